From an optimization exercise on the open Yosys and OpenROAD flow, aimed at small area, a short achievable clock period and few clock cycles; shortcuts taken in it are not production practice.
At most, simulation tests tie the RTL to the original design; equivalence was not proved.
Order is by start time. A run may have started before the one above it ended, and the first run may already hold edits.
Some runs may be left out. An edit can pass the tests and still lose a function that they never use.
No functional check of the RTL was part of run 1.
Power is estimated from default activity; no workload was simulated.

==> flow/design.v <==
module crc16m (
    input  wire        clk,
    input  wire        rst,
    input  wire        bus_valid,
    input  wire        bus_write,
    input  wire [7:0]  bus_addr,
    input  wire [2:0]  bus_size,
    input  wire [31:0] bus_wdata,
    output wire        bus_ready,
    output reg  [31:0] bus_rdata,
    output wire        bus_err,
    input  wire        rx_valid,
    input  wire        rx_lerr,
    input  wire [7:0]  rx_data,
    output wire        rx_ready,
    output wire        tx_valid,
    output wire [7:0]  tx_data,
    input  wire        tx_ready,
    output wire        tx_busy,
    output wire        irq,
    output wire [22:0] linecfg
);
    localparam RXCAP = 64;
    localparam TXCAP = 32;
    localparam [31:0] ID_VALUE = 32'h43524D31;
    localparam [22:0] LINECFG_RESET = 23'h080060;
    localparam [1:0] M_IDLE = 2'd0, M_FIXED = 2'd1, M_HUNT = 2'd2, M_OPEN = 2'd3;
    localparam [7:0] A_ID = 8'h00, A_CAP = 8'h04, A_STATUS = 8'h08, A_IRQEN = 8'h0C,
                     A_CMD = 8'h10, A_CRC_DIN = 8'h14, A_CRC_VAL = 8'h18,
                     A_TX_DATA = 8'h1C, A_TX_RAW = 8'h20, A_TX_LVL = 8'h24,
                     A_TX_CRC = 8'h28, A_RX_DATA = 8'h2C, A_RX_PTR = 8'h30,
                     A_RX_CRC = 8'h34, A_RX_MODE = 8'h38, A_RX_DISC = 8'h3C,
                     A_LINECFG = 8'h40;
    function [15:0] crc_step;
        input [15:0] c;
        input [7:0]  b;
        integer k;
        reg [15:0] t;
        begin
            t = c ^ {8'h00, b};
            for (k = 0; k < 8; k = k + 1)
                t = t[0] ? ((t >> 1) ^ 16'hA001) : (t >> 1);
            crc_step = t;
        end
    endfunction
    reg [15:0] crc;
    reg [15:0] tx_crc;
    reg [7:0]  txq [0:TXCAP-1];
    reg [4:0]  tx_head;
    reg [5:0]  tx_cnt;
    reg [7:0]  rxb [0:RXCAP-1];
    reg [6:0]  rx_cnt;
    reg [15:0] rx_crc;        
    reg [1:0]  rx_mode;
    reg [15:0] rx_len;
    reg [15:0] rx_rd;
    reg [15:0] rx_disc;
    reg        st_rxdone, st_illcmd, st_txovf, st_rxovf, st_rxunx,
               st_rxlerr, st_rxcrcerr, st_rxunf, st_cfgerr;
    reg [15:0] irqen;
    reg [22:0] linecfg_r;
    reg        recomp;
    reg [5:0]  rc_idx;
    wire idle = !recomp;
    assign bus_ready = idle;
    assign rx_ready  = idle;
    assign tx_valid  = idle && (tx_cnt != 6'd0);
    assign tx_data   = txq[tx_head];
    assign tx_busy   = (tx_cnt != 6'd0);
    assign linecfg   = linecfg_r;
    wire bus_fire = bus_valid && bus_ready;
    wire rx_fire  = rx_valid && rx_ready;
    wire tx_fire  = tx_valid && tx_ready;
    wire rx_valid_frame = (rx_cnt >= 7'd4) && (rx_crc == 16'h0000);
    wire [31:0] status = {
        9'd0, rx_cnt,
        st_cfgerr, st_rxunf, st_rxcrcerr, st_rxlerr,
        st_rxunx, st_rxovf, st_txovf, st_illcmd,
        2'b00,
        rx_valid_frame, st_rxdone, (rx_mode != M_IDLE),
        (tx_cnt == TXCAP), (tx_cnt == 6'd0), (crc == 16'h0000)
    };
    assign irq = |(status[15:0] & irqen);
    wire addr_ok = (bus_size == 3'd4) && (bus_addr[1:0] == 2'b00) && (bus_addr <= A_LINECFG);
    assign bus_err = !addr_ok;
    wire acc    = bus_fire && addr_ok;
    wire wr_acc = acc && bus_write;
    wire rd_acc = acc && !bus_write;
    wire rx_rd_in_range = (rx_rd < {9'd0, rx_cnt});
    always @(*) begin
        bus_rdata = 32'd0;
        if (addr_ok && !bus_write) begin
            case (bus_addr)
                A_ID:      bus_rdata = ID_VALUE;
                A_CAP:     bus_rdata = {TXCAP[15:0], RXCAP[15:0]};
                A_STATUS:  bus_rdata = status;
                A_IRQEN:   bus_rdata = {16'd0, irqen};
                A_CRC_VAL: bus_rdata = {16'd0, crc};
                A_TX_LVL:  bus_rdata = {26'd0, tx_cnt};
                A_TX_CRC:  bus_rdata = {16'd0, tx_crc};
                A_RX_DATA: bus_rdata = rx_rd_in_range ? {24'd0, rxb[rx_rd[5:0]]} : 32'd0;
                A_RX_PTR:  bus_rdata = {16'd0, rx_rd};
                A_RX_CRC:  bus_rdata = {16'd0, rx_crc};
                A_RX_MODE: bus_rdata = {rx_len, 14'd0, rx_mode};
                A_RX_DISC: bus_rdata = {16'd0, rx_disc};
                A_LINECFG: bus_rdata = {9'd0, linecfg_r};
                default:   bus_rdata = 32'd0;
            endcase
        end
    end
    wire [7:0]  cmd_opc = bus_wdata[7:0];
    wire [7:0]  cmd_rsv = bus_wdata[15:8];
    wire [15:0] cmd_arg = bus_wdata[31:16];
    wire        cmd_len_ok = (cmd_arg >= 16'd4) && (cmd_arg <= RXCAP);
    wire        cmd_noarg  = (cmd_arg == 16'd0);
    reg         cmd_legal;
    always @(*) begin
        cmd_legal = 1'b0;
        if (cmd_rsv == 8'd0) begin
            case (cmd_opc)
                8'h00, 8'h01, 8'h10, 8'h11, 8'h22, 8'h23: cmd_legal = cmd_noarg;
                8'h20, 8'h21:                             cmd_legal = cmd_len_ok;
                default:                                  cmd_legal = 1'b0;
            endcase
        end
    end
    wire is_cmd    = wr_acc && (bus_addr == A_CMD);
    wire cmd_ok    = is_cmd && cmd_legal;
    wire do_arm    = cmd_ok && (cmd_opc == 8'h20 || cmd_opc == 8'h21 || cmd_opc == 8'h22);
    wire do_rxstop = cmd_ok && (cmd_opc == 8'h23);
    wire do_txend  = cmd_ok && (cmd_opc == 8'h10);
    wire do_txfl   = cmd_ok && (cmd_opc == 8'h11);
    wire do_crcini = cmd_ok && (cmd_opc == 8'h01);
    wire do_txpush = wr_acc && (bus_addr == A_TX_DATA || bus_addr == A_TX_RAW);
    wire lcfg_ok = (bus_wdata[19:16] == 4'd7 || bus_wdata[19:16] == 4'd8) &&
                   (bus_wdata[21:20] != 2'd3);
    wire [15:0] rx_crc_next = crc_step(rx_crc, rx_data);
    wire [6:0]  rx_cnt_inc  = rx_cnt + 7'd1;
    wire        rx_byte     = rx_fire && !rx_lerr;
    integer i;
    wire [4:0] tx_tail = tx_head + tx_cnt[4:0];
    always @(posedge clk) begin
        if (do_txpush && tx_cnt != TXCAP) begin
            txq[tx_tail] <= bus_wdata[7:0];
        end else if (do_txend && tx_cnt <= TXCAP - 2) begin
            txq[tx_tail]        <= tx_crc[7:0];
            txq[tx_tail + 5'd1] <= tx_crc[15:8];
        end
    end
    always @(posedge clk) begin
        if (rx_byte && rx_mode == M_HUNT && rx_cnt_inc == rx_len[6:0] && rx_crc_next != 16'h0000) begin
            for (i = 0; i < RXCAP - 1; i = i + 1)
                if (i + 1 < rx_cnt)
                    rxb[i] <= rxb[i + 1];
            rxb[rx_cnt - 7'd1] <= rx_data;
        end else if (rx_byte && rx_mode != M_IDLE && rx_cnt != RXCAP) begin
            rxb[rx_cnt[5:0]] <= rx_data;
        end
    end
    always @(posedge clk) begin
        if (rst) begin
            crc         <= 16'hFFFF;
            tx_crc      <= 16'hFFFF;
            tx_head     <= 5'd0;
            tx_cnt      <= 6'd0;
            rx_cnt      <= 7'd0;
            rx_crc      <= 16'hFFFF;
            rx_mode     <= M_IDLE;
            rx_len      <= 16'd0;
            rx_rd       <= 16'd0;
            rx_disc     <= 16'd0;
            st_rxdone   <= 1'b0;
            st_illcmd   <= 1'b0;
            st_txovf    <= 1'b0;
            st_rxovf    <= 1'b0;
            st_rxunx    <= 1'b0;
            st_rxlerr   <= 1'b0;
            st_rxcrcerr <= 1'b0;
            st_rxunf    <= 1'b0;
            st_cfgerr   <= 1'b0;
            irqen       <= 16'd0;
            linecfg_r   <= LINECFG_RESET;
            recomp      <= 1'b0;
            rc_idx      <= 6'd0;
        end else if (recomp) begin
            rx_crc <= crc_step(rx_crc, rxb[rc_idx]);
            if ({1'b0, rc_idx} == rx_cnt - 7'd1)
                recomp <= 1'b0;
            rc_idx <= rc_idx + 6'd1;
        end else begin
            if (tx_fire) begin
                tx_head <= tx_head + 5'd1;
                tx_cnt  <= tx_cnt - 6'd1;
            end
            if (rx_fire) begin
                if (rx_lerr) begin
                    st_rxlerr <= 1'b1;
                end else begin
                    case (rx_mode)
                        M_IDLE: st_rxunx <= 1'b1;
                        M_FIXED: begin
                            rx_cnt <= rx_cnt_inc;
                            rx_crc <= rx_crc_next;
                            if (rx_cnt_inc == rx_len[6:0]) begin
                                rx_mode   <= M_IDLE;
                                st_rxdone <= 1'b1;
                                if (rx_crc_next != 16'h0000)
                                    st_rxcrcerr <= 1'b1;
                            end
                        end
                        M_HUNT: begin
                            if (rx_cnt_inc == rx_len[6:0]) begin
                                if (rx_crc_next == 16'h0000) begin
                                    rx_cnt    <= rx_cnt_inc;
                                    rx_crc    <= rx_crc_next;
                                    rx_mode   <= M_IDLE;
                                    st_rxdone <= 1'b1;
                                end else begin
                                    if (rx_disc != 16'hFFFF)
                                        rx_disc <= rx_disc + 16'd1;
                                    rx_crc <= 16'hFFFF;
                                    recomp <= 1'b1;
                                    rc_idx <= 6'd0;
                                end
                            end else begin
                                rx_cnt <= rx_cnt_inc;
                                rx_crc <= rx_crc_next;
                            end
                        end
                        M_OPEN: begin
                            if (rx_cnt != RXCAP) begin
                                rx_cnt <= rx_cnt_inc;
                                rx_crc <= rx_crc_next;
                            end else begin
                                st_rxovf <= 1'b1;
                            end
                        end
                    endcase
                end
            end
            if (rd_acc && bus_addr == A_RX_DATA) begin
                if (rx_rd_in_range)
                    rx_rd <= rx_rd + 16'd1;
                else
                    st_rxunf <= 1'b1;
            end
            if (wr_acc) begin
                case (bus_addr)
                    A_STATUS: begin
                        if (bus_wdata[4])  st_rxdone   <= 1'b0;
                        if (bus_wdata[8])  st_illcmd   <= 1'b0;
                        if (bus_wdata[9])  st_txovf    <= 1'b0;
                        if (bus_wdata[10]) st_rxovf    <= 1'b0;
                        if (bus_wdata[11]) st_rxunx    <= 1'b0;
                        if (bus_wdata[12]) st_rxlerr   <= 1'b0;
                        if (bus_wdata[13]) st_rxcrcerr <= 1'b0;
                        if (bus_wdata[14]) st_rxunf    <= 1'b0;
                        if (bus_wdata[15]) st_cfgerr   <= 1'b0;
                    end
                    A_IRQEN:   irqen <= bus_wdata[15:0] & 16'hFF32;
                    A_CRC_DIN: crc   <= crc_step(crc, bus_wdata[7:0]);
                    A_TX_DATA: begin
                        if (tx_cnt != TXCAP) begin
                            tx_cnt <= tx_cnt + 6'd1;
                            tx_crc <= crc_step(tx_crc, bus_wdata[7:0]);
                        end else begin
                            st_txovf <= 1'b1;
                        end
                    end
                    A_TX_RAW: begin
                        if (tx_cnt != TXCAP)
                            tx_cnt <= tx_cnt + 6'd1;
                        else
                            st_txovf <= 1'b1;
                    end
                    A_RX_PTR:  rx_rd <= bus_wdata[15:0];
                    A_LINECFG: begin
                        if (lcfg_ok)
                            linecfg_r <= bus_wdata[22:0];
                        else
                            st_cfgerr <= 1'b1;
                    end
                    A_CMD: begin
                        if (!cmd_legal)
                            st_illcmd <= 1'b1;
                        if (do_crcini)
                            crc <= 16'hFFFF;
                        if (do_txend) begin
                            if (tx_cnt <= TXCAP - 2) begin
                                tx_cnt <= tx_cnt + 6'd2;
                                tx_crc <= 16'hFFFF;
                            end else begin
                                st_txovf <= 1'b1;
                            end
                        end
                        if (do_txfl) begin
                            tx_cnt  <= 6'd0;
                            tx_head <= 5'd0;
                            tx_crc  <= 16'hFFFF;
                        end
                        if (do_arm) begin
                            rx_cnt    <= 7'd0;
                            rx_crc    <= 16'hFFFF;
                            rx_rd     <= 16'd0;
                            rx_disc   <= 16'd0;
                            st_rxdone <= 1'b0;
                            rx_len    <= (cmd_opc == 8'h22) ? 16'd0 : cmd_arg;
                            rx_mode   <= (cmd_opc == 8'h20) ? M_FIXED :
                                         (cmd_opc == 8'h21) ? M_HUNT : M_OPEN;
                        end
                        if (do_rxstop)
                            rx_mode <= M_IDLE;
                    end
                    default: ;
                endcase
            end
        end
    end
endmodule
==> flow/run.sh <==
#!/bin/bash
# synth_recipe.tcl (not shown) runs the flow's synth.tcl, then flattens the netlist and writes it again
# the make line also repeats each setting of config.mk as NAME=value (left out here)
make -C /OpenROAD-flow-scripts/flow DESIGN_CONFIG=/design/flow/config.mk WORK_HOME=/design/flow/orfs CLKGATE_MAP_FILE= SYNTH_SCRIPT=/design/flow/synth_recipe.tcl finish
==> flow/config.mk <==
export PLATFORM = sky130hd
export DESIGN_NAME = crc16m
export DESIGN_NICKNAME = crc16m
export VERILOG_FILES = /design/flow/design.v
export SDC_FILE = /design/flow/constraint.sdc
export NUM_CORES = 4
export LEC_CHECK = 0
export CAP_MARGIN = 20
export CORE_MARGIN = 2
export CORE_UTILIZATION = 40
export PLACE_DENSITY = 0.6
export SLEW_MARGIN = 20
==> flow/constraint.sdc <==
create_clock -name core_clock -period 7.0 [get_ports {clk}]
set_input_delay 1.4000 -clock core_clock [delete_from_list [all_inputs] [get_ports {clk}]]
set_output_delay 1.4000 -clock core_clock [all_outputs]
set_load 0.01 [all_outputs]
==> reports/results.txt, run 1 <==
Detail Route Antenna Nets - 0
outcome - no timing/DRC/antenna violations
Nets - 4540
Setup violations, final - 0
synthesized instance count - 4414
Max Freq - 158 MHz
Non-Filler Instances - 6342
TritonRoute pass-1 iters - 6
Die Area - 142000 µm²
placement row count - 136
# resized after CTS - 0
actual slew at the worst max-slew pin - 1.11 ns
Post-CTS Hold Buffers - 0
fin crit share - 0.902
Synth warnings - 1
later-pin clock latency in the skew report - 0.75 ns
Critical Path RT - 5.60 ns
Post-DP HPWL - 137 mm
Async SR Flop Fraction - 0
DR WL/cell - 30.7 µm
gpl congestion - 0.996
Inserted Clock Buffers - 107
Yosys reg bits - 951
min cycle time layout - 6.31 ns
number of global-route vias before repair - 38700
Seq/Total Area, Yosys - 0.480
Leakage Power - 0.0193 µW
maximum VDD drop - 0.234 mV
setup TNS - 0 ns
Distinct cells, synth - 100
critical path class - flop to output pin
Critical Path Sink Type - output pin
H-Tree Depth - 3
max_slew headroom - 0.257
die width - 377 µm
global-route wire length before repair - 281 mm
DRT iter0 DRCs - 5477
Hold Vio Cnt, Final - 0
Synth Area per Inst - 12.6 µm²
Slew Limit Fails - 0
clk slew on worst S/H paths - 0.06 ns
final WL - 195 mm
clk root buf - clkbuf_16
crit-path max FO - 10
Synth Cell Area - 55700 µm²
share of post-route cells with drive strength above 1 - 0.280
initial antenna violation count - 3
Placed Cells - 6134
RSZ-0062 raised after global routing - no
most used flip-flop cell after synthesis - edfxtp_1
Ports - 127
gr usage total - 0.270
total number of vias - 40800
IO buf count - 126
clk buf depth - 3
Post-route DRC - 0
Area Overhead vs Synth - 12.5%
fillers - 12400
Die H - 377 µm
area of the core - 138000 µm²
worst min path class - flop to flop
power density cells - 211 nW/µm²
Startpoint Class - flop
setup bufs post-CTS - 0
Initial Util - 0.404
Critical Path AT - 4.91 ns
Vias/cell - 6.43
CTS Sinks - 951
GRT overflow - 0
TritonCTS clock tree - built
Max Cap Violations - 0
largest net degree at the start of global routing - 83
Post-Route Skew - 0.0574 ns
Post-synth EDFFs - 768
==> report_power, final <==
part           internal [µW]  total [µW]  switching, µW
Sequential              6070        6200            131
Combinational            592        1350            762
Clock                   3120        5630           2510
==> final cells by class <==
cell class              instances  area, µm²  area share
flip-flops and latches        951      26800       0.427
repair buffers                325       2890      0.0462
multi-input cells            3026      27100       0.433
diodes                          2       5.00   0.0000799
clock inverters                65        556     0.00887
clock buffers                 137       2890      0.0462
inverters                      42        158     0.00252
well taps                    1794       2240      0.0358
==> layer usage <==
layer / vias up / part of all wire / GRT usage
li1: 17100 / - / -
met1: 20700 / 0.40 / 0.371
met2: 2564 / 0.45 / 0.412
met3: 409 / 0.11 / 0.0646
met4: 4 / 0.041 / 0.102
met5: - / 0.00012 / 0
==> cells in the final DEF, fill, tap and decap left out, types with 117 or more instances in the layout <==
cell type,n
a21oi_1,291
buf_4,188
clkdlybuf4s50_1,117
dfxtp_1,169
edfxtp_1,768
mux2_2,451
mux4_2,357
nand2_1,353
nor2_1,339
o21a_1,123
==> metrics by stage <==
stage / setup WS (ns) / hold WS (ns) / total power, µW / area (µm²) / util
after floorplan: 1.63 / 0.421 / 7160 / 55700 / -
after global placement: 0.728 / 0.438 / 7630 / 59000 / 0.428
after detailed placement: 0.677 / 0.438 / 7650 / 59000 / 0.428
after CTS: 0.742 / 0.454 / 13200 / 62500 / 0.453
after global routing: 0.505 / 0.482 / 13500 / 62600 / 0.454
final: 0.688 / 0.451 / 13200 / 62600 / 0.454
==> cell usage after synthesis, types with 44 or more instances <==
cell / count / area (µm²)
edfxtp_1: 768 / 23100
mux2_2: 451 / 5080
mux4_2: 357 / 8040
nand2_1: 353 / 1330
nor2_1: 341 / 1280
a21oi_1: 298 / 1490
clkbuf_1: 275 / 1030
dfxtp_1: 183 / 3660
o21a_1: 123 / 923
o21ai_0: 106 / 531
xnor2_1: 99 / 867
mux2_1: 75 / 845
nand3_1: 72 / 360
nor3_1: 60 / 300
a22oi_1: 50 / 375
buf_2: 47 / 235
o21bai_1: 44 / 330
==> worst max-delay path: stages (launching register included) <==
cell and delay, ns:
dfxtp_1 0.56, clkinv_1 0.54, ha_1 0.47, a21o_1 0.16, a21o_1 0.17, a21o_1 0.17, a21o_1 0.19, a21oi_1 0.23
o21ai_0 0.14, nand2b_1 0.31, nand2b_1 0.26, a41oi_1 0.35, clkdlybuf4s50_1 0.62
==> cell families after synthesis <==
logic type | after synthesis | synth area share
AND/OR/NAND/NOR | 1076 | 0.0892
flip-flops | 951 | 0.480
multiplexers | 943 | 0.267
AO/OA/AOI/OAI | 833 | 0.0978
buffers and inverters | 437 | 0.0352
XOR/XNOR | 145 | 0.0237
adder cells (fa/ha/maj) | 29 | 0.00665
==> sequential cells by signal, indices dropped and copies added, names as in the netlist, 2 cells and up, named ones only <==
register,flops
rxb,512
txq,256
linecfg_r,23
crc,16
rx_crc,16
rx_disc,16
rx_len,16
rx_rd,16
tx_crc,16
irqen,11
rx_cnt,7
rc_idx,6
tx_cnt,6
tx_head,5
rx_mode,2
==> path summary, 6_finish.rpt <==
path              slack (ns)           end  depth (start not counted)  startpoint
hold / removal          0.45    rx_len[13]                          1  rx_len[13]
setup reg to reg        1.46    rxb[38][6]                         12   rx_cnt[3]
setup / recovery        0.69  bus_rdata[4]                         12   rx_cnt[1]
hold reg to reg         0.45    rx_len[13]                          1  rx_len[13]
==> inputs of run 2 (changes only) <==
==> flow/design.v (replaced) <==
module crc16m (
    input  wire        clk,
    input  wire        rst,
    input  wire        bus_valid,
    input  wire        bus_write,
    input  wire [7:0]  bus_addr,
    input  wire [2:0]  bus_size,
    input  wire [31:0] bus_wdata,
    output wire        bus_ready,
    output reg  [31:0] bus_rdata,
    output wire        bus_err,
    input  wire        rx_valid,
    input  wire        rx_lerr,
    input  wire [7:0]  rx_data,
    output wire        rx_ready,
    output wire        tx_valid,
    output wire [7:0]  tx_data,
    input  wire        tx_ready,
    output wire        tx_busy,
    output wire        irq,
    output wire [22:0] linecfg
);
    localparam RXCAP = 64;
    localparam TXCAP = 32;
    localparam [31:0] ID_VALUE = 32'h43524D31;
    localparam [22:0] LINECFG_RESET = 23'h080060;
    localparam [1:0] M_IDLE = 2'd0, M_FIXED = 2'd1, M_HUNT = 2'd2, M_OPEN = 2'd3;
    localparam [7:0] A_ID = 8'h00, A_CAP = 8'h04, A_STATUS = 8'h08, A_IRQEN = 8'h0C,
                     A_CMD = 8'h10, A_CRC_DIN = 8'h14, A_CRC_VAL = 8'h18,
                     A_TX_DATA = 8'h1C, A_TX_RAW = 8'h20, A_TX_LVL = 8'h24,
                     A_TX_CRC = 8'h28, A_RX_DATA = 8'h2C, A_RX_PTR = 8'h30,
                     A_RX_CRC = 8'h34, A_RX_MODE = 8'h38, A_RX_DISC = 8'h3C,
                     A_LINECFG = 8'h40;
    function [15:0] crc_step;
        input [15:0] c;
        input [7:0]  b;
        integer k;
        reg [15:0] t;
        begin
            t = c ^ {8'h00, b};
            for (k = 0; k < 8; k = k + 1)
                t = t[0] ? ((t >> 1) ^ 16'hA001) : (t >> 1);
            crc_step = t;
        end
    endfunction
    function [15:0] mulx;
        input [15:0] v;
        begin
            mulx = v[0] ? ((v >> 1) ^ 16'hA001) : (v >> 1);
        end
    endfunction
    reg [15:0] crc;
    reg [15:0] tx_crc;
    reg [7:0]  txq [0:TXCAP-1];
    reg [4:0]  tx_head;
    reg [5:0]  tx_cnt;
    reg [7:0]  rxb [0:RXCAP-1];
    reg [5:0]  rx_head;
    reg [6:0]  rx_cnt;
    reg [15:0] rx_crc;        
    reg [1:0]  rx_mode;
    reg [6:0]  rx_len;        
    reg [15:0] rx_rd;
    reg [15:0] rx_disc;
    reg        st_rxdone, st_illcmd, st_txovf, st_rxovf, st_rxunx,
               st_rxlerr, st_rxcrcerr, st_rxunf, st_cfgerr;
    reg [15:0] irqen;
    reg [22:0] linecfg_r;
    reg [5:0]  rd_p;          
    reg [7:0]  rd_q;          
    reg        rd_ok;         
    reg [1:0]  pst;           
    reg [7:0]  rx_b0;         
    reg        b0_ok;
    reg [15:0] hunt_d;        
    reg [15:0] hunt_e;
    localparam [1:0] P_NORM = 2'd0, P_RELOAD = 2'd1, P_B0 = 2'd2;
    wire need_b0 = (rx_mode == M_HUNT) && (rx_rd != 16'd0) && !b0_ok && (rx_cnt != 7'd0);
    wire busy    = (pst != P_NORM) || need_b0;
    wire tx_nempty = (tx_cnt != 6'd0);
    assign bus_ready = !busy;
    assign rx_ready  = !busy;
    assign tx_valid  = tx_nempty;
    assign tx_data   = txq[tx_head];
    assign tx_busy   = tx_nempty;
    assign linecfg   = linecfg_r;
    wire [7:0] rd_byte = rxb[rd_p];
    wire rx_valid_frame = (rx_cnt >= 7'd4) && (rx_crc == 16'h0000);
    wire [31:0] status = {
        9'd0, rx_cnt,
        st_cfgerr, st_rxunf, st_rxcrcerr, st_rxlerr,
        st_rxunx, st_rxovf, st_txovf, st_illcmd,
        2'b00,
        rx_valid_frame, st_rxdone, (rx_mode != M_IDLE),
        (tx_cnt == TXCAP), !tx_nempty, (crc == 16'h0000)
    };
    assign irq = |(status[15:0] & irqen);
    wire addr_ok = (bus_size == 3'd4) && (bus_addr[1:0] == 2'b00) && (bus_addr <= A_LINECFG);
    assign bus_err = !addr_ok;
    wire acc    = bus_valid && !busy && addr_ok;
    wire wr_acc = acc && bus_write;
    wire rd_acc = acc && !bus_write;
    always @(*) begin
        bus_rdata = 32'd0;
        if (addr_ok && !bus_write) begin
            case (bus_addr)
                A_ID:      bus_rdata = ID_VALUE;
                A_CAP:     bus_rdata = {TXCAP[15:0], RXCAP[15:0]};
                A_STATUS:  bus_rdata = status;
                A_IRQEN:   bus_rdata = {16'd0, irqen};
                A_CRC_VAL: bus_rdata = {16'd0, crc};
                A_TX_LVL:  bus_rdata = {26'd0, tx_cnt};
                A_TX_CRC:  bus_rdata = {16'd0, tx_crc};
                A_RX_DATA: bus_rdata = rd_ok ? {24'd0, rd_q} : 32'd0;
                A_RX_PTR:  bus_rdata = {16'd0, rx_rd};
                A_RX_CRC:  bus_rdata = {16'd0, rx_crc};
                A_RX_MODE: bus_rdata = {9'd0, rx_len, 14'd0, rx_mode};
                A_RX_DISC: bus_rdata = {16'd0, rx_disc};
                A_LINECFG: bus_rdata = {9'd0, linecfg_r};
                default:   bus_rdata = 32'd0;
            endcase
        end
    end
    wire [7:0]  cmd_opc = bus_wdata[7:0];
    wire [7:0]  cmd_rsv = bus_wdata[15:8];
    wire [15:0] cmd_arg = bus_wdata[31:16];
    wire        cmd_len_ok = (cmd_arg >= 16'd4) && (cmd_arg <= RXCAP);
    wire        cmd_noarg  = (cmd_arg == 16'd0);
    reg         cmd_legal;
    always @(*) begin
        cmd_legal = 1'b0;
        if (cmd_rsv == 8'd0) begin
            case (cmd_opc)
                8'h00, 8'h01, 8'h10, 8'h11, 8'h22, 8'h23: cmd_legal = cmd_noarg;
                8'h20, 8'h21:                             cmd_legal = cmd_len_ok;
                default:                                  cmd_legal = 1'b0;
            endcase
        end
    end
    wire is_cmd    = wr_acc && (bus_addr == A_CMD);
    wire cmd_ok    = is_cmd && cmd_legal;
    wire do_arm    = cmd_ok && (cmd_opc == 8'h20 || cmd_opc == 8'h21 || cmd_opc == 8'h22);
    wire do_rxstop = cmd_ok && (cmd_opc == 8'h23);
    wire do_txend  = cmd_ok && (cmd_opc == 8'h10);
    wire do_txfl   = cmd_ok && (cmd_opc == 8'h11);
    wire do_crcini = cmd_ok && (cmd_opc == 8'h01);
    wire wr_rxptr  = wr_acc && (bus_addr == A_RX_PTR);
    wire rd_data   = rd_acc && (bus_addr == A_RX_DATA);
    wire rd_inc    = rd_data && rd_ok;
    wire lcfg_ok = (bus_wdata[19:16] == 4'd7 || bus_wdata[19:16] == 4'd8) &&
                   (bus_wdata[21:20] != 2'd3);
    wire [4:0] tx_tail  = tx_head + tx_cnt[4:0];
    wire tx_room1 = (tx_cnt != TXCAP);
    wire tx_room2 = (tx_cnt <= TXCAP - 2);
    wire tx_push  = wr_acc && (bus_addr == A_TX_DATA || bus_addr == A_TX_RAW) && tx_room1;
    wire tx_app2  = do_txend && tx_room2;
    wire tx_fire  = tx_nempty && tx_ready;
    wire       tx_sel_crc = !bus_addr[2] && !bus_addr[5];
    wire [7:0] tx_wd_e = tx_sel_crc ? (tx_tail[0] ? tx_crc[15:8] : tx_crc[7:0]) : bus_wdata[7:0];
    wire [7:0] tx_wd_o = tx_sel_crc ? (tx_tail[0] ? tx_crc[7:0] : tx_crc[15:8]) : bus_wdata[7:0];
    wire [4:0] tx_tail1 = tx_tail + 5'd1;
    integer i;
    always @(posedge clk) begin
        for (i = 0; i < TXCAP; i = i + 1)
            if ((tx_room1 && tx_tail == i) || (tx_room2 && tx_tail1 == i))
                txq[i] <= (i % 2 == 0) ? tx_wd_e : tx_wd_o;
    end
    wire        rx_fire    = rx_valid && !busy;
    wire        rx_byte    = rx_fire && !rx_lerr;
    wire [15:0] rx_crc_nx  = crc_step(rx_crc, rx_data);
    wire        rx_zero    = (rx_crc[15:8] == 8'h00) && (rx_data == rx_crc[7:0]);
    wire        win_last   = ({1'b0, rx_cnt[5:0]} + 7'd1 == rx_len);
    wire        rx_room    = (rx_cnt != RXCAP);
    wire        rx_append  = rx_byte && (rx_mode == M_FIXED || rx_mode == M_HUNT ||
                                         (rx_mode == M_OPEN && rx_room));
    wire        hunt_drop  = rx_byte && rx_mode == M_HUNT && win_last && !rx_zero;
    reg  [15:0] drop_g;
    reg  [15:0] drop_c;
    integer j;
    wire [7:0] lead = (rx_rd == 16'd0) ? rd_q : rx_b0;
    always @(*) begin
        drop_g = hunt_d;
        drop_c = hunt_e;
        for (j = 7; j >= 0; j = j - 1) begin
            if (lead[j])
                drop_c = drop_c ^ drop_g;
            drop_g = mulx(drop_g);
        end
    end
    wire [5:0] rx_tail = rx_head + rx_cnt[5:0];
    always @(posedge clk) begin
        if (rx_room)
            rxb[rx_tail] <= rx_data;
    end
    wire [5:0] rx_hr1    = rx_head + rx_rd[5:0] + 6'd1;
    wire [5:0] rx_hw     = rx_head + bus_wdata[5:0];
    wire       rd_ok_inc = ({9'd0, rx_rd[6:0] + 7'd1} < {9'd0, rx_cnt});
    wire       rd_ok_ptr = (bus_wdata[15:0] < {9'd0, rx_cnt});
    wire       rd_at_tail  = (rx_rd == {9'd0, rx_cnt});        
    wire       rd_ok_app   = rd_ok || rd_at_tail;               
    wire       rd_p_tail   = (rd_p == rx_tail);                 
    always @(posedge clk) begin
        if (rst) begin
            rx_head <= 6'd0;
            rx_cnt  <= 7'd0;
            rx_rd   <= 16'd0;
            rd_p    <= 6'd1;
            rd_ok   <= 1'b0;
            pst     <= P_NORM;
            b0_ok   <= 1'b0;
        end else if (pst == P_RELOAD) begin
            rd_q <= rd_byte;
            rd_p <= rd_p + 6'd1;
            pst  <= P_NORM;
        end else if (pst == P_B0) begin
            rx_b0 <= rd_byte;
            b0_ok <= 1'b1;
            rd_p  <= rx_hr1;
            pst   <= P_NORM;
        end else if (need_b0) begin
            rd_p <= rx_head;
            pst  <= P_B0;
        end else begin
            if (do_arm) begin
                rx_head <= 6'd0;
                rx_cnt  <= 7'd0;
                rx_rd   <= 16'd0;
                rd_p    <= 6'd1;
                rd_ok   <= 1'b0;
                b0_ok   <= 1'b0;
            end
            if (hunt_drop) begin
                rx_head <= rx_head + 6'd1;
                rd_q    <= rd_p_tail ? rx_data : rd_byte;
                rd_p    <= rd_p + 6'd1;
                b0_ok   <= 1'b0;
            end else if (rx_append) begin
                rx_cnt  <= rx_cnt + 7'd1;
                rd_ok   <= rd_ok_app;
                if (rd_at_tail)
                    rd_q <= rx_data;
                if (rx_cnt == 7'd0) begin
                    rx_b0 <= rx_data;
                    b0_ok <= 1'b1;
                end
            end
            if (rd_inc) begin
                rx_rd <= {9'd0, rx_rd[6:0] + 7'd1};    
                rd_q  <= rd_byte;
                rd_p  <= rd_p + 6'd1;
                rd_ok <= rd_ok_inc;
            end
            if (wr_rxptr) begin
                rx_rd <= bus_wdata[15:0];
                rd_p  <= rx_hw;
                rd_ok <= rd_ok_ptr;
                pst   <= P_RELOAD;
            end
        end
    end
    always @(posedge clk) begin
        if (do_arm) begin
            hunt_d <= 16'hA001;             
            hunt_e <= 16'hBF40;             
        end else if (rx_append && !win_last) begin
            hunt_d <= crc_step(hunt_d, 8'h00);
            hunt_e <= crc_step(hunt_e, 8'h00);
        end
    end
    always @(posedge clk) begin
        if (rst) begin
            crc         <= 16'hFFFF;
            tx_crc      <= 16'hFFFF;
            tx_head     <= 5'd0;
            tx_cnt      <= 6'd0;
            rx_crc      <= 16'hFFFF;
            rx_mode     <= M_IDLE;
            rx_len      <= 7'd0;
            rx_disc     <= 16'd0;
            st_rxdone   <= 1'b0;
            st_illcmd   <= 1'b0;
            st_txovf    <= 1'b0;
            st_rxovf    <= 1'b0;
            st_rxunx    <= 1'b0;
            st_rxlerr   <= 1'b0;
            st_rxcrcerr <= 1'b0;
            st_rxunf    <= 1'b0;
            st_cfgerr   <= 1'b0;
            irqen       <= 16'd0;
            linecfg_r   <= LINECFG_RESET;
        end else begin
            if (tx_fire) begin
                tx_head <= tx_head + 5'd1;
                tx_cnt  <= tx_cnt - 6'd1;
            end
            if (tx_push) begin
                tx_cnt  <= tx_cnt + 6'd1;
            end
            if (tx_app2) begin
                tx_cnt  <= tx_cnt + 6'd2;
            end
            if (do_txfl) begin
                tx_cnt  <= 6'd0;
            end
            if (rx_fire) begin
                if (rx_lerr) begin
                    st_rxlerr <= 1'b1;
                end else begin
                    case (rx_mode)
                        M_IDLE: st_rxunx <= 1'b1;
                        M_FIXED: begin
                            rx_crc <= rx_crc_nx;
                            if (win_last) begin
                                rx_mode   <= M_IDLE;
                                st_rxdone <= 1'b1;
                                if (!rx_zero)
                                    st_rxcrcerr <= 1'b1;
                            end
                        end
                        M_HUNT: begin
                            if (win_last) begin
                                if (rx_zero) begin
                                    rx_crc    <= rx_crc_nx;
                                    rx_mode   <= M_IDLE;
                                    st_rxdone <= 1'b1;
                                end else begin
                                    if (rx_disc != 16'hFFFF)
                                        rx_disc <= rx_disc + 16'd1;
                                    rx_crc <= rx_crc_nx ^ drop_c;
                                end
                            end else begin
                                rx_crc <= rx_crc_nx;
                            end
                        end
                        M_OPEN: begin
                            if (rx_room)
                                rx_crc <= rx_crc_nx;
                            else
                                st_rxovf <= 1'b1;
                        end
                    endcase
                end
            end
            if (rd_data && !rd_ok)
                st_rxunf <= 1'b1;
            if (wr_acc) begin
                case (bus_addr)
                    A_STATUS: begin
                        if (bus_wdata[4])  st_rxdone   <= 1'b0;
                        if (bus_wdata[8])  st_illcmd   <= 1'b0;
                        if (bus_wdata[9])  st_txovf    <= 1'b0;
                        if (bus_wdata[10]) st_rxovf    <= 1'b0;
                        if (bus_wdata[11]) st_rxunx    <= 1'b0;
                        if (bus_wdata[12]) st_rxlerr   <= 1'b0;
                        if (bus_wdata[13]) st_rxcrcerr <= 1'b0;
                        if (bus_wdata[14]) st_rxunf    <= 1'b0;
                        if (bus_wdata[15]) st_cfgerr   <= 1'b0;
                    end
                    A_IRQEN:   irqen <= bus_wdata[15:0] & 16'hFF32;
                    A_CRC_DIN: crc   <= crc_step(crc, bus_wdata[7:0]);
                    A_TX_DATA: begin
                        if (tx_room1)
                            tx_crc <= crc_step(tx_crc, bus_wdata[7:0]);
                        else
                            st_txovf <= 1'b1;
                    end
                    A_TX_RAW: begin
                        if (!tx_room1)
                            st_txovf <= 1'b1;
                    end
                    A_LINECFG: begin
                        if (lcfg_ok)
                            linecfg_r <= bus_wdata[22:0];
                        else
                            st_cfgerr <= 1'b1;
                    end
                    A_CMD: begin
                        if (!cmd_legal)
                            st_illcmd <= 1'b1;
                        if (do_crcini)
                            crc <= 16'hFFFF;
                        if (do_txend) begin
                            if (tx_room2)
                                tx_crc <= 16'hFFFF;
                            else
                                st_txovf <= 1'b1;
                        end
                        if (do_txfl)
                            tx_crc <= 16'hFFFF;
                        if (do_arm) begin
                            rx_crc    <= 16'hFFFF;
                            rx_disc   <= 16'd0;
                            st_rxdone <= 1'b0;
                            rx_len    <= (cmd_opc == 8'h22) ? 7'd0 : cmd_arg[6:0];
                            rx_mode   <= (cmd_opc == 8'h20) ? M_FIXED :
                                         (cmd_opc == 8'h21) ? M_HUNT : M_OPEN;
                        end
                        if (do_rxstop)
                            rx_mode <= M_IDLE;
                    end
                    default: ;
                endcase
            end
        end
    end
endmodule
==> flow/flow/run.sh (new file) <==
#!/bin/bash
# Standard layout, except that the port buffers are buf_2 cells rather than
# the default (a slow delay-buffer cell that the resizer cannot swap out).
set -o pipefail
echo 'export BUFFER_PORTS_ARGS = -buffer_cell sky130_fd_sc_hd__buf_2' >> config.mk
export BUFFER_PORTS_ARGS="-buffer_cell sky130_fd_sc_hd__buf_2"
bash standard.sh 2>&1 | tee standard.log
==> flow/standard.sh (new file) <==
#!/bin/bash
# synth_recipe.tcl (not shown) runs the flow's synth.tcl, then flattens the netlist and writes it again
# the make line also repeats each setting of config.mk as NAME=value (left out here)
make -C /OpenROAD-flow-scripts/flow DESIGN_CONFIG=/design/flow/config.mk WORK_HOME=/design/flow/orfs CLKGATE_MAP_FILE= SYNTH_SCRIPT=/design/flow/synth_recipe.tcl "${@:-finish}"
--- a/flow/config.mk
+++ b/flow/config.mk
@@ -8,5 +8,9 @@
 export CAP_MARGIN = 20
 export CORE_MARGIN = 2
 export CORE_UTILIZATION = 40
+export CTS_CLUSTER_DIAMETER = 100
+export CTS_CLUSTER_SIZE = 20
 export PLACE_DENSITY = 0.6
+export SETUP_SLACK_MARGIN = 2.5
 export SLEW_MARGIN = 20
+export BUFFER_PORTS_ARGS = -buffer_cell sky130_fd_sc_hd__buf_2
removed: flow/run.sh
==> run 2 against run 1 <==
  * Clock skew up 0.0034 ns
  * Cell count down 20%
  * Via count down 25%
  * Area after synthesis down 18%
  * Worst hold slack better by 0.034 ns
  * Fmax up 32%
  * Synthesized cell count down 23%
  * Flip-flop and latch count up 37
  * Register-to-register slack better by 0.84 ns
  * Still clean on timing, DRC and antenna
  * Combinational power up 24%
  * Utilization down 0.37 points
  * Largest cell class is now sequential cells
==> reports/results.txt, run 2 <==
outcome - no timing/DRC/antenna violations
maximum VDD drop - 0.219 mV (-6.2%)
Seq pwr share - 0.564 (+0.094)
Max Freq - 209 MHz (+32%)
fin crit share - 0.683 (-0.218)
Post-CTS Hold Buffers - 0 (unchanged)
clk slew on worst S/H paths - 0.10 ns (+0.04 ns)
most frequent cells in the layout - 784 x edfxtp_1, 327 x nand2_1, 270 x nor2_1, 196 x dfxtp_1, 170 x xnor2_1
Post-route DRC - 0 (unchanged)
Critical Path Sink Type - output pin
min cycle time layout - 4.78 ns (-1.53 ns)
Distinct cells, synth - 93 (-7.0%)
top cell type's share of synthesized area - 0.516 (+0.101)
setup TNS - 0 ns (unchanged)
Setup violations, final - 0 (unchanged)
Synth Cell Area - 45600 µm² (-18%)
worst min path class - flop to flop
Pint - 8850 µW (-9.5%)
die width - 342 µm (-9.3%)
Synth Area per Inst - 13.4 µm² (+6.4%)
initial antenna violation count - 9 (+6)
top cells by area, synth - edfxtp_1 52%, dfxtp_1 8.9%, mux4_2 8.3%
Nets - 3628 (-20%)
later-pin clock latency in the skew report - 0.71 ns (-0.04 ns)
number of global-route vias before repair - 28800 (-26%)
area of the core - 113000 µm² (-18%)
Hold Vio Cnt, Final - 0 (unchanged)
count leader, synth - edfxtp_1
commonest non-fill, non-tap cell in the layout - edfxtp_1
share of post-route cells with drive strength above 1 - 0.188 (-0.0921)
Vias/cell - 6.04 (-6.1%)
crit-path max FO - 6 (-4)
GRT overflow - 0 (unchanged)
final WL - 142 mm (-27%)
Comb power frac - 0.138 (+0.035)
Die Area - 117000 µm² (-18%)
Startpoint Class - flop
gr usage total - 0.239 (-0.0307)
Die H - 342 µm (-9.3%)
Area Overhead vs Synth - 11.4%
CTS Sinks - 988 (+3.9%)
DR WL/cell - 28.2 µm (-8.1%)
TritonRoute pass-1 iters - 7 (+1)
registers with the most flip-flops - rxb x512, txq x256, linecfg_r x23
synthesized instance count - 3402 (-23%)
RSZ-0062 raised after global routing - yes
Clk pwr share - 0.299 (-0.128)
Largest Register - rxb
Max Cap Violations - 0 (unchanged)
Slew Limit Fails - 0 (unchanged)
Hold Slack - 0.485 ns (+0.0339 ns)
top cells by count, synth - 784 x edfxtp_1, 338 x nand2_1, 319 x nor2_1
Async SR Flop Fraction - 0 (unchanged)
H-Tree Depth - 2 (-1)
critical path class - flop to output pin
Post-synth EDFFs - 784 (+2.1%)
clk root buf - clkbuf_16
Critical Path AT - 3.38 ns (-1.53 ns)
Post-Route Skew - 0.0608 ns (+0.00341 ns)
Detail Route Antenna Nets - 0 (unchanged)
max_slew headroom - 0.214 (-0.0422)
Inserted Clock Buffers - 58 (-46%)
Yosys reg bits - 988 (+3.9%)
Ports - 127 (unchanged)
global-route wire length before repair - 205 mm (-27%)
Critical Path RT - 5.60 ns (about the same)
Net Sw Frac - 0.273 (+0.0147)
IO buf count - 120 (-4.8%)
placement row count - 123 (-9.6%)
cell taking the most area after synthesis - edfxtp_1
actual slew at the worst max-slew pin - 1.17 ns (+0.0590 ns)
Synth warnings - 2 (+1)
total number of vias - 30500 (-25%)
Leakage Power - 0.0165 µW (-15%)
Initial Util - 0.405 (+0.000822)
DRT iter0 DRCs - 4036 (-26%)
Seq/Total Area, Yosys - 0.605 (+0.125)
Post-DP HPWL - 96.4 mm (-30%)
TritonCTS clock tree - built
gpl congestion - 0.976 (-2.0%)
most used flip-flop cell after synthesis - edfxtp_1
max reg flops - 512 (unchanged)
clk buf depth - 3 (unchanged)
net switching power - 3320 µW (-2.4%)
power density cells - 239 nW/µm² (+14%)
largest net degree at the start of global routing - 67 (-19%)
## run 2: changes by cell type in the layout (fill, tap and decap cells not counted), moves of 42 or more
cell             change
nor2_1              -69
clkbuf_16           -50
a221oi_1            +50
clkdlybuf4s50_1    -117
mux4_2             -189
a21oi_1            -142
buf_2              +106
xnor2_1             +71
mux2_2             -426
buf_4               -99
o21a_1             -116
mux2_1              -74
o21bai_1            -42
## run 2: power by group through the flow
stage          clock, µW  combinational, µW  sequential (µW)
3_3_place_gp           0               1470             6990
2_1_floorplan          0                905             6920
4_1_cts             3710               1590             6860
3_5_place_dp           0               1490             7000
5_1_grt             3910               1790             6890
6_report            3640               1680             6860
## run 2: area by class of cell
cell class	count	area [µm²]
multi-input combinational	2170	17700
clock inverter	11	144
clock buffer	97	1630
inverter	57	214
tap	1500	1880
sequential	988	27700
antenna	2	5.00
fill	10100	62000
timing repair buffer	227	1580
## run 2: cells by family after synthesis
logic type	Yosys count	share of synthesized area
flops	988	0.605
compound gates	609	0.0942
buf+inv	253	0.0231
mux	252	0.103
xor+xnor	260	0.0568
other cells	1	0.0000822
fa+ha+maj	68	0.0195
simple gates	971	0.0983
## run 2: critical path, stage by stage, from the launching register on
cell	delay [ns]
dfxtp_4	0.37
ha_4	0.17
and3_4	0.20
ha_4	0.18
a222oi_1	0.58
o211ai_1	0.32
a221oi_2	0.29
nand4_1	0.18
nor3_2	0.19
a21oi_1	0.05
buf_2	0.14
## run 2: final timing paths
check                                   start             to  slack (ns)  cells after the start
worst min register to register  linecfg_r[10]  linecfg_r[10]        0.49                      2
worst min-delay path            linecfg_r[10]  linecfg_r[10]        0.49                      2
worst max register to register      tx_cnt[1]      txq[5][4]        2.30                     10
worst max-delay path               tx_head[0]     tx_data[6]        2.22                     10
## run 2: timing repair
item	4_1_cts	5_1_grt
setup endpoints to repair	137	165
endpoints found under the hold margin	0	0
setup buffers	30	13
gates resized for setup	111	76
cloned	6	2
pin swaps	31	39
## run 2: through the flow
step / setup WS, ns / cell area (µm²) / cells / util / power (µW)
2_1_floorplan: 2.51 / 45700 / 3407 / - / 7820
3_3_place_gp: 1.67 / 47800 / 4889 / 0.424 / 8460
3_5_place_dp: 1.63 / 47800 / 4890 / 0.424 / 8480
4_1_cts: 2.23 / 50300 / 5034 / 0.446 / 12200
5_1_grt: 2.23 / 50800 / 5052 / 0.451 / 12600
6_report: 2.22 / 50800 / 5052 / 0.451 / 12200
## run 2: per-layer routing
metal  vias to the layer above  GRT usage  wire length, µm
li1                      13300          -                -
met1                     15400      0.340            59600
met2                      1556      0.377            65000
met3                       279     0.0396            12600
met4                         0     0.0708             5170
met5                         -          0                0
Testbench counts for the RTL of run 2, summed over its fixed seeds: cycles 20,518.
==> inputs of run 3 (changes only) <==
--- a/flow/design.v
+++ b/flow/design.v
@@ -53,9 +53,11 @@
     reg [15:0] tx_crc;
     reg [7:0]  txq [0:TXCAP-1];
     reg [4:0]  tx_head;
+    reg [4:0]  tx_tail;
     reg [5:0]  tx_cnt;
     reg [7:0]  rxb [0:RXCAP-1];
     reg [5:0]  rx_head;
+    reg [5:0]  rx_tail;
     reg [6:0]  rx_cnt;
     reg [15:0] rx_crc;        
     reg [1:0]  rx_mode;
@@ -149,7 +151,6 @@
     wire rd_inc    = rd_data && rd_ok;
     wire lcfg_ok = (bus_wdata[19:16] == 4'd7 || bus_wdata[19:16] == 4'd8) &&
                    (bus_wdata[21:20] != 2'd3);
-    wire [4:0] tx_tail  = tx_head + tx_cnt[4:0];
     wire tx_room1 = (tx_cnt != TXCAP);
     wire tx_room2 = (tx_cnt <= TXCAP - 2);
     wire tx_push  = wr_acc && (bus_addr == A_TX_DATA || bus_addr == A_TX_RAW) && tx_room1;
@@ -187,7 +188,6 @@
             drop_g = mulx(drop_g);
         end
     end
-    wire [5:0] rx_tail = rx_head + rx_cnt[5:0];
     always @(posedge clk) begin
         if (rx_room)
             rxb[rx_tail] <= rx_data;
@@ -195,13 +195,14 @@
     wire [5:0] rx_hr1    = rx_head + rx_rd[5:0] + 6'd1;
     wire [5:0] rx_hw     = rx_head + bus_wdata[5:0];
     wire       rd_ok_inc = ({9'd0, rx_rd[6:0] + 7'd1} < {9'd0, rx_cnt});
+    wire       rd_ok_app = (rx_rd <= {9'd0, rx_cnt});
     wire       rd_ok_ptr = (bus_wdata[15:0] < {9'd0, rx_cnt});
     wire       rd_at_tail  = (rx_rd == {9'd0, rx_cnt});        
-    wire       rd_ok_app   = rd_ok || rd_at_tail;               
     wire       rd_p_tail   = (rd_p == rx_tail);                 
     always @(posedge clk) begin
         if (rst) begin
             rx_head <= 6'd0;
+            rx_tail <= 6'd0;
             rx_cnt  <= 7'd0;
             rx_rd   <= 16'd0;
             rd_p    <= 6'd1;
@@ -223,6 +224,7 @@
         end else begin
             if (do_arm) begin
                 rx_head <= 6'd0;
+                rx_tail <= 6'd0;
                 rx_cnt  <= 7'd0;
                 rx_rd   <= 16'd0;
                 rd_p    <= 6'd1;
@@ -231,10 +233,12 @@
             end
             if (hunt_drop) begin
                 rx_head <= rx_head + 6'd1;
+                rx_tail <= rx_tail + 6'd1;
                 rd_q    <= rd_p_tail ? rx_data : rd_byte;
                 rd_p    <= rd_p + 6'd1;
                 b0_ok   <= 1'b0;
             end else if (rx_append) begin
+                rx_tail <= rx_tail + 6'd1;
                 rx_cnt  <= rx_cnt + 7'd1;
                 rd_ok   <= rd_ok_app;
                 if (rd_at_tail)
@@ -272,6 +276,7 @@
             crc         <= 16'hFFFF;
             tx_crc      <= 16'hFFFF;
             tx_head     <= 5'd0;
+            tx_tail     <= 5'd0;
             tx_cnt      <= 6'd0;
             rx_crc      <= 16'hFFFF;
             rx_mode     <= M_IDLE;
@@ -294,12 +299,15 @@
                 tx_cnt  <= tx_cnt - 6'd1;
             end
             if (tx_push) begin
+                tx_tail <= tx_tail + 5'd1;
                 tx_cnt  <= tx_cnt + 6'd1;
             end
             if (tx_app2) begin
+                tx_tail <= tx_tail + 5'd2;
                 tx_cnt  <= tx_cnt + 6'd2;
             end
             if (do_txfl) begin
+                tx_tail <= tx_head;
                 tx_cnt  <= 6'd0;
             end
             if (rx_fire) begin
==> run 3 against run 2 <==
  * Global-route usage is 0.35 points lower
  * Non-clock buffer count is 37 higher
  * Worst setup slack worse by 0.076 ns
  * Area after synthesis is 1.4% higher
  * Largest cell class unchanged
==> reports/results.txt, run 3 <==
Max Freq - 206 MHz (-1.6%)
share of post-route cells with drive strength above 1 - 0.191 (+0.00320)
later-pin clock latency in the skew report - 0.70 ns (about the same)
Post-Route Skew - 0.0467 ns (-0.0141 ns)
top cells by area, synth - edfxtp_1 51%, dfxtp_1 9.3%, mux4_2 8.2%
most used flip-flop cell after synthesis - edfxtp_1
top cells by count, synth - 784 x edfxtp_1, 340 x nor2_1, 260 x nand2_1
Power Total - 11200 µW (-7.8%)
crit-path max cell delay - 0.76 ns (+0.18 ns)
fin crit share - 0.694 (+0.0109)
Ports - 127 (unchanged)
crit-path max FO - 5 (-1)
clk buf depth - 3 (unchanged)
Synth warnings - 2 (unchanged)
Crit-path slowest cell - a222oi_1
commonest non-fill, non-tap cell in the layout - edfxtp_1
Synth Area per Inst - 13.5 µm² (+0.27%)
clk root buf - clkbuf_16
delay-heaviest family, CP - compound AO/OA/AOI/OAI gates
Post-DP HPWL - 97.4 mm (+0.98%)
Initial Util - 0.404 (-0.000540)
global-route wire length before repair - 205 mm (about the same)
CTS Sinks - 999 (+1.1%)
Critical Path Sink Type - output pin
actual slew at the worst max-slew pin - 1.11 ns (-0.0648 ns)
Area Overhead vs Synth - 12.1%
TritonCTS clock tree - built
Synth Cell Area - 46300 µm² (+1.4%)
Detail Route Antenna Nets - 0 (unchanged)
Non-Filler Instances - 5130 (+1.5%)
die width - 344 µm (+0.67%)
maximum VDD drop - 0.180 mV (-18%)
Seq/Total Area, Yosys - 0.602 (-0.00339)
GRT overflow - 0 (unchanged)
Post-synth EDFFs - 784 (unchanged)
synthesized instance count - 3439 (+1.1%)
Setup violations, final - 0 (unchanged)
Nets - 3697 (+1.9%)
total number of vias - 30800 (+0.92%)
initial antenna violation count - 11 (+2)
Slew Limit Fails - 0 (unchanged)
Yosys reg bits - 999 (+1.1%)
IO buf count - 120 (unchanged)
H-Tree Depth - 2 (unchanged)
Hold Vio Cnt, Final - 0 (unchanged)
Vias/cell - 6.00 (-0.61%)
Hold Slack - 0.482 ns (-0.00272 ns)
Largest Register - rxb
Startpoint Class - flop
power density cells - 216 nW/µm² (-9.6%)
Critical Path RT - 5.60 ns (about the same)
DR WL/cell - 27.8 µm (-1.3%)
largest net degree at the start of global routing - 67 (unchanged)
Distinct cells, synth - 89 (-4.3%)
hold path startpoint - irqen[12]
area of the core - 115000 µm² (+1.5%)
DRT iter0 DRCs - 3691 (-8.5%)
Leakage Power - 0.0169 µW (+3.0%)
Inserted Clock Buffers - 58 (unchanged)
cell taking the most area after synthesis - edfxtp_1
gr usage total - 0.236 (-0.00351)
gpl congestion - 0.966 (-0.99%)
RR Startpoint - rx_rd[0]
Post-route DRC - 0 (unchanged)
critical path class - flop to output pin
Die Area - 118000 µm² (+1.3%)
clk slew on worst S/H paths - 0.09 ns (about the same)
max reg flops - 512 (unchanged)
RSZ-0062 raised after global routing - yes
placement row count - 124 (+0.81%)
most frequent cells in the layout - 784 x edfxtp_1, 315 x nor2_1, 247 x nand2_1, 206 x dfxtp_1, 169 x mux4_2
top cell type's share of synthesized area - 0.509 (-0.00695)
CP Cell Sequence - ha_4 > and3_4 > ha_4 > a222oi_1 > nand2_1 > a221oi_2 > nand4_1 > o32a_1 > buf_2
outcome - no timing/DRC/antenna violations
Worst Path Buf+Inv - 1 (unchanged)
final WL - 143 mm (+0.19%)
CP most frequent cell - ha_4
Placed Cells - 4971 (+1.7%)
setup TNS - 0 ns (unchanged)
max_slew headroom - 0.261 (+0.0461)
TritonRoute pass-1 iters - 7 (unchanged)
Critical Path AT - 3.46 ns (+0.08 ns)
worst min path class - flop to flop
count leader, synth - edfxtp_1
registers with the most flip-flops - rxb x512, txq x256, linecfg_r x23
min cycle time layout - 4.86 ns (+0.0760 ns)
Die H - 344 µm (+0.67%)
Max Cap Violations - 0 (unchanged)
number of global-route vias before repair - 29300 (+1.8%)
Crit. Startpoint - tx_head[0]
Async SR Flop Fraction - 0 (unchanged)
run 3: changes by cell type after synthesis, moves of 12 or more:
cell,change
nand2_1,-78
a22oi_1,+35
a21oi_1,-26
o22ai_1,+25
nor2_1,+21
buf_2,+19
xnor2_1,-19
o21bai_1,+16
xor2_1,+15
mux2i_1,+14
a22o_1,-12
run 3: where the power goes:
| part | internal, µW | leakage (µW) | switching [µW] | total, µW |
|---|---|---|---|---|
| Sequential | 6440 | 0.00879 | 76.0 | 6520 |
| Combinational | 377 | 0.00731 | 698 | 1080 |
| Clock | 1620 | 0.000831 | 2010 | 3630 |
run 3: what timing repair did:
action / CTS / global route
pin swaps: 28 / 39
resized for setup: 88 / 102
setup buffers: 17 / 25
hold buffers: 0 / 0
cloned: 1 / 4
endpoints found under the setup margin: 56 / 48
run 3: stage by stage:
stage / utilization / area (µm²) / setup slack [ns]
floorplan: - / 46300 / 2.51
global placement: 0.426 / 48700 / 1.77
detailed placement: 0.426 / 48800 / 1.75
CTS: 0.446 / 51100 / 2.18
global route: 0.453 / 51800 / 2.02
finish: 0.453 / 51800 / 2.14
run 3: logic make-up after synthesis:
logic type	after synthesis	synth area share
AO/OA/AOI/OAI	648	0.0994
XOR/XNOR	259	0.0565
adder cells (fa/ha/maj)	71	0.0197
buffers and inverters	255	0.0233
flip-flops	999	0.602
multiplexers	266	0.104
other	1	0.0000811
AND/OR/NAND/NOR	940	0.0947
run 3: layer usage:
layer	share of wire	vias up	global-route usage	wire [µm]
met2	0.46	1418	0.375	66200
met3	0.082	226	0.0375	11700
met5	0	-	0	0
met1	0.42	15700	0.333	60400
met4	0.031	0	0.0689	4380
li1	-	13500	-	-
run 3: worst paths after layout:
kind	slack (ns)	cells past startpoint	end
worst min register to register	0.48	2	irqen[12]
worst max register to register	2.72	14	rx_rd[3]
worst max-delay path	2.14	9	tx_data[1]
worst min-delay path	0.48	2	irqen[12]
run 3: worst min-delay path: stages, from the launching register on:
cell,delay (ns)
dfxtp_1,0.33
nand2_1,0.06
a21oi_1,0.05
run 3: layout make-up:
| class | count | area [µm²] |
|---|---|---|
| repair buffers | 264 | 1920 |
| diodes | 2 | 5.00 |
| well taps | 1512 | 1890 |
| flip-flops and latches | 999 | 27900 |
| clock buffers | 99 | 1630 |
| fillers | 10300 | 62700 |
| clock inverters | 9 | 131 |
| multi-input cells | 2193 | 18200 |
| inverters | 52 | 195 |
Testbench counts for the RTL of run 3, summed over its fixed seeds: cycles 20,518.
==> inputs of run 4 (changes only) <==
--- a/flow/design.v
+++ b/flow/design.v
@@ -53,11 +53,10 @@
     reg [15:0] tx_crc;
     reg [7:0]  txq [0:TXCAP-1];
     reg [4:0]  tx_head;
-    reg [4:0]  tx_tail;
+    reg [4:0]  tx_tail;       
     reg [5:0]  tx_cnt;
     reg [7:0]  rxb [0:RXCAP-1];
     reg [5:0]  rx_head;
-    reg [5:0]  rx_tail;
     reg [6:0]  rx_cnt;
     reg [15:0] rx_crc;        
     reg [1:0]  rx_mode;
@@ -188,6 +187,7 @@
             drop_g = mulx(drop_g);
         end
     end
+    wire [5:0] rx_tail = rx_head + rx_cnt[5:0];
     always @(posedge clk) begin
         if (rx_room)
             rxb[rx_tail] <= rx_data;
@@ -195,14 +195,13 @@
     wire [5:0] rx_hr1    = rx_head + rx_rd[5:0] + 6'd1;
     wire [5:0] rx_hw     = rx_head + bus_wdata[5:0];
     wire       rd_ok_inc = ({9'd0, rx_rd[6:0] + 7'd1} < {9'd0, rx_cnt});
-    wire       rd_ok_app = (rx_rd <= {9'd0, rx_cnt});
     wire       rd_ok_ptr = (bus_wdata[15:0] < {9'd0, rx_cnt});
     wire       rd_at_tail  = (rx_rd == {9'd0, rx_cnt});        
+    wire       rd_ok_app   = rd_ok || rd_at_tail;               
     wire       rd_p_tail   = (rd_p == rx_tail);                 
     always @(posedge clk) begin
         if (rst) begin
             rx_head <= 6'd0;
-            rx_tail <= 6'd0;
             rx_cnt  <= 7'd0;
             rx_rd   <= 16'd0;
             rd_p    <= 6'd1;
@@ -224,7 +223,6 @@
         end else begin
             if (do_arm) begin
                 rx_head <= 6'd0;
-                rx_tail <= 6'd0;
                 rx_cnt  <= 7'd0;
                 rx_rd   <= 16'd0;
                 rd_p    <= 6'd1;
@@ -233,12 +231,10 @@
             end
             if (hunt_drop) begin
                 rx_head <= rx_head + 6'd1;
-                rx_tail <= rx_tail + 6'd1;
                 rd_q    <= rd_p_tail ? rx_data : rd_byte;
                 rd_p    <= rd_p + 6'd1;
                 b0_ok   <= 1'b0;
             end else if (rx_append) begin
-                rx_tail <= rx_tail + 6'd1;
                 rx_cnt  <= rx_cnt + 7'd1;
                 rd_ok   <= rd_ok_app;
                 if (rd_at_tail)
==> run 4 against run 3 <==
  * Non-clock buffer count down 17
  * Design area down 1.5%
  * Flip-flop and latch count is 6 lower
  * Critical path depth fell by 1
  * Global-route usage down 0.43 points
  * Register-to-register slack improved by 0.09 ns
  * Via count down 1.9%
  * Worst setup slack better by 0.29 ns
  * Worst hold slack better by 0.016 ns
  * Clock skew up 0.021 ns
  * Clock-buffer cell count decreased by 29
  * Power decreased by 1.3%
  * Largest power group unchanged
  * Highest routed layer is now met5
==> reports/results.txt, run 4 <==
Adder-Cell Fraction of Synth Area - 0.0196 (-0.000104)
Worst Path Buf+Inv - 1 (unchanged)
Synth Cell Area - 45600 µm² (-1.4%)
top cells by area, synth - edfxtp_1 52%, dfxtp_1 9.2%, mux4_2 8.3%
Area Overhead vs Synth - 11.9% (about the same)
placement row count - 123 (-0.81%)
gpl congestion - 0.980 (+1.5%)
Distinct cells, synth - 85 (-4.5%)
die width - 342 µm (-0.70%)
Synth Area per Inst - 13.3 µm² (-1.2%)
commonest non-fill, non-tap cell in the layout - edfxtp_1
area of the core - 113000 µm² (-1.5%)
outcome - no timing/DRC/antenna violations
global-route wire length before repair - 200 mm (-2.7%)
Seq/Total Area, Yosys - 0.608 (+0.00594)
actual slew at the worst max-slew pin - 1.07 ns (-0.0366 ns)
IO buf count - 120 (unchanged)
Initial Util - 0.404 (about the same)
Largest Register - rxb
crit-path max FO - 6 (+1)
Nets - 3673 (-0.65%)
Critical Path RT - 5.60 ns (about the same)
TritonRoute pass-1 iters - 7 (unchanged)
largest net degree at the start of global routing - 67 (unchanged)
top cell type's share of synthesized area - 0.516 (+0.00724)
max reg flops - 512 (unchanged)
Leakage Power - 0.0164 µW (-3.5%)
Crit-path slowest cell - a222oi_1
clk slew on worst S/H paths - 0.09 ns (about the same)
most used flip-flop cell after synthesis - edfxtp_1
Post-Route Skew - 0.0681 ns (+0.0214 ns)
H-Tree Depth - 2 (unchanged)
number of global-route vias before repair - 28500 (-2.8%)
fin crit share - 0.653 (-0.0417)
critical path class - flop to output pin
most frequent cells in the layout - 784 x edfxtp_1, 316 x nor2_1, 275 x nand2_1, 199 x dfxtp_1, 193 x xnor2_1
cell taking the most area after synthesis - edfxtp_1
Clk pwr share - 0.309 (-0.014)
Die H - 342 µm (-0.70%)
DRT iter0 DRCs - 3454 (-6.4%)
Detail Route Antenna Nets - 0 (unchanged)
Die Area - 117000 µm² (-1.4%)
antenna cells - 0 (-2)
synthesized instance count - 3432 (-0.20%)
Max Freq - 219 MHz (+6.4%)
Critical Path AT - 3.17 ns (-0.29 ns)
CP most frequent cell - ha_4
setup slack, reg-to-reg - 2.81 ns (+0.09 ns)
top cells by count, synth - 784 x edfxtp_1, 349 x nor2_1, 289 x nand2_1
Comb power frac - 0.108 (+0.012)
count leader, synth - edfxtp_1
setup TNS - 0 ns (unchanged)
DR WL/cell - 27.3 µm (-1.8%)
TritonCTS clock tree - built
mux contribution to synthesized area - 0.107 (+0.00258)
total number of vias - 30200 (-1.9%)
Hold Vio Cnt, Final - 0 (unchanged)
Critical Path Sink Type - output pin
share of post-route cells with drive strength above 1 - 0.190 (-0.00147)
Ports - 127 (unchanged)
maximum VDD drop - 0.199 mV (+11%)
max_slew headroom - 0.285 (+0.0244)
post-synthesis simple-gate area fraction - 0.0941 (-0.000600)
Post-DP HPWL - 93.4 mm (-4.1%)
Pint - 8380 µW (-0.67%)
final WL - 138 mm (-3.0%)
CP Cell Sequence - ha_4 > and3_4 > ha_4 > a222oi_1 > nand3_1 > nor3_4 > a41oi_2 > buf_2
RSZ-0062 raised after global routing - yes
CTS Sinks - 993 (-0.60%)
Core Util, Final - 0.453 (about the same)
net switching power - 2700 µW (-3.2%)
main combinational cell family by area after synthesis - multiplexers
power density cells - 217 nW/µm² (+0.20%)
Inserted Clock Buffers - 56 (-3.4%)
compound-cell area share of the yosys netlist - 0.0891 (-0.0104)
crit-path max cell delay - 0.63 ns (-0.13 ns)
Slew Limit Fails - 0 (unchanged)
Synth warnings - 2 (unchanged)
gr usage total - 0.231 (-0.00432)
registers with the most flip-flops - rxb x512, txq x256, linecfg_r x23
Async SR Flop Fraction - 0 (unchanged)
Post-synth EDFFs - 784 (unchanged)
Yosys reg bits - 993 (-0.60%)
Seq pwr share - 0.583 (+0.002)
Post-route DRC - 0 (unchanged)
clk buf depth - 3 (unchanged)
later-pin clock latency in the skew report - 0.70 ns (about the same)
initial antenna violation count - 8 (-3)
Setup violations, final - 0 (unchanged)
delay-heaviest family, CP - simple AND/OR/NAND/NOR gates
min cycle time layout - 4.57 ns (-0.292 ns)
Max Cap Violations - 0 (unchanged)
Net Sw Frac - 0.244 (-0.00473)
Hold Slack - 0.498 ns (+0.0158 ns)
xor/xnor share of the synthesized area - 0.0602 (+0.00363)
Startpoint Class - flop
Vias/cell - 5.96 (-0.69%)
worst min path class - flop to flop
GRT overflow - 0 (unchanged)
clk root buf - clkbuf_16
run 4: per-stage QoR:
stage,setup slack [ns],power [µW],cells,instance area (µm²)
2_1_floorplan,2.53,7110,3437,45800
3_3_place_gp,1.50,7530,4944,48100
3_5_place_dp,1.47,7530,4945,48200
4_1_cts,2.41,11100,5048,50600
5_1_grt,2.41,11400,5065,51100
6_report,2.43,11100,5065,51100
run 4: final cells by class:
| type | count | area [µm²] |
|---|---|---|
| fillers | 10000 | 61700 |
| flip-flops and latches | 993 | 27800 |
| multi-input cells | 2193 | 17800 |
| well taps | 1500 | 1880 |
| repair buffers | 247 | 1860 |
| clock buffers | 70 | 1470 |
| inverters | 55 | 206 |
| clock inverters | 7 | 104 |
run 4: final timing paths:
path / start / to / depth (start not counted)
setup / recovery: tx_head[0] / tx_data[2] / 8
hold / removal: linecfg_r[19] / linecfg_r[19] / 2
setup reg to reg: rx_cnt[2] / flop / 10
hold reg to reg: linecfg_r[19] / linecfg_r[19] / 2
run 4: power by group through the flow:
stage / clock network (µW) / logic [µW] / registers [µW]
after global placement: 0 / 947 / 6580
after detailed placement: 0 / 952 / 6580
final: 3430 / 1190 / 6450
after CTS: 3480 / 1140 / 6450
after floorplan: 0 / 546 / 6560
after global routing: 3660 / 1280 / 6460
run 4: logic make-up after synthesis:
family	count (synthesis)
other	1
muxes	273
AOI/OAI and AO/OA	607
adders and majority gates	69
buffers and inverters	251
DFF	993
xor gates and xnor gates	292
and+or+nand+nor	946
run 4: what timing repair did:
action | 4_1_cts | 5_1_grt
cloned | 1 | 1
hold buffers | 0 | 0
resized for setup | 150 | 54
setup buffers | 25 | 14
endpoints found under the setup margin | 89 | 73
hold endpoints to repair | 0 | 0
pin swaps | 27 | 18
run 4: worst reg2reg max path, stage by stage (launching register included):
cell and delay [ns]:
dfxtp_1 0.75, inv_1 0.30, nor3_1 0.41, xnor3_1 0.30, and4b_1 0.67, nand3_2 0.41
nand2_1 0.28, nand3_1 0.20, nor3b_1 0.27, a211oi_1 0.08, a211oi_1 0.39
run 4: per-layer routing:
| metal | wire length [µm] | global-route usage | up-vias |
|---|---|---|---|
| li1 | - | - | 13300 |
| met1 | 60000 | 0.341 | 15400 |
| met2 | 63000 | 0.360 | 1355 |
| met3 | 12400 | 0.0385 | 201 |
| met4 | 2930 | 0.0467 | 12 |
| met5 | 79 | 0 | - |
Testbench counts for the RTL of run 4, summed over its fixed seeds: cycles 20,518.
==> inputs of run 5 (changes only) <==
--- a/flow/config.mk
+++ b/flow/config.mk
@@ -11,6 +11,6 @@
 export CTS_CLUSTER_DIAMETER = 100
 export CTS_CLUSTER_SIZE = 20
 export PLACE_DENSITY = 0.6
-export SETUP_SLACK_MARGIN = 2.5
+export SETUP_SLACK_MARGIN = 2.3
 export SLEW_MARGIN = 20
 export BUFFER_PORTS_ARGS = -buffer_cell sky130_fd_sc_hd__buf_2
==> run 5 against run 4 <==
  * Sequential share of layout area rose by 0.62 points
  * Die area did not move
  * Highest routed layer unchanged
  * Sequential power barely moved
  * Critical endpoint is now bus_rdata[4]
==> reports/results.txt, run 5 <==
outcome - no timing/DRC/antenna violations
Initial Util - 0.404 (unchanged)
TritonCTS clock tree - built
registers with the most flip-flops - rxb x512, txq x256, linecfg_r x23
Post-Route Skew - 0.0802 ns (+0.0121 ns)
Async SR Flop Fraction - 0 (unchanged)
Critical Path RT - 5.60 ns (about the same)
Vias/cell - 5.95 (-0.21%)
Die H - 342 µm (unchanged)
H-Tree Depth - 2 (unchanged)
Critical Path Sink Type - output pin
final WL - 138 mm (-0.26%)
Non-Filler Instances - 5063 (-0.039%)
setup slack, reg-to-reg - 2.72 ns (-0.09 ns)
cell taking the most area after synthesis - edfxtp_1
number of global-route vias before repair - 28400 (-0.30%)
Max Freq - 211 MHz (-3.5%)
Startpoint Class - primary input
Ports - 127 (unchanged)
die width - 342 µm (unchanged)
Placed Cells - 4952 (+0.14%)
min cycle time layout - 4.73 ns (+0.164 ns)
initial antenna violation count - 7 (-1)
power density cells - 219 nW/µm² (+0.93%)
Post-route DRC - 0 (unchanged)
Synth Cell Area - 45600 µm² (unchanged)
actual slew at the worst max-slew pin - 1.13 ns (+0.0532 ns)
Distinct cells, synth - 85 (unchanged)
reg2reg end - rd_q[5]
most frequent cells in the layout - 784 x edfxtp_1, 328 x nor2_1, 282 x nand2_1, 201 x dfxtp_1, 193 x xnor2_1
count leader, synth - edfxtp_1
Critical Path AT - 3.33 ns (+0.16 ns)
Largest Register - rxb
GRT overflow - 0 (unchanged)
hold path depth - 2 (unchanged)
Detail Route Antenna Nets - 0 (unchanged)
top cell type's share of synthesized area - 0.516 (unchanged)
Area Overhead vs Synth - 10.7%
Register-to-Register Path Depth - 10 (unchanged)
total number of vias - 30100 (-0.25%)
Slew Limit Fails - 0 (unchanged)
Seq/Total Area, Yosys - 0.608 (unchanged)
clk root buf - clkbuf_16
CTS Sinks - 993 (unchanged)
Synth Area per Inst - 13.3 µm² (unchanged)
crit-path max FO - 10 (+4)
Clk pwr share - 0.315 (+0.006)
max_slew headroom - 0.249 (-0.0355)
Net Sw Frac - 0.244 (about the same)
placement row count - 123 (unchanged)
share of post-route cells with drive strength above 1 - 0.173 (-0.0172)
DR WL/cell - 27.3 µm (-0.22%)
Post-DP HPWL - 93.1 mm (-0.33%)
Hold Vio Cnt, Final - 0 (unchanged)
Yosys reg bits - 993 (unchanged)
maximum VDD drop - 0.228 mV (+14%)
RR Startpoint - rx_cnt[1]
Synth warnings - 2 (unchanged)
Max Cap Violations - 0 (unchanged)
max reg flops - 512 (unchanged)
worst min path class - flop to flop
top cells by count, synth - 784 x edfxtp_1, 349 x nor2_1, 289 x nand2_1
area of the core - 113000 µm² (unchanged)
setup TNS - 0 ns (unchanged)
global-route wire length before repair - 200 mm (+0.29%)
gpl congestion - 1.00 (+2.3%)
Post-synth EDFFs - 784 (unchanged)
gr usage total - 0.231 (-0.000304)
clk buf depth - 3 (unchanged)
hold path startpoint - irqen[1]
largest net degree at the start of global routing - 78 (+16%)
TritonRoute pass-1 iters - 7 (unchanged)
top cells by area, synth - edfxtp_1 52%, dfxtp_1 9.2%, mux4_2 8.3%
most used flip-flop cell after synthesis - edfxtp_1
fin crit share - 0.676 (+0.0234)
Comb power frac - 0.100 (-0.008)
clk slew on worst S/H paths - 0.09 ns (about the same)
Hold EP - irqen[1]
Inserted Clock Buffers - 56 (unchanged)
later-pin clock latency in the skew report - 0.70 ns (about the same)
Setup violations, final - 0 (unchanged)
IO buf count - 120 (unchanged)
Seq pwr share - 0.584 (about the same)
synthesized instance count - 3432 (unchanged)
Pint - 8360 µW (-0.24%)
Die Area - 117000 µm² (unchanged)
DRT iter0 DRCs - 3829 (+11%)
net switching power - 2690 µW (-0.21%)
Nets - 3659 (-0.38%)
Core Util, Final - 0.447 (-0.00520)
RSZ-0062 raised after global routing - yes
Leakage Power - 0.0162 µW (-1.0%)
critical path class - primary input to output pin
commonest non-fill, non-tap cell in the layout - edfxtp_1
-- run 5: kinds of logic (layout without fill, tap and decap cells) --
family                   Yosys count  after routing  synth area share
AND/OR/NAND/NOR                  946            946            0.0941
AO/OA/AOI/OAI                    607            607            0.0891
XOR/XNOR                         292            292            0.0602
buffers and inverters            251            376            0.0222
other                              1              7         0.0000822
adder cells (fa/ha/maj)           69             69            0.0196
multiplexers                     273            273             0.107
flip-flops                       993            993             0.608
-- run 5: worst max-delay path by stage --
stage / startpoint / to / slack [ns] / cells past startpoint
after floorplan: bus_addr[5] / bus_rdata[13] / 2.30 / 8
after global placement: bus_wdata[2] / rx_crc[5] / 1.66 / 11
after detailed placement: bus_wdata[2] / rx_crc[1] / 1.61 / 11
after CTS: tx_head[0] / tx_data[3] / 2.26 / 8
after global routing: tx_head[4] / tx_data[2] / 2.23 / 12
final: bus_addr[5] / bus_rdata[4] / 2.27 / 10
-- run 5: repair_timing --
item / 4_1_cts / 5_1_grt
hold buffers: 0 / 0
resized for setup: 67 / 50
cloned: 2 / 2
endpoints found under the setup margin: 53 / 62
pin swaps: 10 / 15
setup buffers: 1 / 16
-- run 5: routing by layer --
| metal | up-vias | routed length, µm | GRT usage |
|---|---|---|---|
| li1 | 13300 | - | - |
| met1 | 15400 | 59800 | 0.340 |
| met2 | 1280 | 63500 | 0.358 |
| met3 | 174 | 12100 | 0.0427 |
| met4 | 14 | 2620 | 0.0456 |
| met5 | - | 84 | 0 |
-- run 5: per-stage QoR --
stage / power (µW) / hold WS, ns / cell area, µm² / setup slack (ns)
2_1_floorplan: 7110 / 0.448 / 45600 / 2.30
3_3_place_gp: 7530 / 0.470 / 48100 / 1.66
3_5_place_dp: 7530 / 0.473 / 48100 / 1.61
4_1_cts: 11000 / 0.485 / 50000 / 2.26
5_1_grt: 11400 / 0.518 / 50500 / 2.23
6_report: 11000 / 0.493 / 50500 / 2.27
-- run 5: critical path, stage by stage --
cell and delay [ns]:
buf_4 0.17, or4b_4 0.57, nor2_2 0.11, buf_6 0.11, nor2_1 0.04, o21ai_2 0.20, o31ai_4 0.12, buf_6 0.19
a31oi_2 0.23, buf_2 0.18
-- run 5: final cells by class --
cell class / count / area [µm²]
diodes: 1 / 2.50
clock buffers: 82 / 1500
clock inverters: 6 / 148
fillers: 10100 / 62300
inverters: 55 / 206
multi-input cells: 2193 / 17400
flip-flops and latches: 993 / 27700
well taps: 1500 / 1880
repair buffers: 233 / 1560
-- run 5: power groups by stage --
| stage | clock (µW) | sequential, µW | combinational [µW] |
|---|---|---|---|
| 2_1_floorplan | 0 | 6560 | 546 |
| 3_3_place_gp | 0 | 6580 | 944 |
| 3_5_place_dp | 0 | 6580 | 950 |
| 4_1_cts | 3550 | 6450 | 993 |
| 5_1_grt | 3740 | 6460 | 1200 |
| 6_report | 3480 | 6460 | 1110 |

separate check: timing with driven ports:
No port has a modelled driver above. Below, the same layouts with a new extraction and two added sets of constraints. Step 1 assumes that a clkbuf_16 drives the clock port and a buf_2 every other input. Step 2 moves the port delays by t, midway between the first and last clock arrival at a register: inputs arrive t later, outputs are due t later. That takes back most of the time a late clock gives input paths. Three values: ideal ports, drivers, drivers and shift; two values: the first two.
run | t (ns) | setup slack, ns | worst register clock-pin slew, ns | pins driven straight from the clock port
run 1 | 0.792 | 0.688 / 0.618 / 0.424 | 0.07 / 0.07 | 1
run 2 | 0.746 | 2.216 / 2.150 / 2.052 | 0.10 / 0.10 | 1
run 3 | 0.739 | 2.140 / 2.074 / 1.841 | 0.10 / 0.10 | 1
run 4 | 0.739 | 2.431 / 2.360 / 1.871 | 0.10 / 0.10 | 1
run 5 | 0.732 | 2.268 / 2.222 / 1.803 | 0.10 / 0.10 | 1
After both steps every run listed still meets setup and hold. The setup slack of run 4, which loses most, moves by -0.071 ns with the drivers and by -0.560 ns with both steps.
